Background: an optimization exercise with open tools, aiming at small area. Do not read the settings as production practice. RTL that was checked went through simulation tests only; none was proved equivalent to the original. The runs stand in the order in which they began. Some may have run side by side, so a run need not build on the results above it, and the first need not be the original design. Not every run is shown, and edits may drop behaviour that the tests do not exercise. No functional check of the RTL was part of run 3.

===== run.sh =====
#!/bin/bash
# synth_recipe.tcl (not shown) runs the flow's synth.tcl, then flattens the netlist and writes it again
# the make line also repeats each setting of config.mk as NAME=value (left out here)
make -C /OpenROAD-flow-scripts/flow DESIGN_CONFIG=/design/flow/config.mk WORK_HOME=/design/flow/orfs CLKGATE_MAP_FILE= SYNTH_SCRIPT=/design/flow/synth_recipe.tcl finish

===== config.mk =====
export PLATFORM = sky130hd
export DESIGN_NAME = sigma_codec
export DESIGN_NICKNAME = sigma_codec
export VERILOG_FILES = /design/flow/design.v
export SDC_FILE = /design/flow/constraint.sdc
export NUM_CORES = 4
export LEC_CHECK = 0
export CAP_MARGIN = 20
export CORE_MARGIN = 2
export CORE_UTILIZATION = 40
export SLEW_MARGIN = 20

===== constraint.sdc =====
create_clock -name core_clock -period 8.0 [get_ports {clk}]
set_input_delay 1.6000 -clock core_clock [delete_from_list [all_inputs] [get_ports {clk}]]
set_output_delay 1.6000 -clock core_clock [all_outputs]
set_load 0.01 [all_outputs]

===== design.v =====
module sigma_codec (
    input  wire        clk,
    input  wire        rst,
    input  wire        start,
    input  wire [31:0] stream_len,
    output wire        busy,
    output wire        done,
    output wire [1:0]  stop_reason,
    output wire [31:0] final_cursor,
    output wire        mem_en,
    output wire [31:0] mem_addr,
    input  wire [7:0]  mem_rdata,
    output wire        log_valid,
    input  wire        log_ready,
    output wire [1:0]  log_kind,
    output wire [1:0]  log_err,
    output wire [7:0]  log_tag,
    output wire [31:0] log_cursor,
    output wire [31:0] log_consumed,
    output wire [7:0]  log_safeload,
    output wire [7:0]  log_channel,
    output wire [31:0] log_total_len,
    output wire [7:0]  log_chip,
    output wire [31:0] log_data_len,
    output wire [15:0] log_param,
    output wire        dev_req_valid,
    input  wire        dev_req_ready,
    output wire [7:0]  dev_req_chip,
    output wire [15:0] dev_req_param,
    output wire [31:0] dev_req_len,
    input  wire        dev_rsp_valid,
    input  wire [15:0] dev_rsp_len,
    output wire        dev_rd_en,
    output wire [15:0] dev_rd_addr,
    input  wire [7:0]  dev_rd_data,
    output wire        out_valid,
    input  wire        out_ready,
    output wire [7:0]  out_data
);
    localparam [4:0] S_IDLE  = 5'd0;    
    localparam [4:0] S_CLR   = 5'd1;    
    localparam [4:0] S_TAG0  = 5'd2;    
    localparam [4:0] S_TAG1  = 5'd3;    
    localparam [4:0] S_HCHK  = 5'd4;    
    localparam [4:0] S_ZCHK  = 5'd5;    
    localparam [4:0] S_INC   = 5'd6;    
    localparam [4:0] S_FB0   = 5'd7;    
    localparam [4:0] S_FB1   = 5'd8;    
    localparam [4:0] S_FDEC  = 5'd9;    
    localparam [4:0] S_FPAD  = 5'd10;   
    localparam [4:0] S_CMP   = 5'd11;   
    localparam [4:0] S_LOGP  = 5'd12;   
    localparam [4:0] S_LOG   = 5'd13;   
    localparam [4:0] S_DREQ  = 5'd14;   
    localparam [4:0] S_ADV   = 5'd15;   
    localparam [4:0] S_DWAIT = 5'd16;   
    localparam [4:0] S_RT    = 5'd17;   
    localparam [4:0] S_HTAG  = 5'd18;   
    localparam [4:0] S_HROT  = 5'd19;   
    localparam [4:0] S_HOUT  = 5'd20;   
    localparam [4:0] S_HZ    = 5'd21;   
    localparam [4:0] S_PIDX  = 5'd22;   
    localparam [4:0] S_PRD   = 5'd23;   
    localparam [4:0] S_POUT  = 5'd24;   
    localparam [4:0] S_LOGEP = 5'd25;   
    localparam [4:0] S_LOGE  = 5'd26;
    localparam [4:0] S_FEND  = 5'd28;   
    localparam [4:0] S_FERR  = 5'd29;   
    localparam [4:0] S_FNP   = 5'd30;   
    reg [4:0]   st;
    reg [6:0]   cnt;        
    reg [3:0]   bc;         
    reg [31:0]  cur;        
    reg [31:0]  rem;        
    reg [103:0] sh;         
    reg         isw, isr;   
    reg         fl;         
    reg         md;         
    reg         cb, cc, cd;
    wire fin = (st == S_FEND) | (st == S_FERR) | (st == S_FNP);
    assign busy         = (st != S_IDLE) & ~fin;
    assign done         = fin;
    assign stop_reason  = {st == S_FNP, st == S_FERR};
    assign final_cursor = cur;
    assign mem_en   = (st == S_TAG0) | (st == S_TAG1) | (st == S_FB0) | (st == S_FB1) |
                      (st == S_LOGP) | (st == S_LOG) | (st == S_LOGEP) | (st == S_LOGE);
    assign mem_addr = cur;
    wire loge = (st == S_LOGE);
    assign log_valid     = (st == S_LOG) | loge;
    assign log_kind      = loge ? 2'd3 : isr ? 2'd0 : isw ? 2'd1 : 2'd2;
    assign log_err       = {1'b1, fl};
    assign log_tag       = mem_rdata;
    assign log_cursor    = cur;
    wire   use_tot       = (isw | isr) & ~(isr & fl);
    assign log_consumed  = {sh[87:60] & {28{use_tot}},
                            use_tot ? sh[59:56] : {isr, isr, 1'b0, ~isr}};
    assign log_safeload  = sh[103:96];
    assign log_channel   = sh[95:88];
    assign log_total_len = sh[87:56];
    assign log_chip      = sh[55:48];
    assign log_data_len  = sh[47:16];
    assign log_param     = sh[15:0];
    assign dev_req_valid = (st == S_DREQ);
    assign dev_req_chip  = sh[55:48];
    assign dev_req_param = sh[15:0];
    assign dev_req_len   = sh[47:16];
    assign dev_rd_en     = (st == S_PRD) | (st == S_POUT);
    assign dev_rd_addr   = sh[15:0];
    assign out_valid = (st == S_HTAG) | (st == S_HOUT) | (st == S_HZ) | (st == S_POUT);
    assign out_data  = (st == S_POUT) ? dev_rd_data :
                       (st == S_HOUT) ? (bc[0] ? sh[7:0] : sh[15:8]) :
                       (st == S_HTAG) ? 8'h0b : 8'h00;
    wire [4:0]  bi     = cnt[4:0];                     
    wire        b0     = (bi == 5'd0);
    wire        hi     = cnt[5];                       
    wire        k_bit  = (isw | (isr & ~fl)) ? sh[56] :
                         isr ? (bi == 5'd2 || bi == 5'd3) : b0;
    reg         cx;
    always @(*) begin
        case (st)
            S_INC:   cx = (bi == 5'd0) | (bi == 5'd3) | (bi == 5'd1 & isr) | (bi == 5'd2 & isw);
            S_FDEC:  cx = 1'b1;
            default: cx = k_bit;
        endcase
    end
    wire cc_in   = b0 ? 1'b0 : cc;
    wire cur_sum = cur[0] ^ cx ^ cc_in;
    wire cur_co  = (cur[0] & cx) | (cc_in & (cur[0] ^ cx));
    wire cur_lo  = (st == S_CLR) | (st == S_INC) | (st == S_FDEC) | (st == S_ADV);
    wire cur_hi  = cur_lo & ~((st == S_FDEC) & md);
    wire cur_in  = (st == S_CLR) ? 1'b0 : cur_sum;
    wire r       = rem[0];
    wire rem_rot = (st == S_HCHK) | (st == S_ZCHK) | (st == S_CMP) | (st == S_ADV);
    reg  xb;
    always @(*) begin
        case (st)
            S_HCHK:  xb = isw ? (bi == 5'd1 || bi == 5'd2 || bi == 5'd3) :
                          isr ? (bi == 5'd2 || bi == 5'd3) : b0;
            S_ZCHK:  xb = b0;
            default: xb = sh[56];                      
        endcase
    end
    wire cb_in   = b0 ? 1'b0 : cb;
    wire cb_bor  = (~r & xb) | (~(r ^ xb) & cb_in);
    wire c14     = (bi == 5'd1) | (bi == 5'd2) | (bi == 5'd3);
    wire s14     = sh[16] ^ c14 ^ cc_in;
    wire s14_co  = (sh[16] & c14) | (cc_in & (sh[16] ^ c14));
    wire xd      = (st == S_CMP) ? s14 : k_bit;
    wire cd_in   = b0 ? 1'b0 : cd;
    wire cd_bor  = (~r & xd) | (~(r ^ xd) & cd_in);
    wire rem_in  = (st == S_ADV) ? (r ^ xd ^ cd_in) : r;
    wire rt_pb   = sh[88] & ~cnt[4];
    wire rt_k    = (bi == 5'd0) | (bi == 5'd2) | (bi == 5'd3);
    wire rt_s    = rt_pb ^ rt_k ^ cc;
    wire rt_co   = (rt_pb & rt_k) | (cc & (rt_pb ^ rt_k));
    wire pc_in   = b0 | cc;
    wire pi_s    = md & (sh[0] ^ pc_in);
    wire pe      = (b0 | cb) & (pi_s == sh[88]);
    wire full  = (st == S_FB1) | (st == S_FPAD) | (st == S_HROT);
    wire en_p  = full | (st == S_PIDX) | ((st == S_RT) & hi);
    wire en_t  = full | (st == S_CMP) | (st == S_ADV) | ((st == S_RT) & hi);
    wire en_d  = full | (st == S_CMP) | ((st == S_RT) & ~hi);
    wire en_q  = full | (st == S_PIDX);
    wire ins   = (st == S_FB1) ? mem_rdata[cnt[2:0]] : sh[0];
    always @(posedge clk) begin
        if (st == S_IDLE || fin) begin
            if (start) rem <= stream_len;
        end else if (rem_rot) begin
            rem <= {rem_in, rem[31:1]};
        end
        if (cur_hi)
            cur[31:4] <= {cur_in, cur[31:5]};
        if (cur_lo)
            cur[3:0] <= {cur_hi ? cur[4] : cur_in, cur[3:1]};
        if (en_p)
            sh[103:88] <= {full ? ins : sh[88], sh[103:89]};
        else if (st == S_DWAIT && dev_rsp_valid)
            sh[103:88] <= dev_rsp_len;
        if (en_t)
            sh[87:56] <= {full ? sh[88] : (st == S_RT) ? rt_s : sh[56], sh[87:57]};
        if (full)
            sh[55:48] <= sh[56:49];
        if (en_d)
            sh[47:16] <= {full ? sh[48] : sh[16], sh[47:17]};
        if (en_q)
            sh[15:0] <= {full ? sh[16] : pi_s, sh[15:1]};
        cnt <= cnt + 7'd1;
        case (st)
            S_HCHK, S_ZCHK: cb <= cb_bor;
            S_CMP: begin
                cb <= cb_bor;
                cc <= s14_co;
                cd <= cd_bor;
            end
            S_ADV: begin
                cc <= cur_co;
                cd <= cd_bor;
                cb <= cb_in | k_bit;
            end
            S_INC, S_FDEC: cc <= cur_co;
            S_RT:
                if (hi) cc <= rt_co;
                else    cc <= (b0 | cc) & (sh[16] == (bi == 5'd2));
            S_PIDX: begin
                cc <= sh[0] & pc_in;
                cb <= pe;
            end
            default: ;
        endcase
        if (rst) begin
            st <= S_IDLE;
        end else begin
            case (st)
                S_IDLE, S_FEND, S_FERR, S_FNP: begin
                    if (start) begin
                        cnt <= 7'd0;
                        st  <= S_CLR;
                    end else
                        st  <= S_IDLE;
                end
                S_CLR: if (cnt == 7'd31) st <= S_TAG0;
                S_TAG0: st <= S_TAG1;
                S_TAG1: begin
                    isw <= (mem_rdata == 8'h09);
                    isr <= (mem_rdata == 8'h0a);
                    cnt <= 7'd0;
                    st  <= S_HCHK;
                end
                S_HCHK: if (cnt == 7'd31) begin
                    cnt <= 7'd0;
                    fl  <= 1'b0;
                    bc  <= 4'd0;
                    if (cb_bor)
                        st <= (isw | isr) ? S_ZCHK : S_FEND;
                    else
                        st <= (isw | isr) ? S_INC : S_LOGP;
                end
                S_ZCHK: if (cnt == 7'd31)
                    st <= cb_bor ? S_FEND : S_LOGEP;
                S_INC: if (cnt == 7'd31) st <= S_FB0;
                S_FB0: begin
                    cnt <= 7'd0;
                    st  <= S_FB1;
                end
                S_FB1: if (cnt == 7'd7) begin
                    cnt <= 7'd0;
                    bc  <= bc + 4'd1;
                    md  <= (cur[3:0] != 4'd0);
                    st  <= S_FDEC;
                end
                S_FDEC: if (cnt == (md ? 7'd3 : 7'd31)) begin
                    cnt <= 7'd0;
                    if (bc == (isw ? 4'd13 : 4'd11))
                        st <= isw ? S_CMP : S_FPAD;
                    else
                        st <= S_FB0;
                end
                S_FPAD: if (cnt == 7'd15) begin
                    cnt <= 7'd0;
                    st  <= S_CMP;
                end
                S_CMP: if (cnt == 7'd31) begin
                    if (isw) begin
                        fl <= 1'b1;
                        st <= (cb_bor | s14_co | cd_bor) ? S_LOGEP : S_LOGP;
                    end else begin
                        fl <= cb_bor;
                        st <= S_LOGP;
                    end
                end
                S_LOGP: st <= S_LOG;
                S_LOG: if (log_ready) begin
                    cnt <= 7'd0;
                    st  <= S_ADV;
                end
                S_ADV: if (cnt == 7'd31) begin
                    cnt <= 7'd0;
                    fl  <= ~(cb_in | k_bit);
                    if (isr)
                        st <= S_DREQ;
                    else
                        st <= (cb_in | k_bit) ? S_TAG0 : S_FNP;
                end
                S_DREQ: if (dev_req_ready) st <= S_DWAIT;
                S_DWAIT: if (dev_rsp_valid) begin
                    cnt <= 7'd0;
                    st  <= S_RT;
                end
                S_RT: if (cnt == 7'd63) st <= S_HTAG;
                S_HTAG: if (out_ready) begin
                    cnt <= 7'd0;
                    bc  <= 4'd0;
                    st  <= S_HROT;
                end
                S_HROT: if (cnt == ((bc == 4'd0) ? 7'd71 : (bc == 4'd11) ? 7'd7 : 7'd87))
                    st <= (bc == 4'd11) ? S_HZ : S_HOUT;
                S_HOUT: if (out_ready) begin
                    cnt <= 7'd0;
                    bc  <= bc + 4'd1;
                    if (bc[0] | (bc == 4'd10)) st <= S_HROT;
                end
                S_HZ: if (out_ready) begin
                    cnt <= 7'd0;
                    bc  <= bc + 4'd1;
                    md  <= 1'b0;
                    if (bc == 4'd12) st <= S_PIDX;
                end
                S_PIDX: if (cnt == 7'd15) begin
                    if (pe)
                        st <= fl ? S_FNP : S_TAG0;
                    else
                        st <= S_PRD;
                end
                S_PRD: st <= S_POUT;
                S_POUT: if (out_ready) begin
                    cnt <= 7'd0;
                    md  <= 1'b1;
                    st  <= S_PIDX;
                end
                S_LOGEP: st <= S_LOGE;
                S_LOGE: if (log_ready) st <= S_FERR;
                default: st <= S_IDLE;
            endcase
        end
    end
endmodule

==> run notes, run 1 <==
CP Capture Type output pin; R2R Path End st[0]; count leader, synth edfxtp_1; largest family of logic cells by synthesized area buffers and inverters; clock buffer depth 2; reg-to-reg startpoint cnt[0]; vias per cell 5.13; RSZ-0062 raised after global routing no; CP max stage delay 670 ps; cell count after synthesis 875; slowest CP cell nor2b_1; post-synthesis register bit count 191; Starting Density 0.408; post-route ant nets 0; post-synthesis xor/xnor area fraction 0.0111; P&R area growth vs syn 36.9%; DRC viols 0; ratio of cells with drive above 1 in the final layout 0.0838; CTS buffer count 17; DIE WIDTH 164 um; YS warnings 1; grt ovf 0; Iter 0 DRT Violations 553; DIE AREA 27000 sq um; Core Rows 58; post-cts resize count 0; Crit Path Max Fanout 32; fmax 0.207 GHz; largest net degree at the start of global routing 44; Placer Congestion 0.934; Root Driver clkbuf_16; DP Cell Count 1421; Slew @ Worst Pin 1010 ps; Final #Nets 1194; DRT Pass-1 Iters 5; first-pass GRT wire length 42400 um; Final Hold Vio Count 0; startpoint types flip-flop; period utilization 0.603; sequential fraction of the synthesis area 0.546; Synth Cell Area 10300 sq um; antenna violations before repair 0; Finish-stage setup viols 0; simple-gate share of the synthesized area 0.123; post-synth top area cell edfxtp_1; # clock sinks 191; H-tree Lvls 4; Slew Limit Fails 0; Post-synth EDFFs 179; share of the synthesized area in the top cell type 0.523; R2R Setup Slk 4420 ps; Post CTS Setup Buffer Count 0; antenna cells 0; FF-to-FF path depth 12; Primary FF master, synth edfxtp_1; adder-cell share of the synthesized area 0.0187; CP required 6400 ps; fin crit period 4820 ps; Final Non-Filler Cells 1452; WL per Instance 20.1 um; CP arrival 3220 ps; overall routed net length 29100 um; run status no timing/DRC/antenna violations; Max Clock Skew 12.2 ps; Hold-fix buffers, CTS 0; DP HPWL 21500 um; Reg clk slew, reported paths 70 ps; Post-synth top cells 179 x edfxtp_1, 149 x buf_4, 53 x nor2_1; DR vias 7444; vias in the first global route 6971; io pins 404; max-cap violation count 0; Placeable Area 25200 sq um; post-place setup slack 3430 ps; GR Util All Layers 0.209; mux cell area share after synthesis 0.0748; setup TNS 0 ps; PortBufs 402; Worst-Skew Late Latency 430 ps; worst hold path type flip-flop to flip-flop; syn_area_per_cell 11.8 sq um; TritonCTS clock tree built; Worst Setup Slack, final 3180 ps; worst setup path class flip-flop to output pin; share of flip-flops with an asynchronous set or reset 0; last element of the critical path out_data[6]; syn_nets 959; complex-gate fraction of the synthesized area 0.0899; max_slew headroom 0.325; CP startpoint st[2]; crit path cell chain buf_4 -> nor2b_1 -> and2_1 -> nand2_1 -> o21ai_0 -> clkdlybuf4s50_1; Layout fillers 2166; hold depth 0; Die H 164 um; largest cells by area after synthesis edfxtp_1 52%, buf_4 11%, mux2_2 4.1%; Cell variety after synth 78
## worst max-delay path, delay by kind of cell, from the launching register on
family | cells | cell delay, ps
simple gates | 3 | 1330
flops | 1 | 310
buf+inv | 2 | 900
compound gates | 1 | 240
## kinds of logic (layout without fill, tap and decap cells)
group,count (synthesis),after routing
AOI/OAI and AO/OA,138,138
xor gates and xnor gates,13,13
adders and majority gates,13,13
buffers and inverters,215,462
DFF,191,191
muxes,68,68
other,1,1
and+or+nand+nor,236,236
## worst min-delay path by stage
| stage | start | endpoint | slack (ps) |
|---|---|---|---|
| floorplan | cnt[0] | cnt[0] | 480 |
| CTS | sh[67] | sh[66] | 470 |
| finish | sh[75] | sh[74] | 470 |
| detailed placement | sh[67] | sh[66] | 450 |
| global placement | sh[78] | sh[77] | 450 |
| global route | sh[67] | sh[66] | 480 |
## metrics by stage
| stage | hold WS (ps) | util | area, sq um |
|---|---|---|---|
| floorplan | 482 | - | 10300 |
| global placement | 451 | 0.536 | 13500 |
| detailed placement | 454 | 0.536 | 13500 |
| CTS | 471 | 0.559 | 14100 |
| global route | 480 | 0.559 | 14100 |
| finish | 470 | 0.559 | 14100 |
## per-layer routing
layer,vias to the layer above,part of all wire,track usage
met2,335,0.50,0.355
li1,3482,-,-
met1,3598,0.40,0.265
met5,-,0,0
met4,0,0.015,0.0562
met3,29,0.079,0.0518
## cell type report
type,count,area (sq um),share of cell area
clock buffers,17,425,0.0302
repair buffers,411,4090,0.291
flip-flops and latches,191,5620,0.399
multi-input cells,469,3310,0.235
inverters,20,75.1,0.00533
clock inverters,14,149,0.0106
well taps,330,413,0.0293
## registers in the layout, summed over array words and instances (netlist names)
name and flops:
sh 104, cur 32, rem 32, cnt 7, st 5, bc 4, cb 1, cc 1
cd 1, fl 1, isr 1, isw 1, md 1
## layout by cell type, fill, tap and decap left out, types with 19 or more instances in the layout
cell	n
a21oi_1	36
and2_1	32
clkdlybuf4s50_1	402
edfxtp_1	179
inv_1	20
mux2_2	37
nand2_1	48
nand3_1	19
nor2_1	52
o21ai_0	29
Power of run 1 is not shown: the default activity estimate is doubtful for this run.
==> inputs of run 2 (changes only) <==
==> flow/run.sh (new file) <==
#!/bin/bash
# Own layout flow: the standard flow (standard.sh, unchanged synthesis,
# floorplan, power grid, placement, CTS and routing), except that the port
# buffers that global placement puts on every input and output use the
# platform's smallest buffer instead of the resizer's lowest-drive pick.
set -euo pipefail
export BUFFER_PORTS_ARGS="-buffer_cell sky130_fd_sc_hd__buf_1"
bash standard.sh > standard_flow.log 2>&1
==> standard.sh (new file) <==
#!/bin/bash
# synth_recipe.tcl (not shown) runs the flow's synth.tcl, then flattens the netlist and writes it again
# the make line also repeats each setting of config.mk as NAME=value (left out here)
make -C /OpenROAD-flow-scripts/flow DESIGN_CONFIG=/design/flow/config.mk WORK_HOME=/design/flow/orfs CLKGATE_MAP_FILE= SYNTH_SCRIPT=/design/flow/synth_recipe.tcl "${@:-finish}"
removed: run.sh
==> run 2 against run 1 <==
  * Still clean on timing, DRC and antenna
  * Sequential share of layout area increased by 8.7 points
  * Cell count unchanged
  * Utilization decreased by 10 points
  * Global-route usage decreased by 0.72 points
  * Die area unchanged
  * Clock skew increased by 2.4 ps
  * Flip-flop and latch count unchanged
  * Register-to-register slack improved by 120 ps
  * Synthesized area unchanged
  * Largest cell class unchanged
  * Highest routed layer unchanged
==> run notes, run 2 <==
run status no timing/DRC/antenna violations; Post CTS Setup Buffer Count 0; Synth Cell Area 10300 sq um; Hold-fix buffers, CTS 0; cell count after synthesis 875; ratio of cells with drive above 1 in the final layout 0.0829; DP Cell Count 1421; Iter 0 DRT Violations 667; DRT Pass-1 Iters 5; # clock sinks 191; Final Non-Filler Cells 1452; setup TNS 0 ps; CP Capture Type output pin; vias in the first global route 6820; CTS buffer count 17; Reg clk slew, reported paths 70 ps; GR Util All Layers 0.202; overall routed net length 28000 um; most frequent cells in the layout 402 x buf_1, 179 x edfxtp_1, 52 x nor2_1, 48 x nand2_1, 37 x mux2_2; Max Clock Skew 14.6 ps; Root Driver clkbuf_16; post-synthesis register bit count 191; syn_area_per_cell 11.8 sq um; Placeable Area 25200 sq um; post-synth top area cell edfxtp_1; post-route ant nets 0; Placer Congestion 0.936; PortBufs 402; grt ovf 0; Primary FF master, synth edfxtp_1; share of the synthesized area in the top cell type 0.523; DP HPWL 20100 um; first-pass GRT wire length 41000 um; Hold Startpoint sh[78]; Crit Path Max Fanout 32; Finish-stage setup viols 0; syn_nets 959; TritonCTS clock tree built; largest net degree at the start of global routing 44; antenna violations before repair 0; worst hold path type flip-flop to flip-flop; Reg with most FFs sh; Slew Limit Fails 0; worst hold slack 474 ps; fmax 0.232 GHz; commonest non-fill, non-tap cell in the layout buf_1; biggest regs sh x104, cur x32, rem x32; Post-synth EDFFs 179; largest cells by area after synthesis edfxtp_1 52%, buf_4 11%, mux2_2 4.1%; startpoint types flip-flop; YS warnings 1; io pins 404; Final Hold Vio Count 0; count leader, synth edfxtp_1; Post-synth top cells 179 x edfxtp_1, 149 x buf_4, 53 x nor2_1; max FFs per register 104; fin crit period 4310 ps; Slew @ Worst Pin 977 ps; DRC viols 0; max_slew headroom 0.346; reg-to-reg startpoint cnt[0]; clock buffer depth 2; CP required 6400 ps; Cell variety after synth 78; DR vias 7464; CP arrival 2710 ps; sequential fraction of the synthesis area 0.546; worst setup path class flip-flop to output pin; share of flip-flops with an asynchronous set or reset 0; Layout fillers 2410; H-tree Lvls 4; vias per cell 5.14; Worst-Skew Late Latency 440 ps; CP startpoint st[2]; period utilization 0.539; Starting Density 0.408; Die H 164 um; DIE WIDTH 164 um; antenna cells 0; post-cts resize count 0; Final #Nets 1194; Core Rows 58; DIE AREA 27000 sq um; max-cap violation count 0; WL per Instance 19.3 um; P&R area growth vs syn 12.3%; RSZ-0062 raised after global routing no
[run 2: cell types whose count changed in the layout (fill, tap and decap cells not counted), moves of 2 or more]
cell             before  now
buf_1                 0  402
clkdlybuf4s50_1     402    0
clkbuf_1              0    2
clkinv_4              3    1
clkinvlp_4            2    4
inv_8                 5    3
[run 2: cell families after synthesis]
group           after synthesis  share of synthesized area
simple gates                236                      0.123
buf+inv                     215                      0.136
flops                       191                      0.546
compound gates              138                     0.0899
mux                          68                     0.0748
fa+ha+maj                    13                     0.0187
xor+xnor                     13                     0.0111
other cells                   1                   0.000365
[run 2: stage by stage]
stage	area, sq um	setup slack, ps	util
floorplan	10300	3590	-
global placement	11000	4210	0.436
detailed placement	11000	4190	0.436
CTS	11600	3720	0.459
global route	11600	3520	0.459
finish	11600	3690	0.459
[run 2: final cells by class]
cell class                      instances  area, sq um  area share
Clock buffer                           19          433      0.0375
Clock inverter                         12          129      0.0112
Inverter                               20         75.1     0.00650
Multi-Input combinational cell        469         3310       0.287
Sequential cell                       191         5620       0.486
Tap cell                              330          413      0.0357
Timing Repair Buffer                  411         1580       0.136
[run 2: worst max-delay path, cell delays in order, from the launching register on]
cell     delay [ps]
dfxtp_1         310
buf_4           330
nor2b_1         590
and2_1          440
nand2_1         210
o21ai_0         220
buf_1           170
[run 2: final timing paths]
| check | to | slack [ps] | cells after the start |
|---|---|---|---|
| worst min register to register | sh[77] | 470 | 0 |
| worst min-delay path | sh[77] | 470 | 0 |
| worst max register to register | rem[31] | 4540 | 9 |
| worst max-delay path | out_data[6] | 3690 | 6 |
[run 2: metal layers]
metal  routed length [um]  track usage  vias to the layer above
met5                    0            0                        -
met4                  484       0.0610                        0
met3                 1380       0.0283                       32
met2                14100        0.339                      327
met1                12000        0.270                     3630
li1                     -            -                     3475
Power of run 2 is not shown: the default activity estimate is doubtful for this run.
==> inputs of run 3 (changes only) <==
==> design.v (replaced) <==
module sigma_codec (
    input  wire        clk,
    input  wire        rst,
    input  wire        start,
    input  wire [31:0] stream_len,
    output wire        busy,
    output wire        done,
    output wire [1:0]  stop_reason,
    output wire [31:0] final_cursor,
    output wire        mem_en,
    output wire [31:0] mem_addr,
    input  wire [7:0]  mem_rdata,
    output wire        log_valid,
    input  wire        log_ready,
    output wire [1:0]  log_kind,
    output wire [1:0]  log_err,
    output wire [7:0]  log_tag,
    output wire [31:0] log_cursor,
    output wire [31:0] log_consumed,
    output wire [7:0]  log_safeload,
    output wire [7:0]  log_channel,
    output wire [31:0] log_total_len,
    output wire [7:0]  log_chip,
    output wire [31:0] log_data_len,
    output wire [15:0] log_param,
    output wire        dev_req_valid,
    input  wire        dev_req_ready,
    output wire [7:0]  dev_req_chip,
    output wire [15:0] dev_req_param,
    output wire [31:0] dev_req_len,
    input  wire        dev_rsp_valid,
    input  wire [15:0] dev_rsp_len,
    output wire        dev_rd_en,
    output wire [15:0] dev_rd_addr,
    input  wire [7:0]  dev_rd_data,
    output wire        out_valid,
    input  wire        out_ready,
    output wire [7:0]  out_data
);
    localparam [4:0] S_IDLE  = 5'd0;    
    localparam [4:0] S_CLR   = 5'd1;    
    localparam [4:0] S_TAG0  = 5'd2;    
    localparam [4:0] S_TAG1  = 5'd3;    
    localparam [4:0] S_HCHK  = 5'd4;    
    localparam [4:0] S_INC   = 5'd5;    
    localparam [4:0] S_FB0   = 5'd6;    
    localparam [4:0] S_FB1   = 5'd7;    
    localparam [4:0] S_FDEC  = 5'd8;    
    localparam [4:0] S_FPAD  = 5'd9;    
    localparam [4:0] S_CMP   = 5'd10;   
    localparam [4:0] S_LOG   = 5'd11;   
    localparam [4:0] S_ADV   = 5'd12;   
    localparam [4:0] S_DREQ  = 5'd13;   
    localparam [4:0] S_DWAIT = 5'd14;   
    localparam [4:0] S_RT    = 5'd15;   
    localparam [4:0] S_HOUT  = 5'd16;   
    localparam [4:0] S_HROT  = 5'd17;   
    localparam [4:0] S_PIDX  = 5'd18;   
    localparam [4:0] S_PRD   = 5'd19;   
    localparam [4:0] S_POUT  = 5'd20;   
    localparam [4:0] S_LOGE  = 5'd21;   
    localparam [4:0] S_FEND  = 5'd28;   
    localparam [4:0] S_FERR  = 5'd29;   
    localparam [4:0] S_FNP   = 5'd30;   
    reg [4:0]   st;
    reg [6:0]   cnt;        
    reg [3:0]   bc;         
    reg [31:0]  cur;        
    reg [31:0]  rem;        
    reg [103:0] sh;         
    reg         isw, isr;   
    reg         fl;         
    reg         md;         
    reg         cb, cc, cd;
    wire fin = (st == S_FEND) | (st == S_FERR) | (st == S_FNP);
    assign busy         = (st != S_IDLE) & ~fin;
    assign done         = fin;
    assign stop_reason  = {st == S_FNP, st == S_FERR};
    assign final_cursor = cur;
    assign mem_en   = (st == S_TAG0) | (st == S_TAG1) | (st == S_HCHK) | (st == S_FB0) |
                      (st == S_FB1) | (st == S_CMP) | (st == S_LOG) | (st == S_LOGE);
    assign mem_addr = cur;
    wire loge = (st == S_LOGE);
    assign log_valid     = (st == S_LOG) | loge;
    assign log_kind      = loge ? 2'd3 : isr ? 2'd0 : isw ? 2'd1 : 2'd2;
    assign log_err       = {1'b1, fl};
    assign log_tag       = mem_rdata;
    assign log_cursor    = cur;
    assign log_consumed  = {sh[87:60] & {28{~fl}}, sh[59:58] | {2{fl}}, sh[57:56] & {2{~fl}}};
    assign log_safeload  = sh[103:96];
    assign log_channel   = sh[95:88];
    assign log_total_len = sh[87:56];
    assign log_chip      = sh[55:48];
    assign log_data_len  = sh[47:16];
    assign log_param     = sh[15:0];
    assign dev_req_valid = (st == S_DREQ);
    assign dev_req_chip  = sh[55:48];
    assign dev_req_param = sh[15:0];
    assign dev_req_len   = sh[47:16];
    assign dev_rd_en     = (st == S_PRD) | (st == S_POUT);
    assign dev_rd_addr   = sh[15:0];
    assign out_valid = (st == S_HOUT) | (st == S_POUT);
    assign out_data  = (st == S_POUT) ? dev_rd_data :
                       (bc == 4'd0)   ? 8'h0b :
                       bc[3] & bc[2]  ? 8'h00 :
                       bc[0]          ? sh[15:8] : sh[7:0];
    wire [4:0]  bi     = cnt[4:0];                     
    wire        b0     = (bi == 5'd0);
    wire        hi     = cnt[5];                       
    wire        c12    = (bi == 5'd2) | (bi == 5'd3);
    wire        k_bit  = fl ? c12 : sh[56];
    reg         cx;
    always @(*) begin
        case (st)
            S_INC:   cx = (bi == 5'd0) | (bi == 5'd3) | (bi == 5'd1 & isr) | (bi == 5'd2 & isw);
            S_FDEC:  cx = 1'b1;
            default: cx = k_bit;
        endcase
    end
    wire cc_in   = b0 ? 1'b0 : cc;
    wire cur_sum = cur[0] ^ cx ^ cc_in;
    wire cur_co  = (cur[0] & cx) | (cc_in & (cur[0] ^ cx));
    wire cur_lo  = (st == S_CLR) | (st == S_INC) | (st == S_FDEC) | (st == S_ADV);
    wire cur_hi  = cur_lo & ~((st == S_FDEC) & md);
    wire cur_in  = (st == S_CLR) ? 1'b0 : cur_sum;
    wire r       = rem[0];
    wire rem_rot = (st == S_HCHK) | (st == S_CMP) | (st == S_ADV);
    wire xb      = (st == S_HCHK) ? (isw ? (bi == 5'd1) | c12 : isr ? c12 : b0) : sh[56];
    wire cb_in   = b0 ? 1'b0 : cb;
    wire cb_bor  = (~r & xb) | (~(r ^ xb) & cb_in);
    wire c14     = (bi == 5'd1) | c12;
    wire s14     = sh[16] ^ c14 ^ cc_in;
    wire s14_co  = (sh[16] & c14) | (cc_in & (sh[16] ^ c14));
    wire xd      = (st == S_HCHK) ? b0 : (st == S_CMP) ? s14 : k_bit;
    wire cd_in   = b0 ? 1'b0 : cd;
    wire cd_bor  = (~r & xd) | (~(r ^ xd) & cd_in);
    wire rem_in  = (st == S_ADV) ? (r ^ xd ^ cd_in) : r;
    wire rt_pb   = sh[88] & ~cnt[4];
    wire rt_k    = (bi == 5'd0) | c12;
    wire rt_s    = rt_pb ^ rt_k ^ cc;
    wire rt_co   = (rt_pb & rt_k) | (cc & (rt_pb ^ rt_k));
    wire pc_in   = b0 | cc;
    wire pi_s    = md & (sh[0] ^ pc_in);
    wire pe      = (b0 | cb) & (pi_s == sh[88]);
    wire full  = (st == S_FB1) | (st == S_FPAD) | (st == S_HROT);
    wire en_p  = full | (st == S_PIDX) | ((st == S_RT) & hi);
    wire en_t  = full | (st == S_HCHK) | (st == S_CMP) | (st == S_ADV) | ((st == S_RT) & hi);
    wire en_d  = full | (st == S_CMP) | ((st == S_RT) & ~hi);
    wire en_q  = full | (st == S_PIDX);
    wire ins   = (st == S_FB1) ? mem_rdata[cnt[2:0]] : sh[0];
    wire t_in  = full ? sh[88] : (st == S_HCHK) ? b0 : (st == S_RT) ? rt_s : sh[56];
    reg [4:0] nx;
    always @(*) begin
        nx = st;
        case (st)
            S_IDLE, S_FEND, S_FERR, S_FNP:
                nx = start ? S_CLR : S_IDLE;
            S_CLR:   if (bi == 5'd31) nx = S_TAG0;
            S_TAG0:  nx = S_TAG1;
            S_TAG1:  nx = S_HCHK;
            S_HCHK:  if (bi == 5'd31) begin
                if (cd_bor)      nx = S_FEND;
                else if (cb_bor) nx = S_LOGE;
                else             nx = (isw | isr) ? S_INC : S_LOG;
            end
            S_INC:   if (bi == 5'd31) nx = S_FB0;
            S_FB0:   nx = S_FB1;
            S_FB1:   if (cnt[2:0] == 3'd7) nx = S_FDEC;
            S_FDEC:  if (bi == {~md, ~md, ~md, 2'b11})
                         nx = (bc != (isw ? 4'd13 : 4'd11)) ? S_FB0 : isw ? S_CMP : S_FPAD;
            S_FPAD:  if (cnt[3:0] == 4'd15) nx = S_CMP;
            S_CMP:   if (bi == 5'd31) nx = (isw & (cb_bor | s14_co | cd_bor)) ? S_LOGE : S_LOG;
            S_LOG:   if (log_ready) nx = S_ADV;
            S_ADV:   if (bi == 5'd31) nx = isr ? S_DREQ : (cb_in | k_bit) ? S_TAG0 : S_FNP;
            S_DREQ:  if (dev_req_ready) nx = S_DWAIT;
            S_DWAIT: if (dev_rsp_valid) nx = S_RT;
            S_RT:    if (cnt[5:0] == 6'd63) nx = S_HOUT;
            S_HOUT:  if (out_ready) begin
                if (bc == 4'd13) nx = S_PIDX;
                else if (~bc[0] ^ (bc == 4'd11) && bc != 4'd12) nx = S_HROT;
            end
            S_HROT:  if (cnt == ((bc == 4'd1) ? 7'd71 : (bc == 4'd12) ? 7'd7 : 7'd87)) nx = S_HOUT;
            S_PIDX:  if (cnt[3:0] == 4'd15) nx = ~pe ? S_PRD : fl ? S_FNP : S_TAG0;
            S_PRD:   nx = S_POUT;
            S_POUT:  if (out_ready) nx = S_PIDX;
            S_LOGE:  if (log_ready) nx = S_FERR;
            default: nx = S_IDLE;
        endcase
    end
    always @(posedge clk) begin
        if (st == S_IDLE || fin) begin
            if (start) rem <= stream_len;
        end else if (rem_rot) begin
            rem <= {rem_in, rem[31:1]};
        end
        if (cur_hi)
            cur[31:4] <= {cur_in, cur[31:5]};
        if (cur_lo)
            cur[3:0] <= {cur_hi ? cur[4] : cur_in, cur[3:1]};
        if (en_p)
            sh[103:88] <= {full ? ins : sh[88], sh[103:89]};
        else if (st == S_DWAIT && dev_rsp_valid)
            sh[103:88] <= dev_rsp_len;
        if (en_t)
            sh[87:56] <= {t_in, sh[87:57]};
        if (full)
            sh[55:48] <= sh[56:49];
        if (en_d)
            sh[47:16] <= {full ? sh[48] : sh[16], sh[47:17]};
        if (en_q)
            sh[15:0] <= {full ? sh[16] : pi_s, sh[15:1]};
        cnt <= (nx != st) ? 7'd0 : cnt + 7'd1;
        case (st)
            S_HCHK: begin
                cb <= cb_bor;
                cd <= cd_bor;
                fl <= 1'b0;
                bc <= 4'd0;
            end
            S_CMP: begin
                cb <= cb_bor;
                cc <= s14_co;
                cd <= cd_bor;
                fl <= isw ? (cb_bor | s14_co | cd_bor) : cb_bor;
            end
            S_ADV: begin
                cc <= cur_co;
                cd <= cd_bor;
                cb <= cb_in | k_bit;
                if (bi == 5'd31) fl <= ~(cb_in | k_bit);
                bc <= 4'd0;
            end
            S_INC, S_FDEC: cc <= cur_co;
            S_FB1: if (cnt[2:0] == 3'd7) begin
                bc <= bc + 4'd1;
                md <= (cur[3:0] != 4'd0);
            end
            S_RT:
                if (hi) cc <= rt_co;
                else    cc <= (b0 | cc) & (sh[16] == (bi == 5'd2));
            S_HOUT: if (out_ready) begin
                bc <= bc + 4'd1;
                md <= 1'b0;
            end
            S_PIDX: begin
                cc <= sh[0] & pc_in;
                cb <= pe;
            end
            S_POUT: md <= 1'b1;
            S_TAG1: begin
                isw <= (mem_rdata == 8'h09);
                isr <= (mem_rdata == 8'h0a);
            end
            default: ;
        endcase
        if (rst)
            st <= S_IDLE;
        else
            st <= nx;
    end
endmodule
--- a/config.mk
+++ b/config.mk
@@ -7,5 +7,5 @@
 export LEC_CHECK = 0
 export CAP_MARGIN = 20
 export CORE_MARGIN = 2
-export CORE_UTILIZATION = 40
+export CORE_UTILIZATION = 65
 export SLEW_MARGIN = 20
==> run 3 against run 2 <==
  * Flip-flop and latch count did not move
  * Cell area fell by 2.5%
  * Utilization rose by 28 points
  * Synthesized cell count rose by 3.1%
  * Count of clock-buffer cells in the layout fell by 2
  * Fmax fell by 6.5%
  * Synthesized area fell by 2.3%
  * Critical path depth did not move
  * Still clean on timing, DRC and antenna
  * Register-to-register slack got worse by 960 ps
==> run notes, run 3 <==
Iter 0 DRT Violations 812; DR vias 7905; syn_nets 988; Synth Cell Area 10000 sq um; first-pass GRT wire length 41200 um; met2 routed WL 13300 um; fin crit period 4610 ps; startpoint types flip-flop; post-synthesis register bit count 191; Die H 128 um; DRC viols 0; Reg with most FFs sh; Finish-stage setup viols 0; max-cap violation count 0; Slew @ Worst Pin 904 ps; DIE AREA 16500 sq um; slowest CP cell nor2_1; Reg clk slew, reported paths 70 ps; Max Clock Skew 12.7 ps; Placer Congestion 1.03; worst hold path type flip-flop to flip-flop; Post-synth top cells 179 x edfxtp_1, 146 x buf_4, 137 x nand2_1; Crit Path Max Fanout 35; Worst Hold Path EP sh[74]; Final #Nets 1238; CP max stage delay 510 ps; CP arrival 3010 ps; GR Util All Layers 0.341; WL per Instance 21.4 um; grt ovf 0; Placeable Area 15100 sq um; ratio of cells with drive above 1 in the final layout 0.0721; H-tree Lvls 4; Hold-fix buffers, CTS 0; overall routed net length 28900 um; TritonCTS clock tree built; Starting Density 0.664; hold depth 0; syn_area_per_cell 11.1 sq um; run status no timing/DRC/antenna violations; reg-to-reg startpoint cnt[2]; commonest non-fill, non-tap cell in the layout buf_1; share of the synthesized area in the top cell type 0.535; worst setup path class flip-flop to output pin; clock buffer depth 2; cell count after synthesis 902; DP HPWL 22000 um; Worst-Skew Late Latency 430 ps; FF-to-FF path depth 15; max_slew headroom 0.396; post-cts resize count 0; CP required 6400 ps; post-route ant nets 0; Met1 Routed Length 12300 um; Slew Limit Fails 0; vias in the first global route 6800; Hold Startpoint sh[75]; antenna violations before repair 1; max FFs per register 104; post-synth top area cell edfxtp_1; R2R Path End cnt[6]; Layout fillers 1121; P&R area growth vs syn 12.0%; DRT Pass-1 Iters 7; # clock sinks 191; R2R Setup Slk 3580 ps; sequential fraction of the synthesis area 0.559; biggest regs sh x104, cur x32, rem x32; count leader, synth edfxtp_1; io pins 404; RSZ-0062 raised after global routing no; CP Capture Type output pin; Primary FF master, synth edfxtp_1; Cell variety after synth 74; share of flip-flops with an asynchronous set or reset 0; Post CTS Setup Buffer Count 0; Post-synth EDFFs 179; Core Rows 45; largest net degree at the start of global routing 37; DR top layer met4; period utilization 0.577; Crit path top cell by count buf_4; CTS buffer count 17; Root Driver clkbuf_16; crit path cell chain buf_4 -> nor2_1 -> o2bb2ai_2 -> buf_4 -> inv_1 -> buf_1; Final Hold Vio Count 0; largest cells by area after synthesis edfxtp_1 53%, buf_4 11%, nand2_1 5.1%; DIE WIDTH 128 um; fmax 0.217 GHz; PortBufs 402; metal3 WL 2670 um; vias per cell 5.84; most frequent cells in the layout 402 x buf_1, 179 x edfxtp_1, 137 x nand2_1, 45 x nor2_1, 35 x nor2b_1; YS warnings 1; worst hold slack 470 ps; setup TNS 0 ps
-- run 3: critical path, delay by kind of cell (launching register included) --
| kind | cells | cell delay (ps) |
|---|---|---|
| flops | 1 | 500 |
| compound gates | 1 | 170 |
| buf+inv | 4 | 1380 |
| simple gates | 1 | 510 |
-- run 3: cell families after synthesis --
kind of cell	share of synthesized area
compound gates	0.0820
xor+xnor	0.00784
fa+ha+maj	0.0217
buf+inv	0.134
flops	0.559
mux	0.0365
other cells	0.000373
simple gates	0.159
-- run 3: metal layers --
metal,global-route usage,vias to the layer above
met5,0,-
met1,0.509,3838
met2,0.514,460
met3,0.0761,47
met4,0.0853,0
li1,-,3560
-- run 3: layout make-up --
class | instances | area [sq um] | area share
well taps | 188 | 235 | 0.0209
clock inverters | 15 | 179 | 0.0159
repair buffers | 413 | 1600 | 0.142
multi-input cells | 504 | 3110 | 0.276
clock buffers | 17 | 425 | 0.0378
inverters | 25 | 93.8 | 0.00834
diodes | 1 | 2.50 | 0.000222
flip-flops and latches | 191 | 5620 | 0.499
-- run 3: worst max-delay path by stage --
stage | end | slack [ps] | cells after the start | from
2_1_floorplan | cur[3] | 3460 | 7 | st[0]
3_3_place_gp | cnt[3] | 3800 | 15 | cnt[4]
3_5_place_dp | cnt[6] | 3660 | 15 | cnt[4]
4_1_cts | busy | 3440 | 6 | st[1]
5_1_grt | busy | 3190 | 6 | st[1]
6_report | busy | 3390 | 6 | st[3]
-- run 3: stage by stage --
stage / area, sq um / cells / utilization / setup WS (ps)
6_report: 11300 / 1354 / 0.743 / 3390
5_1_grt: 11300 / 1353 / 0.743 / 3190
4_1_cts: 11200 / 1352 / 0.742 / 3440
3_5_place_dp: 10600 / 1320 / 0.703 / 3660
3_3_place_gp: 10600 / 1320 / 0.703 / 3800
2_1_floorplan: 10000 / 902 / - / 3460
Power of run 3 is not shown: the default activity estimate is doubtful for this run.
==> inputs of run 4 (changes only) <==
==> design.v (replaced) <==
module sigma_codec (
    input  wire        clk,
    input  wire        rst,
    input  wire        start,
    input  wire [31:0] stream_len,
    output wire        busy,
    output wire        done,
    output wire [1:0]  stop_reason,
    output wire [31:0] final_cursor,
    output wire        mem_en,
    output wire [31:0] mem_addr,
    input  wire [7:0]  mem_rdata,
    output wire        log_valid,
    input  wire        log_ready,
    output wire [1:0]  log_kind,
    output wire [1:0]  log_err,
    output wire [7:0]  log_tag,
    output wire [31:0] log_cursor,
    output wire [31:0] log_consumed,
    output wire [7:0]  log_safeload,
    output wire [7:0]  log_channel,
    output wire [31:0] log_total_len,
    output wire [7:0]  log_chip,
    output wire [31:0] log_data_len,
    output wire [15:0] log_param,
    output wire        dev_req_valid,
    input  wire        dev_req_ready,
    output wire [7:0]  dev_req_chip,
    output wire [15:0] dev_req_param,
    output wire [31:0] dev_req_len,
    input  wire        dev_rsp_valid,
    input  wire [15:0] dev_rsp_len,
    output wire        dev_rd_en,
    output wire [15:0] dev_rd_addr,
    input  wire [7:0]  dev_rd_data,
    output wire        out_valid,
    input  wire        out_ready,
    output wire [7:0]  out_data
);
    localparam [4:0] S_IDLE  = 5'd0;    
    localparam [4:0] S_CLR   = 5'd1;    
    localparam [4:0] S_TAG   = 5'd2;    
    localparam [4:0] S_HCHK  = 5'd3;    
    localparam [4:0] S_INC   = 5'd4;    
    localparam [4:0] S_FB0   = 5'd5;    
    localparam [4:0] S_FB1   = 5'd6;    
    localparam [4:0] S_FDEC  = 5'd7;    
    localparam [4:0] S_FPAD  = 5'd8;    
    localparam [4:0] S_CMP   = 5'd9;    
    localparam [4:0] S_LOG   = 5'd10;   
    localparam [4:0] S_ADW   = 5'd11;   
    localparam [4:0] S_ADV   = 5'd12;   
    localparam [4:0] S_DREQ  = 5'd13;   
    localparam [4:0] S_DWAIT = 5'd14;   
    localparam [4:0] S_RW    = 5'd15;   
    localparam [4:0] S_RT0   = 5'd16;   
    localparam [4:0] S_RT1   = 5'd17;   
    localparam [4:0] S_HOUT  = 5'd18;   
    localparam [4:0] S_HRW   = 5'd19;   
    localparam [4:0] S_HROT  = 5'd20;   
    localparam [4:0] S_PW    = 5'd21;   
    localparam [4:0] S_PIDX  = 5'd22;   
    localparam [4:0] S_PRD   = 5'd23;   
    localparam [4:0] S_POUT  = 5'd24;   
    localparam [4:0] S_LOGE  = 5'd25;   
    localparam [4:0] S_FEND  = 5'd28;   
    localparam [4:0] S_FERR  = 5'd29;   
    localparam [4:0] S_FNP   = 5'd30;   
    reg [4:0]   st;
    reg [6:0]   c;          
    reg [3:0]   bc;         
    reg [31:0]  cur;        
    reg [31:0]  rem;        
    reg [103:0] sh;         
    reg         isw, isr;   
    reg         fl;         
    reg         md;         
    reg         cb, cc, cd;
    wire fin  = (st == S_FEND) | (st == S_FERR) | (st == S_FNP);
    wire idle = (st == S_IDLE) | fin;
    wire load = idle & start;
    assign busy         = ~idle;
    assign done         = fin;
    assign stop_reason  = {st == S_FNP, st == S_FERR};
    assign final_cursor = cur;
    assign mem_en   = (st == S_TAG) | (st == S_HCHK) | (st == S_FB0) |
                      (st == S_FB1) | (st == S_CMP) | (st == S_LOG) | (st == S_LOGE);
    assign mem_addr = cur;
    wire loge = (st == S_LOGE);
    assign log_valid     = (st == S_LOG) | loge;
    assign log_kind      = loge ? 2'd3 : isr ? 2'd0 : isw ? 2'd1 : 2'd2;
    assign log_err       = {1'b1, fl};
    assign log_tag       = mem_rdata;
    assign log_cursor    = cur;
    assign log_consumed  = {sh[87:60] & {28{~fl}}, sh[59:58] | {2{fl}}, sh[57:56] & {2{~fl}}};
    assign log_safeload  = sh[103:96];
    assign log_channel   = sh[95:88];
    assign log_total_len = sh[87:56];
    assign log_chip      = sh[55:48];
    assign log_data_len  = sh[47:16];
    assign log_param     = sh[15:0];
    assign dev_req_valid = (st == S_DREQ);
    assign dev_req_chip  = sh[55:48];
    assign dev_req_param = sh[15:0];
    assign dev_req_len   = sh[47:16];
    assign dev_rd_en     = (st == S_PRD) | (st == S_POUT);
    assign dev_rd_addr   = sh[15:0];
    wire   h_tag     = (bc == 4'd0);
    wire   h_win     = ~h_tag & ~(bc[3] & bc[2]);
    assign out_valid = (st == S_HOUT) | (st == S_POUT);
    assign out_data  = (st == S_POUT) ? dev_rd_data :
                       ((sh[7:0] & {8{h_win}}) | {4'd0, h_tag, 1'b0, h_tag, h_tag});
    wire [4:0]  bi     = c[4:0];                       
    wire        b0     = (bi == 5'd0);
    wire        e31    = (bi == 5'd31);
    wire        c12    = (bi == 5'd2) | (bi == 5'd3);
    wire        k_bit  = fl ? c12 : sh[56];
    reg         cx;
    always @(*) begin
        case (st)
            S_INC:   cx = (bi == 5'd0) | (bi == 5'd3) | (bi == 5'd1 & isr) | (bi == 5'd2 & isw);
            S_FDEC:  cx = 1'b1;
            default: cx = k_bit;
        endcase
    end
    wire cc_in   = (((st == S_FDEC) & md) ? (c[1:0] == 2'd0) : b0) ? 1'b0 : cc;
    wire cur_sum = cur[0] ^ cx ^ cc_in;
    wire cur_co  = (cur[0] & cx) | (cc_in & (cur[0] ^ cx));
    wire cur_lo  = (st == S_CLR) | (st == S_INC) | (st == S_FDEC) | (st == S_ADV);
    wire cur_hi  = cur_lo & ~((st == S_FDEC) & md);
    wire cur_in  = (st == S_CLR) ? 1'b0 : cur_sum;
    wire r       = rem[0];
    wire xb      = (st == S_HCHK) ? (isw ? (bi == 5'd1) | c12 : isr ? c12 : b0) : sh[56];
    wire cb_in   = b0 ? 1'b0 : cb;
    wire cb_bor  = (~r & xb) | (~(r ^ xb) & cb_in);
    wire c14     = (bi == 5'd1) | c12;
    wire s14     = sh[16] ^ c14 ^ cc_in;
    wire s14_co  = (sh[16] & c14) | (cc_in & (sh[16] ^ c14));
    wire xd      = (st == S_HCHK) ? b0 : (st == S_CMP) ? s14 : k_bit;
    wire cd_in   = b0 ? 1'b0 : cd;
    wire cd_bor  = (~r & xd) | (~(r ^ xd) & cd_in);
    wire rem_in  = (st == S_ADV) ? (r ^ xd ^ cd_in) : r;
    wire rt_pb   = sh[88] & ~bi[4];
    wire rt_k    = (bi == 5'd0) | c12;
    wire rt_s    = rt_pb ^ rt_k ^ cc;
    wire rt_co   = (rt_pb & rt_k) | (cc & (rt_pb ^ rt_k));
    wire p0      = (c[3:0] == 4'd0);
    wire pc_in   = p0 | cc;
    wire pi_s    = md & (sh[0] ^ pc_in);
    wire pe      = (p0 | cb) & (pi_s == sh[88]);
    wire hr_sh = (c[6:5] != 2'd0) & ~((bc == 4'd1) & (c[6:4] == 3'b010));
    wire full  = (st == S_FB1) | ((st == S_FPAD) & c[4]) | ((st == S_HROT) & hr_sh);
    wire en_p  = full | (st == S_PIDX) | (st == S_RT1);
    wire en_t  = full | (st == S_HCHK) | (st == S_CMP) | (st == S_ADV) | (st == S_RT1);
    wire en_d  = full | (st == S_CMP) | (st == S_RT0);
    wire en_q  = full | (st == S_PIDX);
    wire ins   = (st == S_FB1) ? mem_rdata[c[2:0]] : sh[0];
    wire t_in  = full ? sh[88] : (st == S_HCHK) ? b0 : (st == S_RT1) ? rt_s : sh[56];
    wire f_last = (bc == (isw ? 4'd12 : 4'd10));
    wire f_nib  = (cur[3:0] != 4'd0) & ~f_last;
    reg [4:0] nx;
    always @(*) begin
        nx = st;
        case (st)
            S_IDLE, S_FEND, S_FERR, S_FNP:
                nx = start ? S_CLR : S_IDLE;
            S_CLR:   if (e31) nx = S_TAG;
            S_TAG:   if (e31) nx = S_HCHK;
            S_HCHK:  if (e31) begin
                if (cd_bor)      nx = S_FEND;
                else if (cb_bor) nx = S_LOGE;
                else             nx = (isw | isr) ? S_INC : S_LOG;
            end
            S_INC:   if (e31) nx = S_FB0;
            S_FB0:   if (f_nib ? (c[2:0] == 3'd7) : (bi == 5'd23)) nx = S_FB1;
            S_FB1:   if (c[2:0] == 3'd7) nx = S_FDEC;
            S_FDEC:  if (md ? (c[1:0] == 2'd3) : e31)
                         nx = (bc != (isw ? 4'd13 : 4'd11)) ? S_FB0 : isw ? S_CMP : S_FPAD;
            S_FPAD:  if (e31) nx = S_CMP;
            S_CMP:   if (e31) nx = (isw & (cb_bor | s14_co | cd_bor)) ? S_LOGE : S_LOG;
            S_LOG:   if (log_ready) nx = S_ADW;
            S_ADW:   if (e31) nx = S_ADV;
            S_ADV:   if (e31) nx = isr ? S_DREQ : (cb_in | k_bit) ? S_TAG : S_FNP;
            S_DREQ:  if (dev_req_ready) nx = S_DWAIT;
            S_DWAIT: if (dev_rsp_valid) nx = S_RW;
            S_RW:    if (e31) nx = S_RT0;
            S_RT0:   if (e31) nx = S_RT1;
            S_RT1:   if (e31) nx = S_HOUT;
            S_HOUT:  if (out_ready) begin
                if (bc == 4'd13) nx = S_PW;
                else if (bc < 4'd11) nx = S_HRW;
            end
            S_HRW:   if (c == 7'd31) nx = S_HROT;
            S_HROT:  if (c == 7'd127) nx = S_HOUT;
            S_PW:    if (c[3:0] == 4'd15) nx = S_PIDX;
            S_PIDX:  if (c[3:0] == 4'd15) nx = ~pe ? S_PRD : fl ? S_FNP : S_TAG;
            S_PRD:   nx = S_POUT;
            S_POUT:  if (out_ready) nx = S_PW;
            S_LOGE:  if (log_ready) nx = S_FERR;
            default: nx = S_IDLE;
        endcase
    end
    always @(posedge clk) begin
        rem <= load ? stream_len : {rem_in, rem[31:1]};
        c   <= load ? 7'd0 : c + 7'd1;
        if (cur_hi)
            cur[31:4] <= {cur_in, cur[31:5]};
        if (cur_lo)
            cur[3:0] <= {cur_hi ? cur[4] : cur_in, cur[3:1]};
        if (en_p)
            sh[103:88] <= {full ? ins : sh[88], sh[103:89]};
        else if (st == S_DWAIT && dev_rsp_valid)
            sh[103:88] <= dev_rsp_len;
        if (en_t)
            sh[87:56] <= {t_in, sh[87:57]};
        if (full)
            sh[55:48] <= sh[56:49];
        if (en_d)
            sh[47:16] <= {full ? sh[48] : sh[16], sh[47:17]};
        if (en_q)
            sh[15:0] <= {full ? sh[16] : pi_s, sh[15:1]};
        case (st)
            S_HCHK: begin
                cb <= cb_bor;
                cd <= cd_bor;
                fl <= 1'b0;
                bc <= 4'd0;
            end
            S_CMP: begin
                cb <= cb_bor;
                cc <= s14_co;
                cd <= cd_bor;
                fl <= isw ? (cb_bor | s14_co | cd_bor) : cb_bor;
            end
            S_ADV: begin
                cc <= cur_co;
                cd <= cd_bor;
                cb <= cb_in | k_bit;
                if (e31) fl <= ~(cb_in | k_bit);
                bc <= 4'd0;
            end
            S_INC, S_FDEC: cc <= cur_co;
            S_FB0: md <= f_nib;
            S_FB1: if (c[2:0] == 3'd7) bc <= bc + 4'd1;
            S_RT0: cc <= (b0 | cc) & (sh[16] == (bi == 5'd2));
            S_RT1: cc <= rt_co;
            S_HOUT: if (out_ready) begin
                bc <= bc + 4'd1;
                md <= 1'b0;
            end
            S_PIDX: begin
                cc <= sh[0] & pc_in;
                cb <= pe;
            end
            S_POUT: md <= 1'b1;
            S_TAG: begin
                isw <= (mem_rdata == 8'h09);
                isr <= (mem_rdata == 8'h0a);
            end
            default: ;
        endcase
        if (rst)
            st <= S_IDLE;
        else
            st <= nx;
    end
endmodule
--- a/config.mk
+++ b/config.mk
@@ -8,4 +8,5 @@
 export CAP_MARGIN = 20
 export CORE_MARGIN = 2
 export CORE_UTILIZATION = 65
+export CTS_BUF_LIST = sky130_fd_sc_hd__clkbuf_8
 export SLEW_MARGIN = 20
==> run 4 against run 3 <==
  * Clock skew increased by 1.1 ps
  * Cell area decreased by 6.1%
  * Largest cell class unchanged
  * Still clean on timing, DRC and antenna
  * Cell count down 3.1%
  * Critical endpoint is now out_data[2]
  * Count of clock-buffer cells in the layout is the same
  * Highest routed layer unchanged
  * Synthesized area shrank 4.5%
  * First-iteration DRC count is 14% lower
==> run notes, run 4 <==
max-cap violation count 0; TritonCTS clock tree built; Post-synth EDFFs 147; RSZ-0062 raised after global routing no; PortBufs 402; biggest regs sh x104, cur x32, rem x32; fmax 0.202 GHz; syn_area_per_cell 11.0 sq um; Post-DP Area 10100 sq um; setup TNS 0 ps; DRC viols 0; ratio of cells with drive above 1 in the final layout 0.0559; Crit Path Max Fanout 32; antenna violations before repair 0; max FFs per register 104; clock buffer depth 2; WL per Instance 18.5 um; post-cts resize count 0; period utilization 0.619; FF-to-FF path depth 15; overall routed net length 24200 um; run status no timing/DRC/antenna violations; Synth Cell Area 9590 sq um; Max Clock Skew 13.8 ps; Starting Density 0.663; hold depth 2; Hold-fix buffers, CTS 0; first-pass GRT wire length 36100 um; Primary FF master, synth edfxtp_1; DIE WIDTH 125 um; count leader, synth buf_4; DIE AREA 15700 sq um; Final Non-Filler Cells 1312; Placer Congestion 0.974; cell count after synthesis 872; largest cells by area after synthesis edfxtp_1 46%, buf_4 12%, dfxtp_1 9.2%; most frequent cells in the layout 402 x buf_1, 147 x edfxtp_1, 126 x nand2_1, 44 x nor2_1, 44 x dfxtp_1; H-tree Lvls 4; CP arrival 3350 ps; antenna cells 0; CP startpoint st[2]; startpoint types flip-flop; DR vias 7217; Reg with most FFs sh; Finish-stage setup viols 0; Final Hold Vio Count 0; max_slew headroom 0.345; share of flip-flops with an asynchronous set or reset 0; Post-synth top cells 148 x buf_4, 147 x edfxtp_1, 126 x nand2_1; Die H 125 um; Final #Nets 1201; Worst-Skew Late Latency 460 ps; worst hold path type flip-flop to flip-flop; share of the synthesized area in the top cell type 0.460; Placeable Area 14500 sq um; R2R Setup Slk 3660 ps; post-synthesis register bit count 191; largest net degree at the start of global routing 39; reg-to-reg startpoint st[2]; Reg clk slew, reported paths 100 ps; Cell variety after synth 77; Post CTS Setup Buffer Count 0; post-synth top area cell edfxtp_1; Hold Startpoint rem[2]; fin crit period 4950 ps; DP HPWL 18000 um; syn_nets 958; CP Capture Type output pin; Root Driver clkbuf_8; GR Util All Layers 0.296; post-route ant nets 0; # clock sinks 191; area taken by multi-input logic gates 2940 sq um; DP Cell Count 1280; worst setup path class flip-flop to output pin; Slew @ Worst Pin 981 ps; register area 5300 sq um; io pins 404; DRT Pass-1 Iters 6; vias per cell 5.50; CTS buffer count 17; Core Rows 44; grt ovf 0; Slew Limit Fails 0; Layout fillers 1098; CP required 6400 ps; P&R area growth vs syn 10.2%; commonest non-fill, non-tap cell in the layout buf_1; YS warnings 1; vias in the first global route 6340; Iter 0 DRT Violations 695; post-route cell area 10600 sq um; sequential fraction of the synthesis area 0.552
-- run 4: final cells by class --
type,count,area share
sequential,191,0.501
multi-input combinational,474,0.278
timing repair buffer,411,0.151
clock buffer,17,0.0221
tap,184,0.0218
clock inverter,15,0.0193
inverter,20,0.00710
-- run 4: layer usage --
layer  GRT usage  vias up  wire, um
met5           0        -         0
li1            -     3380         -
met4      0.0660        0       262
met1       0.409     3431      9740
met3      0.0599       21      2040
met2       0.488      385     12200
-- run 4: logic make-up (layout without fill, tap and decap cells) --
group	Yosys count	in the layout	synth area share
AO/OA/AOI/OAI	118	118	0.0826
multiplexers	33	33	0.0398
AND/OR/NAND/NOR	299	299	0.152
flip-flops	191	191	0.552
XOR/XNOR	8	8	0.00730
other	1	1	0.000391
adder cells (fa/ha/maj)	15	15	0.0227
buffers and inverters	207	463	0.143
-- run 4: worst paths after layout --
kind	to
worst min register to register	rem[1]
worst min-delay path	rem[1]
worst max register to register	st[0]
worst max-delay path	out_data[2]
-- run 4: through the flow --
step | hold WS [ps] | setup slack [ps] | util
3_3_place_gp | 405 | 3720 | 0.698
2_1_floorplan | 399 | 4010 | -
6_report | 420 | 3050 | 0.730
3_5_place_dp | 408 | 3540 | 0.700
5_1_grt | 448 | 2830 | 0.730
4_1_cts | 430 | 3040 | 0.730
-- run 4: worst max-delay path: stages (launching register included) --
cell      delay, ps
dfxtp_1         980
nor2b_1         270
and3_1          440
a211oi_1        770
a22o_1          220
buf_1           210
Power of run 4 is not shown: the default activity estimate is doubtful for this run.
==> inputs of run 5 (changes only) <==
--- a/design.v
+++ b/design.v
@@ -39,30 +39,28 @@
 );
     localparam [4:0] S_IDLE  = 5'd0;    
     localparam [4:0] S_CLR   = 5'd1;    
-    localparam [4:0] S_TAG   = 5'd2;    
-    localparam [4:0] S_HCHK  = 5'd3;    
-    localparam [4:0] S_INC   = 5'd4;    
-    localparam [4:0] S_FB0   = 5'd5;    
-    localparam [4:0] S_FB1   = 5'd6;    
-    localparam [4:0] S_FDEC  = 5'd7;    
-    localparam [4:0] S_FPAD  = 5'd8;    
-    localparam [4:0] S_CMP   = 5'd9;    
-    localparam [4:0] S_LOG   = 5'd10;   
-    localparam [4:0] S_ADW   = 5'd11;   
-    localparam [4:0] S_ADV   = 5'd12;   
-    localparam [4:0] S_DREQ  = 5'd13;   
-    localparam [4:0] S_DWAIT = 5'd14;   
-    localparam [4:0] S_RW    = 5'd15;   
-    localparam [4:0] S_RT0   = 5'd16;   
-    localparam [4:0] S_RT1   = 5'd17;   
-    localparam [4:0] S_HOUT  = 5'd18;   
-    localparam [4:0] S_HRW   = 5'd19;   
-    localparam [4:0] S_HROT  = 5'd20;   
-    localparam [4:0] S_PW    = 5'd21;   
-    localparam [4:0] S_PIDX  = 5'd22;   
-    localparam [4:0] S_PRD   = 5'd23;   
-    localparam [4:0] S_POUT  = 5'd24;   
-    localparam [4:0] S_LOGE  = 5'd25;   
+    localparam [4:0] S_HCHK  = 5'd2;    
+    localparam [4:0] S_INC   = 5'd3;    
+    localparam [4:0] S_FB0   = 5'd4;    
+    localparam [4:0] S_FB1   = 5'd5;    
+    localparam [4:0] S_FDEC  = 5'd6;    
+    localparam [4:0] S_FPAD  = 5'd7;    
+    localparam [4:0] S_CMP   = 5'd8;    
+    localparam [4:0] S_LOG   = 5'd9;   
+    localparam [4:0] S_ADW   = 5'd10;   
+    localparam [4:0] S_ADV   = 5'd11;   
+    localparam [4:0] S_DREQ  = 5'd12;   
+    localparam [4:0] S_DWAIT = 5'd13;   
+    localparam [4:0] S_RW    = 5'd14;   
+    localparam [4:0] S_RT1   = 5'd15;   
+    localparam [4:0] S_HOUT  = 5'd16;   
+    localparam [4:0] S_HRW   = 5'd17;   
+    localparam [4:0] S_HROT  = 5'd18;   
+    localparam [4:0] S_PW    = 5'd19;   
+    localparam [4:0] S_PIDX  = 5'd20;   
+    localparam [4:0] S_PRD   = 5'd21;   
+    localparam [4:0] S_POUT  = 5'd22;   
+    localparam [4:0] S_LOGE  = 5'd23;   
     localparam [4:0] S_FEND  = 5'd28;   
     localparam [4:0] S_FERR  = 5'd29;   
     localparam [4:0] S_FNP   = 5'd30;   
@@ -83,7 +81,7 @@
     assign done         = fin;
     assign stop_reason  = {st == S_FNP, st == S_FERR};
     assign final_cursor = cur;
-    assign mem_en   = (st == S_TAG) | (st == S_HCHK) | (st == S_FB0) |
+    assign mem_en   = (st == S_HCHK) | (st == S_FB0) |
                       (st == S_FB1) | (st == S_CMP) | (st == S_LOG) | (st == S_LOGE);
     assign mem_addr = cur;
     wire loge = (st == S_LOGE);
@@ -130,20 +128,25 @@
     wire cur_hi  = cur_lo & ~((st == S_FDEC) & md);
     wire cur_in  = (st == S_CLR) ? 1'b0 : cur_sum;
     wire r       = rem[0];
-    wire xb      = (st == S_HCHK) ? (isw ? (bi == 5'd1) | c12 : isr ? c12 : b0) : sh[56];
+    wire xb      = (st == S_HCHK) ? c12 : sh[56];
     wire cb_in   = b0 ? 1'b0 : cb;
     wire cb_bor  = (~r & xb) | (~(r ^ xb) & cb_in);
     wire c14     = (bi == 5'd1) | c12;
     wire s14     = sh[16] ^ c14 ^ cc_in;
     wire s14_co  = (sh[16] & c14) | (cc_in & (sh[16] ^ c14));
+    wire h14_bor = (~r & c14) | (~(r ^ c14) & cc_in);
+    wire t_w     = (mem_rdata == 8'h09);
+    wire t_r     = (mem_rdata == 8'h0a);
+    wire q4      = (b0 | cd) & (sh[16] == (bi == 5'd2));
     wire xd      = (st == S_HCHK) ? b0 : (st == S_CMP) ? s14 : k_bit;
     wire cd_in   = b0 ? 1'b0 : cd;
     wire cd_bor  = (~r & xd) | (~(r ^ xd) & cd_in);
     wire rem_in  = (st == S_ADV) ? (r ^ xd ^ cd_in) : r;
     wire rt_pb   = sh[88] & ~bi[4];
     wire rt_k    = (bi == 5'd0) | c12;
-    wire rt_s    = rt_pb ^ rt_k ^ cc;
-    wire rt_co   = (rt_pb & rt_k) | (cc & (rt_pb ^ rt_k));
+    wire rt_ci   = b0 ? md : cc;
+    wire rt_s    = rt_pb ^ rt_k ^ rt_ci;
+    wire rt_co   = (rt_pb & rt_k) | (rt_ci & (rt_pb ^ rt_k));
     wire p0      = (c[3:0] == 4'd0);
     wire pc_in   = p0 | cc;
     wire pi_s    = md & (sh[0] ^ pc_in);
@@ -152,7 +155,7 @@
     wire full  = (st == S_FB1) | ((st == S_FPAD) & c[4]) | ((st == S_HROT) & hr_sh);
     wire en_p  = full | (st == S_PIDX) | (st == S_RT1);
     wire en_t  = full | (st == S_HCHK) | (st == S_CMP) | (st == S_ADV) | (st == S_RT1);
-    wire en_d  = full | (st == S_CMP) | (st == S_RT0);
+    wire en_d  = full | (st == S_CMP);
     wire en_q  = full | (st == S_PIDX);
     wire ins   = (st == S_FB1) ? mem_rdata[c[2:0]] : sh[0];
     wire t_in  = full ? sh[88] : (st == S_HCHK) ? b0 : (st == S_RT1) ? rt_s : sh[56];
@@ -164,12 +167,11 @@
         case (st)
             S_IDLE, S_FEND, S_FERR, S_FNP:
                 nx = start ? S_CLR : S_IDLE;
-            S_CLR:   if (e31) nx = S_TAG;
-            S_TAG:   if (e31) nx = S_HCHK;
+            S_CLR:   if (e31) nx = S_HCHK;
             S_HCHK:  if (e31) begin
-                if (cd_bor)      nx = S_FEND;
-                else if (cb_bor) nx = S_LOGE;
-                else             nx = (isw | isr) ? S_INC : S_LOG;
+                if (cd_bor)                              nx = S_FEND;
+                else if ((t_w & h14_bor) | (t_r & cb_bor)) nx = S_LOGE;
+                else                                     nx = (t_w | t_r) ? S_INC : S_LOG;
             end
             S_INC:   if (e31) nx = S_FB0;
             S_FB0:   if (f_nib ? (c[2:0] == 3'd7) : (bi == 5'd23)) nx = S_FB1;
@@ -180,11 +182,10 @@
             S_CMP:   if (e31) nx = (isw & (cb_bor | s14_co | cd_bor)) ? S_LOGE : S_LOG;
             S_LOG:   if (log_ready) nx = S_ADW;
             S_ADW:   if (e31) nx = S_ADV;
-            S_ADV:   if (e31) nx = isr ? S_DREQ : (cb_in | k_bit) ? S_TAG : S_FNP;
+            S_ADV:   if (e31) nx = isr ? S_DREQ : (cb_in | k_bit) ? S_HCHK : S_FNP;
             S_DREQ:  if (dev_req_ready) nx = S_DWAIT;
             S_DWAIT: if (dev_rsp_valid) nx = S_RW;
-            S_RW:    if (e31) nx = S_RT0;
-            S_RT0:   if (e31) nx = S_RT1;
+            S_RW:    if (e31) nx = S_RT1;
             S_RT1:   if (e31) nx = S_HOUT;
             S_HOUT:  if (out_ready) begin
                 if (bc == 4'd13) nx = S_PW;
@@ -192,8 +193,8 @@
             end
             S_HRW:   if (c == 7'd31) nx = S_HROT;
             S_HROT:  if (c == 7'd127) nx = S_HOUT;
-            S_PW:    if (c[3:0] == 4'd15) nx = S_PIDX;
-            S_PIDX:  if (c[3:0] == 4'd15) nx = ~pe ? S_PRD : fl ? S_FNP : S_TAG;
+            S_PW:    if (bi == 5'd15) nx = S_PIDX;
+            S_PIDX:  if (e31) nx = ~pe ? S_PRD : fl ? S_FNP : S_HCHK;
             S_PRD:   nx = S_POUT;
             S_POUT:  if (out_ready) nx = S_PW;
             S_LOGE:  if (log_ready) nx = S_FERR;
@@ -221,16 +222,20 @@
             sh[15:0] <= {full ? sh[16] : pi_s, sh[15:1]};
         case (st)
             S_HCHK: begin
-                cb <= cb_bor;
-                cd <= cd_bor;
-                fl <= 1'b0;
-                bc <= 4'd0;
+                cb  <= cb_bor;
+                cc  <= h14_bor;
+                cd  <= cd_bor;
+                fl  <= 1'b0;
+                bc  <= 4'd0;
+                isw <= t_w;
+                isr <= t_r;
             end
             S_CMP: begin
                 cb <= cb_bor;
                 cc <= s14_co;
-                cd <= cd_bor;
+                cd <= isw ? cd_bor : q4;
                 fl <= isw ? (cb_bor | s14_co | cd_bor) : cb_bor;
+                md <= q4;
             end
             S_ADV: begin
                 cc <= cur_co;
@@ -242,7 +247,6 @@
             S_INC, S_FDEC: cc <= cur_co;
             S_FB0: md <= f_nib;
             S_FB1: if (c[2:0] == 3'd7) bc <= bc + 4'd1;
-            S_RT0: cc <= (b0 | cc) & (sh[16] == (bi == 5'd2));
             S_RT1: cc <= rt_co;
             S_HOUT: if (out_ready) begin
                 bc <= bc + 4'd1;
@@ -253,10 +257,6 @@
                 cb <= pe;
             end
             S_POUT: md <= 1'b1;
-            S_TAG: begin
-                isw <= (mem_rdata == 8'h09);
-                isr <= (mem_rdata == 8'h0a);
-            end
             default: ;
         endcase
         if (rst)
==> flow/run.sh (replaced) <==
#!/bin/bash
# Own layout flow: the standard flow (standard.sh: the standard synthesis,
# floorplan, power grid, placement, CTS and routing), with two changes:
#  - the buffers that global placement puts on every input and output port
#    use the platform's smallest buffer, not the resizer's lowest-drive pick;
#  - clock tree synthesis builds the tree from clkbuf_8 and inserts no dummy
#    load cells.
set -euo pipefail
export BUFFER_PORTS_ARGS="-buffer_cell sky130_fd_sc_hd__buf_1"
export CTS_ARGS="-sink_clustering_enable -repair_clock_nets -dont_use_dummy_load -buf_list sky130_fd_sc_hd__clkbuf_8"
bash standard.sh > standard_flow.log 2>&1
--- a/config.mk
+++ b/config.mk
@@ -7,6 +7,5 @@
 export LEC_CHECK = 0
 export CAP_MARGIN = 20
 export CORE_MARGIN = 2
-export CORE_UTILIZATION = 65
-export CTS_BUF_LIST = sky130_fd_sc_hd__clkbuf_8
+export CORE_UTILIZATION = 70
 export SLEW_MARGIN = 20
==> run 5 against run 4 <==
  * Still clean
  * Critical path depth stayed put
  * Largest cell class unchanged
  * Wire length is 1.1% higher
  * Critical path type unchanged
  * Hold slack worse by 8.6 ps
==> run notes, run 5 <==
run status no timing/DRC/antenna violations; RSZ-0062 raised after global routing no; PortBufs 402; CP Capture Type output pin; cell count after synthesis 862; # clock sinks 191; share of the synthesized area in the top cell type 0.465; Placer Congestion 0.980; count leader, synth edfxtp_1; largest cells by area after synthesis edfxtp_1 47%, buf_4 12%, dfxtp_1 9.3%; Core Rows 42; R2R Setup Slk 3770 ps; DRC viols 0; YS warnings 1; Slew Limit Fails 0; DIE WIDTH 120 um; Post CTS Setup Buffer Count 0; Root Driver clkbuf_8; post-cts resize count 0; first-pass GRT wire length 36500 um; CP required 6400 ps; DR vias 7366; Hold Startpoint rem[4]; Finish-stage setup viols 0; H-tree Lvls 4; worst hold path type flip-flop to flip-flop; Layout fillers 909; met2 routed WL 12200 um; P&R area growth vs syn 8.57%; Final Hold Vio Count 0; commonest non-fill, non-tap cell in the layout buf_1; grt ovf 0; Synth Cell Area 9490 sq um; Crit Path Max Fanout 26; ratio of cells with drive above 1 in the final layout 0.0523; Die H 120 um; max FFs per register 104; setup TNS 0 ps; post-route ant nets 0; Reg with most FFs sh; Primary FF master, synth edfxtp_1; post-synth top area cell edfxtp_1; CP startpoint st[1]; vias in the first global route 6632; syn_area_per_cell 11.0 sq um; TritonCTS clock tree built; metal3 WL 2260 um; FF-to-FF path depth 13; R2R Path End st[4]; Final #Nets 1200; fmax 0.211 GHz; clock buffer depth 2; reg-to-reg startpoint st[1]; hold depth 2; Slew @ Worst Pin 969 ps; DP HPWL 18200 um; Iter 0 DRT Violations 914; Starting Density 0.716; Max Clock Skew 28.6 ps; Worst Hold Path EP rem[3]; Cell variety after synth 71; post-synthesis register bit count 191; Post-synth EDFFs 147; GR Util All Layers 0.331; CTS buffer count 17; Placeable Area 13200 sq um; DRT Pass-1 Iters 11; sequential fraction of the synthesis area 0.558; vias per cell 5.73; largest net degree at the start of global routing 37; antenna violations before repair 0; max_slew headroom 0.338; share of flip-flops with an asynchronous set or reset 0; CP arrival 3140 ps; antenna cells 0; DIE AREA 14500 sq um; WL per Instance 19.1 um; io pins 404; biggest regs sh x104, cur x32, rem x32; syn_nets 950; Met1 Routed Length 9650 um; Post-synth top cells 147 x edfxtp_1, 146 x buf_4, 139 x nand2_1; period utilization 0.593; overall routed net length 24500 um; DR top layer met4; Hold-fix buffers, CTS 0; Worst-Skew Late Latency 470 ps; max-cap violation count 0; worst setup path class flip-flop to output pin; Reg clk slew, reported paths 90 ps; most frequent cells in the layout 402 x buf_1, 147 x edfxtp_1, 139 x nand2_1, 44 x nor2_1, 44 x dfxtp_1; fin crit period 4740 ps; startpoint types flip-flop
## run 5: changes by cell type in the layout (fill, tap and decap cells not counted), sizes merged, moves of 3 or more
cell,delta
nand2,+13
a211o,+5
bufinv,-4
inv,-7
and2,-4
a31oi,+4
o21ai,-10
a22oi,-3
nand2b,+3
nor3,-5
nand3,-9
mux2i,-4
## run 5: worst max path at each step
| stage | to | cells past startpoint |
|---|---|---|
| 6_report | out_data[2] | 5 |
| 5_1_grt | out_data[4] | 5 |
| 4_1_cts | out_data[2] | 5 |
| 3_5_place_dp | out_data[2] | 5 |
| 3_3_place_gp | out_data[4] | 5 |
| 2_1_floorplan | cur[3] | 6 |
## run 5: logic make-up after synthesis
group / after synthesis / synth area share
muxes: 27 / 0.0340
AOI/OAI and AO/OA: 111 / 0.0794
adders and majority gates: 17 / 0.0256
xor gates and xnor gates: 9 / 0.00831
DFF: 191 / 0.558
and+or+nand+nor: 301 / 0.153
other: 1 / 0.000395
buffers and inverters: 205 / 0.141
## run 5: critical path, stage by stage, from the launching register on
cell and delay (ps):
dfxtp_1 850, nand3b_1 300, nor2_1 790, a211oi_1 290, a22o_1 270, buf_1 170
## run 5: layer usage
layer | track usage | up-vias
met5 | 0 | -
met2 | 0.541 | 469
met1 | 0.444 | 3522
met4 | 0.0923 | 0
met3 | 0.0830 | 42
li1 | - | 3333
## run 5: cell type report
cell class	count	area (sq um)	share of cell area
Timing Repair Buffer	412	1590	0.155
Multi-Input combinational cell	466	2870	0.279
Clock buffer	17	234	0.0227
Sequential cell	191	5300	0.514
Inverter	24	90.1	0.00875
Tap cell	176	220	0.0214
## run 5: per-stage QoR
stage / setup slack, ps / util / area, sq um / hold WS, ps / instances
final: 3260 / 0.778 / 10300 / 412 / 1286
after CTS: 3280 / 0.777 / 10300 / 415 / 1285
after detailed placement: 3800 / 0.759 / 10100 / 408 / 1268
after global routing: 2980 / 0.778 / 10300 / 436 / 1286
after global placement: 3990 / 0.759 / 10100 / 402 / 1268
after floorplan: 3860 / - / 9490 / 399 / 862
Power of run 5 is not shown: the default activity estimate is doubtful for this run.
==> inputs of run 6 (changes only) <==
--- a/config.mk
+++ b/config.mk
@@ -7,5 +7,5 @@
 export LEC_CHECK = 0
 export CAP_MARGIN = 20
 export CORE_MARGIN = 2
-export CORE_UTILIZATION = 70
+export CORE_UTILIZATION = 85
 export SLEW_MARGIN = 20
==> run 6 against run 5 <==
  * Synthesized cell count did not move
  * Synthesized area did not move
  * The run now fails in I/O pin placement
==> run notes, run 6 <==
run status stopped before the end; failing step I/O pin placement; first error [ERROR PPL-0024] Number of IO pins (404) exceeds maximum number of available positions (388). Increase the die perimeter from 438.58um to 549.44um.; syn_nets 950; Post-synth EDFFs 147; share of flip-flops with an asynchronous set or reset 0; post-synthesis register bit count 191; mux cell area share after synthesis 0.0340; Starting Density 0.871; Cell variety after synth 71; share of the synthesized area in the top cell type 0.465; DIE WIDTH 110 um; largest family of logic cells by synthesized area simple AND/OR/NAND/NOR gates; Primary FF master, synth edfxtp_1; post-synth top area cell edfxtp_1; syn_area_per_cell 11.0 sq um; YS warnings 1; simple-gate share of the synthesized area 0.153; Post-synth top cells 147 x edfxtp_1, 146 x buf_4, 139 x nand2_1; count leader, synth edfxtp_1; adder-cell share of the synthesized area 0.0256; largest cells by area after synthesis edfxtp_1 47%, buf_4 12%, dfxtp_1 9.3%; Synth Cell Area 9490 sq um; sequential fraction of the synthesis area 0.558; cell count after synthesis 862; Core Rows 38; post-synthesis xor/xnor area fraction 0.00831; complex-gate fraction of the synthesized area 0.0794; Die H 110 um
[run 6: cell counts after synthesis]
Identical to the previous run, type by type.
[run 6: kinds of logic after synthesis]
kind of cell	after synthesis
buffers and inverters	205
adder cells (fa/ha/maj)	17
other	1
AO/OA/AOI/OAI	111
XOR/XNOR	9
AND/OR/NAND/NOR	301
flip-flops	191
multiplexers	27
==> inputs of run 7 (changes only) <==
--- a/design.v
+++ b/design.v
@@ -72,8 +72,7 @@
     reg [103:0] sh;         
     reg         isw, isr;   
     reg         fl;         
-    reg         md;         
-    reg         cb, cc, cd;
+    reg         cb, cc, cd;     
     wire fin  = (st == S_FEND) | (st == S_FERR) | (st == S_FNP);
     wire idle = (st == S_IDLE) | fin;
     wire load = idle & start;
@@ -121,11 +120,11 @@
             default: cx = k_bit;
         endcase
     end
-    wire cc_in   = (((st == S_FDEC) & md) ? (c[1:0] == 2'd0) : b0) ? 1'b0 : cc;
+    wire cc_in   = (((st == S_FDEC) & cb) ? (c[1:0] == 2'd0) : b0) ? 1'b0 : cc;
     wire cur_sum = cur[0] ^ cx ^ cc_in;
     wire cur_co  = (cur[0] & cx) | (cc_in & (cur[0] ^ cx));
     wire cur_lo  = (st == S_CLR) | (st == S_INC) | (st == S_FDEC) | (st == S_ADV);
-    wire cur_hi  = cur_lo & ~((st == S_FDEC) & md);
+    wire cur_hi  = cur_lo & ~((st == S_FDEC) & cb);
     wire cur_in  = (st == S_CLR) ? 1'b0 : cur_sum;
     wire r       = rem[0];
     wire xb      = (st == S_HCHK) ? c12 : sh[56];
@@ -144,12 +143,12 @@
     wire rem_in  = (st == S_ADV) ? (r ^ xd ^ cd_in) : r;
     wire rt_pb   = sh[88] & ~bi[4];
     wire rt_k    = (bi == 5'd0) | c12;
-    wire rt_ci   = b0 ? md : cc;
+    wire rt_ci   = b0 ? isw : cc;
     wire rt_s    = rt_pb ^ rt_k ^ rt_ci;
     wire rt_co   = (rt_pb & rt_k) | (rt_ci & (rt_pb ^ rt_k));
     wire p0      = (c[3:0] == 4'd0);
     wire pc_in   = p0 | cc;
-    wire pi_s    = md & (sh[0] ^ pc_in);
+    wire pi_s    = bc[0] & (sh[0] ^ pc_in);
     wire pe      = (p0 | cb) & (pi_s == sh[88]);
     wire hr_sh = (c[6:5] != 2'd0) & ~((bc == 4'd1) & (c[6:4] == 3'b010));
     wire full  = (st == S_FB1) | ((st == S_FPAD) & c[4]) | ((st == S_HROT) & hr_sh);
@@ -176,7 +175,7 @@
             S_INC:   if (e31) nx = S_FB0;
             S_FB0:   if (f_nib ? (c[2:0] == 3'd7) : (bi == 5'd23)) nx = S_FB1;
             S_FB1:   if (c[2:0] == 3'd7) nx = S_FDEC;
-            S_FDEC:  if (md ? (c[1:0] == 2'd3) : e31)
+            S_FDEC:  if (cb ? (c[1:0] == 2'd3) : e31)
                          nx = (bc != (isw ? 4'd13 : 4'd11)) ? S_FB0 : isw ? S_CMP : S_FPAD;
             S_FPAD:  if (e31) nx = S_CMP;
             S_CMP:   if (e31) nx = (isw & (cb_bor | s14_co | cd_bor)) ? S_LOGE : S_LOG;
@@ -235,7 +234,7 @@
                 cc <= s14_co;
                 cd <= isw ? cd_bor : q4;
                 fl <= isw ? (cb_bor | s14_co | cd_bor) : cb_bor;
-                md <= q4;
+                if (e31) isw <= isw | q4;
             end
             S_ADV: begin
                 cc <= cur_co;
@@ -245,18 +244,15 @@
                 bc <= 4'd0;
             end
             S_INC, S_FDEC: cc <= cur_co;
-            S_FB0: md <= f_nib;
+            S_FB0: cb <= f_nib;
             S_FB1: if (c[2:0] == 3'd7) bc <= bc + 4'd1;
             S_RT1: cc <= rt_co;
-            S_HOUT: if (out_ready) begin
-                bc <= bc + 4'd1;
-                md <= 1'b0;
-            end
+            S_HOUT: if (out_ready) bc <= bc + 4'd1;
             S_PIDX: begin
                 cc <= sh[0] & pc_in;
                 cb <= pe;
             end
-            S_POUT: md <= 1'b1;
+            S_POUT: bc <= 4'd15;
             default: ;
         endcase
         if (rst)
--- a/config.mk
+++ b/config.mk
@@ -7,5 +7,5 @@
 export LEC_CHECK = 0
 export CAP_MARGIN = 20
 export CORE_MARGIN = 2
-export CORE_UTILIZATION = 85
+export CORE_UTILIZATION = 70
 export SLEW_MARGIN = 20
==> run 7 against run 6 <==
  * Now clean on timing, DRC and antenna
  * Synthesized area is 1.6% higher
  * Synthesized cell count is 0.46% higher
==> run notes, run 7 <==
Post-synth EDFFs 146; Worst Setup Slack, final 3500 ps; WL per Instance 23.6 um; most frequent cells in the layout 402 x buf_1, 146 x edfxtp_1, 138 x nand2_1, 44 x dfxtp_1, 41 x nor2b_1; worst hold path type flip-flop to flip-flop; vias per cell 6.01; Synth Cell Area 9640 sq um; YS warnings 1; Reg clk slew, reported paths 90 ps; CP arrival 2900 ps; syn_nets 954; crit path cell chain inv_1 -> ha_1 -> nor2b_1 -> nor2b_1 -> a211oi_1 -> a22o_1 -> buf_1; biggest regs sh x104, cur x32, rem x32; first-pass GRT wire length 42400 um; P&R area growth vs syn 8.01%; DRT Pass-1 Iters 8; sequential fraction of the synthesis area 0.546; DRC viols 0; Max Clock Skew 31.7 ps; slowest CP cell a211oi_1; RSZ-0062 raised after global routing no; DP HPWL 23300 um; Post-synth top cells 148 x buf_4, 146 x edfxtp_1, 138 x nand2_1; worst hold slack 425 ps; syn_area_per_cell 11.1 sq um; Slew Limit Fails 0; largest net degree at the start of global routing 39; Cell variety after synth 79; DR vias 7761; vias in the first global route 6811; Placer Congestion 1.03; grt ovf 0; share of the synthesized area in the top cell type 0.455; Layout fillers 880; antenna violations before repair 0; max_slew headroom 0.320; Worst-Skew Late Latency 460 ps; period utilization 0.563; Die H 121 um; Placeable Area 13300 sq um; DIE AREA 14700 sq um; post-place setup slack 4050 ps; Crit path top cell by count nor2b_1; Iter 0 DRT Violations 1006; overall routed net length 30400 um; Finish-stage setup viols 0; Core Rows 42; share of flip-flops with an asynchronous set or reset 0; post-synthesis register bit count 190; fmax 0.222 GHz; CTS buffer count 17; Hold-fix buffers, CTS 0; Final #Nets 1205; # clock sinks 190; CP required 6400 ps; Slew @ Worst Pin 1020 ps; Crit Path Max Fanout 11; largest cells by area after synthesis edfxtp_1 45%, buf_4 12%, dfxtp_1 9.1%; PortBufs 402; post-synth top area cell edfxtp_1; Reg with most FFs sh; max FFs per register 104; max-cap violation count 0; startpoint types flip-flop; run status no timing/DRC/antenna violations; Post CTS Setup Buffer Count 0; post-route ant nets 0; Starting Density 0.722; CP Capture Type output pin; clock buffer depth 2; Primary FF master, synth edfxtp_1; ratio of cells with drive above 1 in the final layout 0.0637; H-tree Lvls 4; commonest non-fill, non-tap cell in the layout buf_1; cell count after synthesis 866; GR Util All Layers 0.404; post-cts resize count 0; TritonCTS clock tree built; CP max stage delay 670 ps; worst setup path class flip-flop to output pin; Root Driver clkbuf_8; fin crit period 4500 ps; setup TNS 0 ps; DIE WIDTH 121 um; antenna cells 0; Final Hold Vio Count 0; count leader, synth buf_4; io pins 404
[run 7: worst paths after layout]
check | end | slack [ps] | start | cells past startpoint
max | out_data[2] | 3500 | bc[0] | 7
min reg2reg | rem[22] | 430 | rem[23] | 2
max reg2reg | st[3] | 3920 | st[4] | 15
min | rem[22] | 430 | rem[23] | 2
[run 7: cell families (layout without fill, tap and decap cells)]
kind of cell	after synthesis	count (layout)	share of synthesized area
AND/OR/NAND/NOR	310	310	0.162
buffers and inverters	203	452	0.142
flip-flops	190	190	0.546
AO/OA/AOI/OAI	108	108	0.0779
multiplexers	29	29	0.0392
adder cells (fa/ha/maj)	17	17	0.0252
XOR/XNOR	8	8	0.00727
other	1	1	0.000389
[run 7: worst max-delay path, delay by kind of cell (launching register included)]
family                   cells  cell delay (ps)
AO/OA/AOI/OAI                2             1010
buffers and inverters        2              310
AND/OR/NAND/NOR              2              340
flip-flops                   1              580
adder cells (fa/ha/maj)      1              210
[run 7: per-stage QoR]
stage          cells  utilization  area (sq um)
6_report        1291        0.780         10400
2_1_floorplan    866            -          9640
5_1_grt         1291        0.780         10400
3_5_place_dp    1274        0.763         10200
4_1_cts         1291        0.780         10400
3_3_place_gp    1274        0.763         10200
[run 7: layer usage]
metal,part of all wire,wire length [um],global-route usage
met1,0.35,10700,0.520
met2,0.46,13800,0.614
met3,0.17,5070,0.195
met4,0.027,823,0.112
met5,0,0,0
[run 7: layout make-up]
type / count / area [sq um] / area share
well taps: 176 / 220 / 0.0211
repair buffers: 413 / 1590 / 0.153
flip-flops and latches: 190 / 5270 / 0.506
inverters: 22 / 82.6 / 0.00793
clock buffers: 17 / 234 / 0.0225
multi-input cells: 473 / 3020 / 0.290
Power of run 7 is not shown: the default activity estimate is doubtful for this run.
==> inputs of run 8 (changes only) <==
==> design.v: back to that of run 5 <==
--- a/config.mk
+++ b/config.mk
@@ -5,7 +5,7 @@
 export SDC_FILE = /design/flow/constraint.sdc
 export NUM_CORES = 4
 export LEC_CHECK = 0
-export CAP_MARGIN = 20
+export CAP_MARGIN = 0
 export CORE_MARGIN = 2
 export CORE_UTILIZATION = 70
-export SLEW_MARGIN = 20
+export SLEW_MARGIN = 0
==> run 8 against run 7 <==
  * Hold slack got worse by 12 ps
  * First-iteration DRC count decreased by 8.7%
  * Global-route usage decreased by 7.3 points
  * Synthesized area decreased by 1.6%
  * Via count decreased by 5.4%
  * Fmax decreased by 5.3%
  * Synthesized cell count decreased by 0.46%
  * Sequential share of layout area increased by 0.93 points
  * Register-to-register slack got worse by 70 ps
  * Cell area decreased by 1.2%
  * Critical endpoint unchanged
  * Largest cell class unchanged
  * Highest routed layer unchanged
==> run notes, run 8 <==
largest cells by area after synthesis edfxtp_1 47%, buf_4 12%, dfxtp_1 9.3%; CP required 6400 ps; P&R area growth vs syn 8.42%; vias per cell 5.71; Die H 120 um; count leader, synth edfxtp_1; DR vias 7342; Finish-stage setup viols 0; biggest regs sh x104, cur x32, rem x32; most frequent cells in the layout 402 x buf_1, 147 x edfxtp_1, 139 x nand2_1, 44 x nor2_1, 44 x dfxtp_1; Reg with most FFs sh; Starting Density 0.716; share of flip-flops with an asynchronous set or reset 0; DIE AREA 14500 sq um; max FFs per register 104; Iter 0 DRT Violations 918; PortBufs 402; H-tree Lvls 4; startpoint types flip-flop; Crit Path Max Fanout 26; fmax 0.210 GHz; metal3 WL 2370 um; met2 routed WL 12100 um; Placeable Area 13200 sq um; largest net degree at the start of global routing 37; io pins 404; Met1 Routed Length 9550 um; WL per Instance 19.1 um; antenna violations before repair 0; ratio of cells with drive above 1 in the final layout 0.0514; post-synth top area cell edfxtp_1; Max Clock Skew 29.5 ps; DR top layer met4; vias in the first global route 6632; post-synthesis register bit count 191; Placer Congestion 0.980; CTS buffer count 17; CP arrival 3150 ps; Root Driver clkbuf_8; post-cts resize count 0; Slew @ Worst Pin 1110 ps; share of the synthesized area in the top cell type 0.465; fin crit period 4750 ps; area taken by multi-input logic gates 2870 sq um; first-pass GRT wire length 36500 um; clock buffer depth 2; Post-synth EDFFs 147; TritonCTS clock tree built; syn_nets 950; worst hold slack 413 ps; Final #Nets 1199; Slew Limit Fails 0; YS warnings 1; # clock sinks 191; Primary FF master, synth edfxtp_1; post-route ant nets 0; max-cap violation count 0; Cell variety after synth 71; run status no timing/DRC/antenna violations; post-place setup slack 3800 ps; max_slew headroom 0.257; antenna cells 0; DIE WIDTH 120 um; commonest non-fill, non-tap cell in the layout buf_1; Layout fillers 911; RSZ-0062 raised after global routing no; DP HPWL 18200 um; overall routed net length 24500 um; cell count after synthesis 862; Worst-Skew Late Latency 470 ps; worst hold path type flip-flop to flip-flop; Final Hold Vio Count 0; sequential fraction of the synthesis area 0.558; GR Util All Layers 0.331; DRT Pass-1 Iters 9; DRC viols 0; register area 5300 sq um; Worst Setup Slack, final 3250 ps; Synth Cell Area 9490 sq um; period utilization 0.594; Post CTS Setup Buffer Count 0; setup TNS 0 ps; Hold-fix buffers, CTS 0; CP Capture Type output pin; Core Rows 42; Reg clk slew, reported paths 90 ps; worst setup path class flip-flop to output pin; grt ovf 0; syn_area_per_cell 11.0 sq um; Post-synth top cells 147 x edfxtp_1, 146 x buf_4, 139 x nand2_1
-- run 8: cell types whose count changed after synthesis, moves of 5 or more --
cell | before | now
a211o_1 | 0 | 5
a31oi_1 | 5 | 10
buf_2 | 16 | 8
clkbuf_1 | 12 | 25
mux2_2 | 10 | 15
mux2_4 | 10 | 1
nor2_1 | 39 | 44
-- run 8: final timing paths --
check / from / end / slack (ps) / cells past startpoint
worst max-delay path: st[1] / out_data[2] / 3250 / 5
worst min-delay path: rem[29] / rem[28] / 410 / 2
worst max register to register: st[1] / st[4] / 3850 / 13
worst min register to register: rem[29] / rem[28] / 410 / 2
-- run 8: logic make-up (layout without fill, tap and decap cells) --
family	after synthesis	after routing	share of synthesized area
mux	27	27	0.0340
other cells	1	1	0.000395
fa+ha+maj	17	17	0.0256
flops	191	191	0.558
xor+xnor	9	9	0.00831
simple gates	301	301	0.153
buf+inv	205	452	0.141
compound gates	111	111	0.0794
-- run 8: metal layers --
metal / vias to the layer above / GRT usage
li1: 3334 / -
met1: 3496 / 0.444
met2: 473 / 0.541
met3: 39 / 0.0830
met4: 0 / 0.0923
met5: - / 0
-- run 8: critical path: stages (launching register included) --
cell      delay (ps)
dfxtp_1          860
nand3b_1         310
nor2_1           790
a211oi_1         290
a22o_1           270
buf_1            160
-- run 8: layout make-up --
cell class                      count  area share
Multi-Input combinational cell    466       0.279
Clock buffer                       17      0.0227
Tap cell                          176      0.0214
Inverter                           24     0.00876
Timing Repair Buffer              411       0.153
Sequential cell                   191       0.515
-- run 8: metrics by stage --
stage | instances | cell area (sq um) | utilization
2_1_floorplan | 862 | 9490 | -
3_3_place_gp | 1268 | 10100 | 0.759
3_5_place_dp | 1268 | 10100 | 0.759
4_1_cts | 1285 | 10300 | 0.777
5_1_grt | 1285 | 10300 | 0.777
6_report | 1285 | 10300 | 0.777
Power of run 8 is not shown: the default activity estimate is doubtful for this run.
==> inputs of run 9 (changes only) <==
==> flow/run.sh (replaced) <==
#!/bin/bash
# Own layout flow: the standard flow (standard.sh: the standard synthesis,
# floorplan, power grid, placement, CTS and routing), with two changes:
#  - the buffers that global placement puts on every input and output port
#    use the platform's smallest buffer, not the resizer's lowest-drive pick;
#  - clock tree synthesis builds the tree from clkbuf_16 in large clusters and inserts no dummy
#    load cells.
set -euo pipefail
export BUFFER_PORTS_ARGS="-buffer_cell sky130_fd_sc_hd__buf_1"
export CTS_ARGS="-sink_clustering_enable -repair_clock_nets -dont_use_dummy_load -buf_list sky130_fd_sc_hd__clkbuf_16 -sink_clustering_size 30 -sink_clustering_max_diameter 120"
bash standard.sh > standard_flow.log 2>&1
==> run 9 against run 8 <==
  * Global-route usage is 1.0 points higher
  * Die area unchanged
  * Worst setup slack better by 60 ps
  * Critical endpoint unchanged
  * Cell area grew 1.9%
  * Sequential share of layout area decreased by 0.94 points
  * Count of clock-buffer cells in the layout stayed put
  * Highest routed layer unchanged
  * Synthesized cell count unchanged
  * Clock skew is 10 ps lower
  * Synthesized area is the same
  * Utilization rose by 1.4 points
  * Non-clock buffer count did not move
==> run notes, run 9 <==
Final Hold Vio Count 0; overall routed net length 25100 um; largest cells by area after synthesis edfxtp_1 47%, buf_4 12%, dfxtp_1 9.3%; TritonCTS clock tree built; Reg clk slew, reported paths 70 ps; worst hold path type flip-flop to flip-flop; CP Capture Type output pin; run status no timing/DRC/antenna violations; vias in the first global route 6737; antenna violations before repair 0; startpoint types flip-flop; Reg with most FFs sh; max_slew headroom 0.235; fin crit period 4690 ps; Crit Path Max Fanout 26; Slew Limit Fails 0; H-tree Lvls 4; ratio of cells with drive above 1 in the final layout 0.0514; Placeable Area 13200 sq um; Primary FF master, synth edfxtp_1; P&R area growth vs syn 10.4%; syn_area_per_cell 11.0 sq um; post-synthesis register bit count 191; GR Util All Layers 0.341; reg-to-reg startpoint st[1]; first-pass GRT wire length 37500 um; sequential fraction of the synthesis area 0.558; vias per cell 5.75; biggest regs sh x104, cur x32, rem x32; DRC viols 0; Post CTS Setup Buffer Count 0; R2R Path End st[4]; Util after Layout 0.791; DIE AREA 14500 sq um; commonest non-fill, non-tap cell in the layout buf_1; Hold-fix buffers, CTS 0; syn_nets 950; Final #Nets 1199; WL per Instance 19.5 um; Post-synth top cells 147 x edfxtp_1, 146 x buf_4, 139 x nand2_1; Core Rows 42; post-route ant nets 0; CP startpoint st[1]; Synth Cell Area 9490 sq um; max-cap violation count 0; FF-to-FF path depth 13; clock buffer depth 2; YS warnings 1; count leader, synth edfxtp_1; share of flip-flops with an asynchronous set or reset 0; post-route cell area 10500 sq um; Worst-Skew Late Latency 430 ps; largest net degree at the start of global routing 37; worst setup path class flip-flop to output pin; post-place setup slack 3800 ps; Root Driver clkbuf_16; io pins 404; Die H 120 um; Max Clock Skew 19.2 ps; DIE WIDTH 120 um; Iter 0 DRT Violations 895; DRT Pass-1 Iters 6; fmax 0.213 GHz; Worst Setup Slack, final 3310 ps; post-cts resize count 0; grt ovf 0; PortBufs 402; Layout fillers 871; setup TNS 0 ps; most frequent cells in the layout 402 x buf_1, 147 x edfxtp_1, 139 x nand2_1, 44 x nor2_1, 44 x dfxtp_1; DR vias 7385; share of the synthesized area in the top cell type 0.465; R2R Setup Slk 3930 ps; cell count after synthesis 862; Placer Congestion 0.980; Finish-stage setup viols 0; period utilization 0.587; Post-DP Area 10100 sq um; # clock sinks 191; Post-synth EDFFs 147; max FFs per register 104; antenna cells 0; CTS buffer count 17; CP arrival 3090 ps; Starting Density 0.716; Slew @ Worst Pin 1150 ps; RSZ-0062 raised after global routing no; post-synth top area cell edfxtp_1; last element of the critical path out_data[2]; DP HPWL 18200 um; Cell variety after synth 71; CP required 6400 ps
## run 9: cell counts after synthesis
Identical to the previous run, type by type.
## run 9: kinds of logic (layout without fill, tap and decap cells)
family / Yosys count / after routing / share of synthesized area
flip-flops: 191 / 191 / 0.558
buffers and inverters: 205 / 452 / 0.141
adder cells (fa/ha/maj): 17 / 17 / 0.0256
multiplexers: 27 / 27 / 0.0340
AO/OA/AOI/OAI: 111 / 111 / 0.0794
other: 1 / 1 / 0.000395
XOR/XNOR: 9 / 9 / 0.00831
AND/OR/NAND/NOR: 301 / 301 / 0.153
## run 9: stage by stage
stage / std cells / hold slack (ps)
6_report: 1285 / 421
5_1_grt: 1285 / 433
4_1_cts: 1285 / 421
3_5_place_dp: 1268 / 408
3_3_place_gp: 1268 / 402
2_1_floorplan: 862 / 399
## run 9: per-layer routing
layer | routed length [um] | GRT usage | up-vias
met2 | 12400 | 0.551 | 446
met5 | 0 | 0 | -
li1 | - | - | 3329
met3 | 2260 | 0.0835 | 51
met1 | 9660 | 0.454 | 3559
met4 | 720 | 0.123 | 0
## run 9: how the worst min path moves through the flow
stage                  from      end  slack [ps]  depth (start not counted)
finish              rem[29]  rem[28]         420                          2
floorplan            rem[1]   rem[0]         400                          2
global route        rem[26]  rem[25]         430                          2
CTS                  rem[4]   rem[3]         420                          2
detailed placement   rem[9]   rem[8]         410                          2
global placement     rem[6]   rem[5]         400                          2
## run 9: area by class of cell
type / count / area, sq um / share of cell area
repair buffers: 411 / 1580 / 0.150
well taps: 176 / 220 / 0.0210
flip-flops and latches: 191 / 5300 / 0.505
clock buffers: 17 / 425 / 0.0406
multi-input cells: 466 / 2870 / 0.274
inverters: 24 / 90.1 / 0.00860
## run 9: worst max-delay path, stage by stage (launching register included)
cell and delay [ps]:
dfxtp_1 840, nand3b_1 310, nor2_1 780, a211oi_1 300, a22o_1 270, buf_1 170
Power of run 9 is not shown: the default activity estimate is doubtful for this run.
==> inputs of run 10 (changes only) <==
==> flow/run.sh (replaced) <==
#!/bin/bash
# Own layout flow: the standard flow (standard.sh: the standard synthesis,
# floorplan, power grid, placement, CTS and routing), with two changes:
#  - the buffers that global placement puts on every input and output port
#    use the platform's smallest buffer, not the resizer's lowest-drive pick;
#  - clock tree synthesis builds the tree from clkbuf_8 and inserts no dummy
#    load cells.
set -euo pipefail
export BUFFER_PORTS_ARGS="-buffer_cell sky130_fd_sc_hd__buf_1"
export CTS_ARGS="-sink_clustering_enable -repair_clock_nets -dont_use_dummy_load -buf_list sky130_fd_sc_hd__clkbuf_8"
bash standard.sh > standard_flow.log 2>&1
--- a/config.mk
+++ b/config.mk
@@ -7,5 +7,5 @@
 export LEC_CHECK = 0
 export CAP_MARGIN = 0
 export CORE_MARGIN = 2
-export CORE_UTILIZATION = 70
+export CORE_UTILIZATION = 75
 export SLEW_MARGIN = 0
==> run 10 against run 9 <==
  * Via count increased by 0.49%
  * Hold slack got worse by 3.0 ps
  * Count of clock-buffer cells in the layout unchanged
  * Global-route usage increased by 2.4 points
  * Synthesized area unchanged
  * Cell count decreased by 0.31%
  * Fmax decreased by 0.57%
  * Flip-flop and latch count unchanged
==> run notes, run 10 <==
run status no timing/DRC/antenna violations; P&R area growth vs syn 8.36%; share of flip-flops with an asynchronous set or reset 0; Cell variety after synth 71; biggest regs sh x104, cur x32, rem x32; DR vias 7421; Worst-Skew Late Latency 470 ps; first-pass GRT wire length 36300 um; grt ovf 0; Layout fillers 754; post-cts resize count 0; io pins 404; vias per cell 5.79; TritonCTS clock tree built; syn_area_per_cell 11.0 sq um; Post-synth EDFFs 147; syn_nets 950; max-cap violation count 0; Iter 0 DRT Violations 978; Placer Congestion 1.02; Slew Limit Fails 0; Post CTS Setup Buffer Count 0; Die H 116 um; antenna violations before repair 0; Placeable Area 12500 sq um; Synth Cell Area 9490 sq um; YS warnings 1; GR Util All Layers 0.365; worst setup path class flip-flop to output pin; PortBufs 402; DP HPWL 18700 um; ratio of cells with drive above 1 in the final layout 0.0514; WL per Instance 19.7 um; DRT Pass-1 Iters 6; Final #Nets 1199; post-synth top area cell edfxtp_1; CP Capture Type output pin; largest net degree at the start of global routing 37; Starting Density 0.761; max_slew headroom 0.261; max FFs per register 104; Hold-fix buffers, CTS 0; worst hold path type flip-flop to flip-flop; most frequent cells in the layout 402 x buf_1, 147 x edfxtp_1, 139 x nand2_1, 44 x nor2_1, 44 x dfxtp_1; largest cells by area after synthesis edfxtp_1 47%, buf_4 12%, dfxtp_1 9.3%; hold depth 2; crit path cell chain nand3b_1 -> nor2_1 -> a211oi_1 -> a22o_1 -> buf_1; Finish-stage setup viols 0; DRC viols 0; Reg clk slew, reported paths 80 ps; period utilization 0.590; H-tree Lvls 4; CP arrival 3120 ps; Core Rows 41; share of the synthesized area in the top cell type 0.465; sequential fraction of the synthesis area 0.558; setup TNS 0 ps; Root Driver clkbuf_8; post-synthesis register bit count 191; slowest CP cell dfxtp_1; antenna cells 0; DIE AREA 13600 sq um; commonest non-fill, non-tap cell in the layout buf_1; fmax 0.212 GHz; cell count after synthesis 862; FF-to-FF path depth 12; vias in the first global route 6536; CP max stage delay 860 ps; CTS buffer count 17; count leader, synth edfxtp_1; post-route ant nets 0; Max Clock Skew 23.3 ps; Primary FF master, synth edfxtp_1; Final Hold Vio Count 0; DIE WIDTH 116 um; clock buffer depth 2; Slew @ Worst Pin 1110 ps; Reg with most FFs sh; overall routed net length 25200 um; # clock sinks 191; fin crit period 4720 ps; CP required 6400 ps; startpoint types flip-flop; Post-synth top cells 147 x edfxtp_1, 146 x buf_4, 139 x nand2_1; Crit Path Max Fanout 26; RSZ-0062 raised after global routing no
## run 10: cell families after synthesis
kind of cell | count (synthesis) | share of synthesized area
AND/OR/NAND/NOR | 301 | 0.153
multiplexers | 27 | 0.0340
other | 1 | 0.000395
AO/OA/AOI/OAI | 111 | 0.0794
adder cells (fa/ha/maj) | 17 | 0.0256
XOR/XNOR | 9 | 0.00831
buffers and inverters | 205 | 0.141
flip-flops | 191 | 0.558
## run 10: final cells by class
cell class | count | area [sq um] | area share
flip-flops and latches | 191 | 5300 | 0.515
clock buffers | 17 | 234 | 0.0228
multi-input cells | 466 | 2870 | 0.279
well taps | 172 | 215 | 0.0209
repair buffers | 411 | 1580 | 0.153
inverters | 24 | 90.1 | 0.00876
## run 10: final timing paths
path / startpoint / to / slack [ps]
max: st[1] / out_data[7] / 3280
min: rem[1] / rem[0] / 420
max reg2reg: st[1] / st[0] / 3960
min reg2reg: rem[1] / rem[0] / 420
## run 10: metal layers
metal,track usage,share of wire,vias up
met5,0,0,-
li1,-,-,3326
met1,0.482,0.39,3530
met3,0.101,0.097,74
met4,0.167,0.037,0
met2,0.570,0.48,491
## run 10: critical path: cells and delay by family (launching register included)
kind,cells,cell delay (ps)
AND/OR/NAND/NOR,2,1050
flip-flops,1,860
AO/OA/AOI/OAI,2,580
buffers and inverters,1,160
## run 10: through the flow
stage | instance area (sq um) | hold slack [ps] | instances | utilization | setup WS, ps
after floorplan | 9490 | 399 | 862 | - | 3860
after global placement | 10000 | 403 | 1264 | 0.806 | 3900
after detailed placement | 10000 | 406 | 1264 | 0.806 | 3840
after CTS | 10300 | 421 | 1281 | 0.825 | 3340
after global routing | 10300 | 445 | 1281 | 0.825 | 3080
final | 10300 | 418 | 1281 | 0.825 | 3280
Power of run 10 is not shown: the default activity estimate is doubtful for this run.

==> what the ideal ports hide <==
The results above use ideal ports. As a check the final layouts listed here were re-extracted and re-timed, cells and wires unchanged. Step 1 (the two cells are an assumption about what drives the block):
set clk [get_ports {clk}]
set_driving_cell -lib_cell sky130_fd_sc_hd__clkbuf_16 $clk
set_driving_cell -lib_cell sky130_fd_sc_hd__buf_2 [delete_from_list [all_inputs] $clk]
Step 2, shift: input delay + t, output delay - t, t = (earliest + latest rising clock arrival at the registers) / 2. This alone moves slack from input paths to output paths. a / b / c = ideal / step 1 / step 2; a / b = the first two.
| run | shift t [ns] | slack for setup (ns) | worst data-port slew with drivers (ns) | pins driven straight from the clock port |
|---|---|---|---|---|
| run 1 | 0.475 | 3.178 / 3.129 / 3.393 | 0.06 | 1 |
| run 2 | 0.479 | 3.686 / 3.638 / 4.118 | 0.05 | 1 |
| run 3 | 0.474 | 3.388 / 3.342 / 3.583 | 0.07 | 1 |
| run 4 | 0.491 | 3.048 / 3.012 / 3.503 | 0.10 | 1 |
| run 5 | 0.489 | 3.258 / 3.220 / 3.710 | 0.07 | 1 |
| run 7 | 0.489 | 3.498 / 3.457 / 3.924 | 0.06 | 1 |
| run 8 | 0.491 | 3.247 / 3.210 / 3.701 | 0.07 | 1 |
| run 9 | 0.472 | 3.306 / 3.259 / 3.730 | 0.07 | 1 |
| run 10 | 0.496 | 3.280 / 3.238 / 3.734 | 0.07 | 1 |
After both steps setup and hold are still met in every run listed.
